Context: an optimization exercise on an open-source flow, tuned for small area. The choices shown serve that exercise and are no tape-out recipe.
RTL that was checked went through simulation tests only; none was proved equivalent to the original.
Runs are listed by start time; runs that overlapped did not see each other's results, and the first one shown may already differ from the original design.
The series may have gaps, and a smaller design here may also do less where the tests do not look.
For run 13, only the layout was checked, not whether the RTL still works.
Power is estimated from default activity; no workload was simulated.

### flow/constraint.sdc
create_clock -name core_clock -period 10.0 [get_ports {clk}]
set_input_delay 2.0000 -clock core_clock [delete_from_list [all_inputs] [get_ports {clk}]]
set_output_delay 2.0000 -clock core_clock [all_outputs]
set_load 0.01 [all_outputs]
### flow/config.mk
export PLATFORM = sky130hd
export DESIGN_NAME = mucom_engine
export DESIGN_NICKNAME = mucom_engine
export VERILOG_FILES = /design/flow/design.v
export SDC_FILE = /design/flow/constraint.sdc
export NUM_CORES = 4
export LEC_CHECK = 0
export CAP_MARGIN = 20
export CORE_MARGIN = 2
export CORE_UTILIZATION = 40
export SLEW_MARGIN = 20
### flow/run.sh
#!/bin/bash
# synth_recipe.tcl (not shown) runs the flow's synth.tcl, then flattens the netlist and writes it again
# the make line also repeats each setting of config.mk as NAME=value (left out here)
make -C /OpenROAD-flow-scripts/flow DESIGN_CONFIG=/design/flow/config.mk WORK_HOME=/design/flow/orfs CLKGATE_MAP_FILE= SYNTH_SCRIPT=/design/flow/synth_recipe.tcl finish
### flow/design.v
module mucom_engine (
    input  wire        clk,
    input  wire        rst,
    input  wire        cmd_valid,
    output wire        cmd_ready,
    input  wire [3:0]  cmd_op,
    input  wire [7:0]  cmd_index,
    input  wire [3:0]  cmd_size,
    input  wire [63:0] cmd_data,
    input  wire [15:0] cmd_ms,
    output reg         res_valid,
    output reg  [1:0]  res_status,
    output reg         res_got,
    output reg  [31:0] res_elapsed,
    output reg  [63:0] res_out,
    input  wire [31:0] now,
    input  wire        rx_valid,
    input  wire [7:0]  rx_byte,
    output wire        rx_ready,
    input  wire [15:0] tx_space,
    output wire        tx_valid,
    output wire [7:0]  tx_byte,
    input  wire        tx_ready,
    output wire        crit,
    output wire        flush_req,
    input  wire        flush_done,
    output wire        disp_valid,
    output reg  [1:0]  disp_kind,
    output reg  [3:0]  disp_dcnt,
    output reg  [71:0] disp_data,
    input  wire        reply_valid,
    input  wire [7:0]  reply_index,
    input  wire [3:0]  reply_size,
    input  wire [63:0] reply_data
);
    localparam [1:0] K_WREQ = 2'b00;
    localparam [1:0] K_RREQ = 2'b01;
    localparam [1:0] K_RRSP = 2'b10;
    localparam [1:0] K_EXEC = 2'b11;
    localparam [3:0] OP_SETTO = 4'd1, OP_GETLC = 4'd2, OP_POLL = 4'd3, OP_READ = 4'd4,
                     OP_WRITE = 4'd5, OP_INVOKE = 4'd6, OP_INVOKE0 = 4'd7;
    localparam [1:0] ST_OK = 2'd0, ST_ERR = 2'd1, ST_TIMEOUT = 2'd2, ST_COMM = 2'd3;
    localparam [15:0] HEADROOM_MIN = 16'd22;
    localparam [3:0] S_IDLE   = 4'd0,
                     S_POLL   = 4'd1,    
                     S_DISP   = 4'd2,    
                     S_RWAIT  = 4'd3,    
                     S_RSEND  = 4'd4,    
                     S_TXWAIT = 4'd5,    
                     S_TXCHK  = 4'd6,    
                     S_SEND   = 4'd7,    
                     S_FLUSH  = 4'd8,    
                     S_RSPCHK = 4'd9,    
                     S_DONE   = 4'd10;   
    localparam [1:0] R_POLLCMD = 2'd0, R_DRAIN = 2'd1, R_TXWAIT = 2'd2, R_RSPWAIT = 2'd3;
    function [3:0] rawlen;
        input [3:0] n;
        begin
            case (n)
                4'd1:    rawlen = 4'd2;
                4'd2:    rawlen = 4'd3;
                4'd3:    rawlen = 4'd5;
                4'd4:    rawlen = 4'd6;
                4'd5:    rawlen = 4'd7;
                4'd6:    rawlen = 4'd8;
                4'd7:    rawlen = 4'd9;
                4'd8:    rawlen = 4'd10;
                default: rawlen = 4'd11;
            endcase
        end
    endfunction
    function [87:0] pack;
        input [1:0]  kind;
        input [2:0]  cntf;
        input [3:0]  n;
        input [71:0] l;            
        reg   [71:0] s;            
        integer i, j;
        begin
            for (i = 0; i < 9; i = i + 1)
                s[71 - 8*i -: 8] = (i < n) ? l[8*i +: 8] : 8'h00;
            pack[87 -: 8] = {1'b1, kind, cntf, s[71:70]};
            for (j = 1; j < 11; j = j + 1)
                pack[87 - 8*j -: 8] = {1'b0, s[71 - 2 - 7*(j-1) -: 7]};
        end
    endfunction
    reg  [3:0]  state;
    reg  [1:0]  ret;
    reg  [3:0]  op;
    reg         got;
    reg  signed [15:0] timeout;
    reg  [31:0] lastcomm;
    reg  [31:0] t0;
    reg  [31:0] t0r;
    reg  [7:0]  req_index;
    reg  [3:0]  req_size;
    wire [31:0] elapsed_t0  = now - t0;
    wire [31:0] elapsed_t0r = now - t0r;
    wire [31:0] timeout_z   = {16'd0, timeout};
    wire        space_ok    = (tx_space >= HEADROOM_MIN);
    reg  [7:0]  txbuf  [0:10];
    reg  [3:0]  txlen;
    reg  [7:0]  rtxbuf [0:10];
    reg  [3:0]  rtxlen;
    reg  [3:0]  txidx;
    reg  [3:0]  cnt;
    reg  [1:0]  kind;
    reg  [3:0]  dcnt;
    reg  [7:0]  raw [0:10];
    reg  [3:0]  rsp_dcnt;
    reg  [71:0] rspb;
    wire        take     = (state == S_POLL) && rx_valid;
    wire        rx_start = rx_byte[7];
    wire [3:0]  need     = (kind == K_RREQ) ? 4'd2 :
                           (dcnt == 4'd1)   ? 4'd3 : dcnt + 4'd3;
    wire        complete = take && !rx_start && (cnt != 4'd0) && (cnt + 4'd1 >= need);
    reg  [7:0]  raw_now [0:10];
    integer j;
    always @(*) begin
        for (j = 0; j < 11; j = j + 1)
            raw_now[j] = (j == cnt) ? rx_byte : raw[j];
    end
    wire [71:0] stream = {raw_now[0][1:0],
                          raw_now[1][6:0], raw_now[2][6:0], raw_now[3][6:0],
                          raw_now[4][6:0], raw_now[5][6:0], raw_now[6][6:0],
                          raw_now[7][6:0], raw_now[8][6:0], raw_now[9][6:0],
                          raw_now[10][6:0]};
    reg  [71:0] unpacked;
    integer i;
    always @(*) begin
        for (i = 0; i < 9; i = i + 1)
            unpacked[8*i +: 8] = stream[71 - 8*i -: 8];
    end
    assign cmd_ready  = (state == S_IDLE);
    assign rx_ready   = (state == S_POLL);
    assign disp_valid = (state == S_DISP);
    assign crit       = (state == S_SEND) || (state == S_RSEND);
    assign tx_valid   = crit;
    assign tx_byte    = (state == S_RSEND) ? rtxbuf[txidx] : txbuf[txidx];
    assign flush_req  = (state == S_FLUSH);
    wire        reply_ok   = reply_valid && (disp_kind == K_RREQ) &&
                             (reply_size >= 4'd1) && (reply_size <= 4'd8);
    wire        size_ok    = (cmd_size >= 4'd1) && (cmd_size <= 4'd8);
    wire [87:0] cmd_frame  = pack((cmd_op == OP_WRITE) ? K_WREQ : K_EXEC,
                                  (cmd_op == OP_INVOKE0) ? 3'd0 : cmd_size[2:0] - 3'd1,
                                  (cmd_op == OP_INVOKE0) ? 4'd2 : cmd_size + 4'd1,
                                  (cmd_op == OP_INVOKE0) ? {64'd0, cmd_index}
                                                         : {cmd_data, cmd_index});
    wire [3:0]  cmd_len    = rawlen((cmd_op == OP_INVOKE0) ? 4'd2 : cmd_size + 4'd1);
    wire [87:0] req_frame  = pack(K_RREQ, req_size[2:0] - 3'd1, 4'd1, {64'd0, req_index});
    wire [87:0] rsp_frame  = pack(K_RRSP, reply_size[2:0] - 3'd1, reply_size + 4'd1,
                                  {reply_data, reply_index});
    integer m;
    always @(posedge clk) begin
        if (rst) begin
            state     <= S_IDLE;
            cnt       <= 4'd0;
            timeout   <= 16'sd100;
            lastcomm  <= 32'd0;
            res_valid <= 1'b0;
        end else begin
            res_valid <= 1'b0;
            case (state)
                S_IDLE: if (cmd_valid) begin
                    op <= cmd_op;
                    case (cmd_op)
                        OP_SETTO: begin
                            timeout    <= ($signed(cmd_ms) < 16'sd2) ? 16'sd2 : $signed(cmd_ms);
                            res_status <= ST_OK;
                            state      <= S_DONE;
                        end
                        OP_GETLC: begin
                            res_elapsed <= now - lastcomm;
                            res_status  <= ST_OK;
                            state       <= S_DONE;
                        end
                        OP_POLL: begin
                            got   <= 1'b0;
                            ret   <= R_POLLCMD;
                            state <= S_POLL;
                        end
                        OP_READ: begin
                            if (!size_ok) begin
                                res_status <= ST_ERR;
                                state      <= S_DONE;
                            end else begin
                                req_index <= cmd_index;
                                req_size  <= cmd_size;
                                got       <= 1'b0;
                                ret       <= R_DRAIN;
                                state     <= S_POLL;
                            end
                        end
                        OP_WRITE, OP_INVOKE, OP_INVOKE0: begin
                            if (!size_ok && cmd_op != OP_INVOKE0) begin
                                res_status <= ST_ERR;
                                state      <= S_DONE;
                            end else begin
                                for (m = 0; m < 11; m = m + 1)
                                    txbuf[m] <= cmd_frame[87 - 8*m -: 8];
                                txlen <= cmd_len;
                                t0    <= now;
                                state <= S_TXWAIT;
                            end
                        end
                        default: ;   
                    endcase
                end
                S_POLL: begin
                    if (!rx_valid) begin
                        case (ret)
                            R_POLLCMD: begin
                                res_got    <= got;
                                res_status <= ST_OK;
                                state      <= S_DONE;
                            end
                            R_DRAIN: begin
                                for (m = 0; m < 11; m = m + 1)
                                    txbuf[m] <= req_frame[87 - 8*m -: 8];
                                txlen <= 4'd2;
                                t0    <= now;
                                state <= S_TXWAIT;
                            end
                            R_TXWAIT:  state <= S_TXCHK;
                            default:   state <= S_RSPCHK;
                        endcase
                    end else if (rx_start) begin
                        raw[0] <= rx_byte;
                        cnt    <= 4'd1;
                        kind   <= rx_byte[6:5];
                        dcnt   <= {1'b0, rx_byte[4:2]} + 4'd1;
                    end else if (cnt != 4'd0) begin
                        raw[cnt] <= rx_byte;
                        if (complete) begin
                            cnt      <= 4'd0;
                            lastcomm <= now;
                            if (kind == K_RRSP) begin
                                got      <= 1'b1;
                                rsp_dcnt <= dcnt;
                                rspb     <= unpacked;
                            end else begin
                                disp_kind <= kind;
                                disp_dcnt <= dcnt;
                                disp_data <= unpacked;
                                state     <= S_DISP;
                            end
                        end else begin
                            cnt <= cnt + 4'd1;
                        end
                    end
                end
                S_DISP: begin
                    if (reply_ok) begin
                        for (m = 0; m < 11; m = m + 1)
                            rtxbuf[m] <= rsp_frame[87 - 8*m -: 8];
                        rtxlen <= rawlen(reply_size + 4'd1);
                        t0r    <= now;
                        state  <= S_RWAIT;
                    end else begin
                        state <= S_POLL;
                    end
                end
                S_RWAIT: begin
                    if (space_ok) begin
                        txidx <= 4'd0;
                        state <= S_RSEND;
                    end else if (elapsed_t0r >= timeout_z) begin
                        state <= S_POLL;        
                    end
                end
                S_RSEND: if (tx_ready) begin
                    if (txidx == rtxlen - 4'd1) state <= S_POLL;
                    else txidx <= txidx + 4'd1;
                end
                S_TXWAIT: begin
                    if (space_ok) begin
                        txidx <= 4'd0;
                        state <= S_SEND;
                    end else if (op == OP_READ) begin
                        ret   <= R_TXWAIT;
                        state <= S_POLL;
                    end else if (elapsed_t0 >= timeout_z) begin
                        res_status <= ST_OK;    
                        state      <= S_DONE;
                    end
                end
                S_TXCHK: begin
                    if (elapsed_t0 >= timeout_z) begin
                        res_status <= ST_TIMEOUT;
                        state      <= S_DONE;
                    end else begin
                        state <= S_TXWAIT;
                    end
                end
                S_SEND: if (tx_ready) begin
                    if (txidx == txlen - 4'd1) begin
                        if (op == OP_READ) begin
                            state <= S_FLUSH;
                        end else begin
                            res_status <= ST_OK;
                            state      <= S_DONE;
                        end
                    end else begin
                        txidx <= txidx + 4'd1;
                    end
                end
                S_FLUSH: if (flush_done) begin
                    t0    <= now;
                    got   <= 1'b0;
                    ret   <= R_RSPWAIT;
                    state <= S_POLL;
                end
                S_RSPCHK: begin
                    if (got) begin
                        if (rsp_dcnt != req_size || rspb[7:0] != req_index) begin
                            res_status <= ST_COMM;
                        end else begin
                            for (m = 0; m < 8; m = m + 1)
                                if (m < req_size) res_out[8*m +: 8] <= rspb[8*m + 8 +: 8];
                            res_status <= ST_OK;
                        end
                        state <= S_DONE;
                    end else if (elapsed_t0 >= timeout_z) begin
                        cnt        <= 4'd0;
                        res_status <= ST_TIMEOUT;
                        state      <= S_DONE;
                    end else begin
                        got   <= 1'b0;
                        state <= S_POLL;
                    end
                end
                S_DONE: begin
                    res_valid <= 1'b1;
                    state     <= S_IDLE;
                end
                default: state <= S_IDLE;
            endcase
        end
    end
endmodule
==> reports/qor.tcl, run 1 <==
set qor(synth-seq-cells) 635
set qor(rsz0062_at_grt) {no}
set qor(syn-num-nets) 2929
set qor(first_global_vias) 21816
set qor(drtPass1Iterations) 8
set qor(yosys.area.top_type) {edfxtp_1}
set qor(placement.setup.worst_slack_ns) 2.319
set qor(power.ir.vdd_worst_v) 0.0001286
set qor(ant_nets) 0
set qor(clk-insertion-delay-late_ns) 0.63
set qor(grt_first_pass_wirelength_mm) 132.6
set qor(synth.lib_cells_used.distinct) 95
set qor(grt_start_max_net_pins) 82
set qor(synth_async_sr_flop_share) 0
set qor(cts_repair_resize_count) 0
set qor(num_io_pins) 427
set qor(detailedRoute.firstIterationViolations) 1660
set qor(critical_path.max_stage_delay_ns) 0.90
set qor(crit_path_cell_trace) {clkdlybuf4s50_1, ha_1, a21oi_1, o2bb2ai_1, a311oi_2, a21oi_2, nor2_1, xnor2_1, ha_1, nand4_1, or4_1, o2111ai_1, a2111oi_4, nand4_2, nor4b_4, nand3_4, a21oi_1, a2111oi_1}
set qor(grtUsageTotal) 0.2190
set qor(cpLargestDelayFamily) {compound AO/OA/AOI/OAI gates}
set qor(post_synthesis_average_cell_area_um2) 12.26
set qor(floorplan.core_area_mm2) 0.07721
set qor(placement.io_buffers) 425
set qor(power-per-cell-area_mw_per_mm2) 177.3
set qor(power.leakage_uw) 0.01388
set qor(finalNetCount) 3378
set qor(setup.worst_path.start_class) {input port}
set qor(tritoncts) {done}
set qor(worst-slew-pin-transition_ns) 1.106
set qor(sinks_on_clock_net) 635
set qor(crit_end_element) {flop}
set qor(viasPerCell) 5.359
set qor(synth-seq-area-share) 0.5955
set qor(finClkSkew_ns) 0.04182
set qor(synth.cell_area_mm2) 0.03106
set qor(cell_types_with_the_largest_area_share_after_synthesis) {edfxtp_1, ha_1, dfxtp_1}
set qor(multiInputGateArea_mm2) 0.01169
set qor(clkTransAtPathRegs_ns) 0.06
set qor(dieWidth_um) 282.7
set qor(setup_viol) 0
set qor(floorplan.rows) 102
set qor(period_needed_ns) 6.963
set qor(fill_cells) 6830
set qor(synth_cell_count_leaders) {edfxtp_1, nor2_1, inv_1}
set qor(postCtsSetupBuffers) 0
set qor(htree_levels) 3
set qor(dieArea_mm2) 0.07990
set qor(max_slew_margin) 0.2601
set qor(final.setup.tns_ns) 0
set qor(final_worst_path_setup_slack_ns) 3.037
set qor(grt.overflow.total) 0
set qor(fin_crit_sh) 0.6963
set qor(postSynth.topFlopCell) {edfxtp_1}
set qor(status) {timing/DRC/antenna clean}
set qor(timing.fmax_mhz) 143.6
set qor(remaining_drc_errors) 0
set qor(dp.final_hpwl_mm) 65.86
set qor(min-delay-path-class) {flop to flop}
set qor(synth.yosys.warnings) 4
set qor(finalHoldViolCount) 0
set qor(layout_area_growth_over_synthesis_pct) 25.16
set qor(cp.buffers_inverters) 1
set qor(grt_antenna_before_repair) 12
set qor(cts-root-to-sink-buffers) 3
set qor(maxCapViolCount) 0
set qor(sequential_cell_area_mm2) 0.01850
set qor(totalWireLength_mm) 89.72
set qor(routability_cong) 0.8787
set qor(wl_per_cell_um) 21.98
set qor(routed-via-count) 21876
set qor(layout-drive-gt1-share) 0.07568
set qor(synth_top_area_frac) 0.5588
set qor(most_repeated_cell_in_the_gate_level_netlist_after_synthesis) {edfxtp_1}
set qor(floorplan.die.height_um) 282.7
set qor(criticalPathCategory) {input port to flop}
set qor(critical_path.max_fanout) 7
set qor(crit_required_ns) 10.23
set qor(floorplan.initialDensity) 0.4023
set qor(cts-root-buf) {clkbuf_16}
set qor(cts_inserted_buffers) 72
set qor(drv_slew) 0
set qor(synth_enable_flop_cells) 578
set qor(synth_cells) 2533
set qor(worstPathArrival_ns) 7.19
set qor(cts-hold-fix-buffers) 0
set qor(crit_slowest_cell) {a2111oi_1}
-- routing by layer --
| layer | wire, µm | vias to the layer above | GRT usage |
|---|---|---|---|
| met5 | 108 | - | 0 |
| met4 | 1611 | 18 | 0.05237 |
| met2 | 41590 | 634 | 0.3545 |
| li1 | - | 10295 | - |
| met1 | 39340 | 10808 | 0.2941 |
| met3 | 7074 | 121 | 0.05683 |
-- state kept, by name (all words and copies together) (netlist names), 8 cells and up --
| name | flops |
|---|---|
| lastcomm | 32 |
| t0r | 32 |
| disp_data | 72 |
| rtxbuf | 75 |
| txbuf | 77 |
| rspb | 72 |
| res_elapsed | 32 |
| res_out | 64 |
| t0 | 32 |
| req_index | 8 |
| timeout | 16 |
| raw | 72 |
-- power by group --
part / switching, µW / leakage [µW] / total (µW) / internal, µW
combinational: 751 / 0.00708 / 1280 / 529
sequential: 49.2 / 0.00568 / 3040 / 2990
clock: 1120 / 0.00112 / 2570 / 1450
-- through the flow --
| step | utilization | cells | total power, µW | area, µm² | hold slack [ns] |
|---|---|---|---|---|---|
| final | 0.5035 | 4082 | 6891 | 38880 | 0.4124 |
| after floorplan | - | 2533 | 3898 | 31060 | 0.4003 |
| after CTS | 0.5034 | 4079 | 6943 | 38870 | 0.4076 |
| after global routing | 0.5034 | 4080 | 7203 | 38870 | 0.4032 |
| after detailed placement | 0.4734 | 3948 | 4359 | 36550 | 0.4045 |
| after global placement | 0.4733 | 3948 | 4348 | 36550 | 0.4005 |
-- path summary, 6_finish.rpt --
check / from / end / slack (ns) / cells past startpoint
hold reg to reg: rspb[25] / res_out[17] / 0.41 / 0
hold / removal: rspb[25] / res_out[17] / 0.41 / 0
setup / recovery: now[6] / res_status[1] / 3.04 / 18
setup reg to reg: t0[6] / res_status[0] / 4.77 / 18
-- cell families after synthesis --
logic type | after synthesis | share of synthesized area
xor gates and xnor gates | 105 | 0.02961
DFF | 635 | 0.5955
AOI/OAI and AO/OA | 512 | 0.1126
buffers and inverters | 243 | 0.03017
muxes | 113 | 0.03911
adders and majority gates | 162 | 0.06590
and+or+nand+nor | 763 | 0.1271
-- worst reg2reg max path, cell delays in order (launching register included) --
cell	delay [ns]
edfxtp_1	0.32
inv_1	0.04
ha_1	0.35
a21oi_1	0.33
o2bb2ai_1	0.13
a311oi_2	0.47
a21oi_2	0.19
nor2_1	0.26
xnor2_1	0.10
ha_1	0.30
nand4_1	0.12
or4_1	0.60
o2111ai_1	0.19
a2111oi_4	0.10
nand4_2	0.14
nor4b_4	0.08
nand3_4	0.14
a21oi_1	0.09
a2111oi_1	0.90
-- layout make-up --
class,count,area share
inverters,168,0.01622
well taps,1040,0.03347
clock inverters,37,0.01027
flip-flops and latches,635,0.4758
clock buffers,94,0.04924
repair buffers,450,0.1141
diodes,3,0.0001931
multi-input cells,1655,0.3007
-- layout by cell type (no fill, tap or decap), drive strengths merged, types with 18 or more instances in the layout --
cell           instances
a211oi                19
a21o                  51
a21oi                144
a22o                  20
a22oi                 39
and2                 142
and3                  18
buf                   26
clkbuf                94
clkdlybuf4s50        424
clkinv                35
dfxtp                 57
edfxtp               578
ha                   158
inv                  166
mux2                  67
mux2i                 46
nand2                145
nand2b                23
nand3                 53
nand4                 24
nor2                 190
nor2b                 51
nor3                  40
nor4                  18
o21ai                 87
xnor2                 63
xor2                  42
==> run 2, diff against run 1 <==
==> flow/design.v (replaced) <==
module mucom_engine (
    input  wire        clk,
    input  wire        rst,
    input  wire        cmd_valid,
    output wire        cmd_ready,
    input  wire [3:0]  cmd_op,
    input  wire [7:0]  cmd_index,
    input  wire [3:0]  cmd_size,
    input  wire [63:0] cmd_data,
    input  wire [15:0] cmd_ms,
    output reg         res_valid,
    output reg  [1:0]  res_status,
    output wire        res_got,
    output wire [31:0] res_elapsed,
    output reg  [63:0] res_out,
    input  wire [31:0] now,
    input  wire        rx_valid,
    input  wire [7:0]  rx_byte,
    output wire        rx_ready,
    input  wire [15:0] tx_space,
    output wire        tx_valid,
    output wire [7:0]  tx_byte,
    input  wire        tx_ready,
    output wire        crit,
    output wire        flush_req,
    input  wire        flush_done,
    output wire        disp_valid,
    output wire [1:0]  disp_kind,
    output wire [3:0]  disp_dcnt,
    output wire [71:0] disp_data,
    input  wire        reply_valid,
    input  wire [7:0]  reply_index,
    input  wire [3:0]  reply_size,
    input  wire [63:0] reply_data
);
    localparam [1:0] K_WREQ = 2'b00;
    localparam [1:0] K_RREQ = 2'b01;
    localparam [1:0] K_RRSP = 2'b10;
    localparam [1:0] K_EXEC = 2'b11;
    localparam [3:0] OP_SETTO = 4'd1, OP_GETLC = 4'd2, OP_POLL = 4'd3, OP_READ = 4'd4,
                     OP_WRITE = 4'd5, OP_INVOKE = 4'd6, OP_INVOKE0 = 4'd7;
    localparam [1:0] ST_OK = 2'd0, ST_ERR = 2'd1, ST_TIMEOUT = 2'd2, ST_COMM = 2'd3;
    localparam [3:0] S_IDLE   = 4'd0,
                     S_POLL   = 4'd1,    
                     S_DISP   = 4'd2,    
                     S_RWAIT  = 4'd3,    
                     S_RSEND  = 4'd4,    
                     S_TXWAIT = 4'd5,    
                     S_TXCHK  = 4'd6,    
                     S_SEND   = 4'd7,    
                     S_FLUSH  = 4'd8,    
                     S_RSPCHK = 4'd9,    
                     S_DONE   = 4'd10;   
    localparam [1:0] R_POLLCMD = 2'd0, R_DRAIN = 2'd1, R_TXWAIT = 2'd2, R_RSPWAIT = 2'd3;
    function [3:0] lastidx;
        input [1:0] k;
        input [2:0] c;
        begin
            if (k == K_RREQ)    lastidx = 4'd1;
            else if (c == 3'd0) lastidx = 4'd2;
            else                lastidx = {1'b0, c} + 4'd3;
        end
    endfunction
    function [31:0] sub32;
        input [31:0] a;
        input [31:0] b;
        reg br;
        integer k;
        begin
            br = 1'b0;
            for (k = 0; k < 32; k = k + 1) begin
                sub32[k] = a[k] ^ b[k] ^ br;
                br = (~a[k] & b[k]) | (~(a[k] ^ b[k]) & br);
            end
        end
    endfunction
    function ge15;
        input [14:0] a;
        input [14:0] b;
        reg br;
        integer k;
        begin
            br = 1'b0;
            for (k = 0; k < 15; k = k + 1)
                br = (~a[k] & b[k]) | (~(a[k] ^ b[k]) & br);
            ge15 = ~br;
        end
    endfunction
    reg  [3:0]  state;
    reg  [1:0]  ret;
    reg         got;
    reg  [14:0] timeout;         
    reg  [31:0] lastcomm;
    reg  [31:0] t0;
    reg  [31:0] t0r;
    reg  [7:0]  req_index;
    reg  [2:0]  req_cntf;
    reg  [1:0]  txkind;
    reg  [63:0] pb;
    reg         match;           
    reg         cp;              
    reg  [71:0] sb;              
    reg  [3:0]  cnt;
    reg  [1:0]  rkind;
    reg  [2:0]  rcntf;
    reg  [3:0]  txidx;
    wire st_idle   = (state == S_IDLE);
    wire st_poll   = (state == S_POLL);
    wire st_disp   = (state == S_DISP);
    wire st_rwait  = (state == S_RWAIT);
    wire st_rsend  = (state == S_RSEND);
    wire st_send   = (state == S_SEND);
    wire [31:0] elapsed  = sub32(now, st_rwait ? t0r : t0);
    wire        expired  = (elapsed[31:15] != 17'd0) || ge15(elapsed[14:0], timeout);
    wire        space_ok = (tx_space >= 16'd22);
    assign res_elapsed = sub32(t0, lastcomm);
    assign res_got     = got;
    wire        take     = st_poll && rx_valid;
    wire        rx_start = rx_byte[7];
    wire        cont     = take && !rx_start && (cnt != 4'd0);
    wire        sending  = st_send || st_rsend;
    wire [1:0]  lk       = st_send ? txkind : (st_rsend ? K_RRSP : rkind);
    wire [2:0]  lc       = st_send ? req_cntf : rcntf;
    wire [3:0]  lpos     = sending ? txidx : cnt;
    wire        at_last  = (lpos == lastidx(lk, lc));
    wire        complete = cont && at_last;
    assign cmd_ready  = st_idle;
    assign rx_ready   = st_poll;
    assign disp_valid = st_disp;
    assign crit       = sending;
    assign tx_valid   = sending;
    assign flush_req  = (state == S_FLUSH);
    assign disp_kind  = rkind;
    assign disp_dcnt  = {1'b0, rcntf} + 4'd1;
    genvar g;
    generate
        for (g = 0; g < 9; g = g + 1) begin : g_disp
            assign disp_data[8*g +: 8] = sb[71 - 8*g -: 8];
        end
    endgenerate
    wire [71:0] cs = {req_index, pb};
    reg  [7:0]  txraw;
    integer j;
    always @(*) begin
        txraw = ({8{st_rsend && txidx == 4'd0}} & {1'b1, K_RRSP, rcntf, sb[71:70]}) |
                ({8{st_send  && txidx == 4'd0}} & {1'b1, txkind, req_cntf, cs[71:70]});
        for (j = 1; j < 11; j = j + 1)
            txraw = txraw |
                    ({8{st_rsend && txidx == j}} & {1'b0, sb[69 - 7*(j-1) -: 7]}) |
                    ({8{st_send  && txidx == j}} & {1'b0, cs[69 - 7*(j-1) -: 7]});
    end
    wire [2:0]  vbits    = (lk == K_RREQ) ? 3'd6 : (lc == 3'd0) ? 3'd7 : lc;
    reg  [6:0]  keep;
    integer b;
    always @(*) begin
        for (b = 0; b < 7; b = b + 1)
            keep[b] = !at_last || ((3'd6 - b) < vbits);
    end
    assign tx_byte = {txraw[7], txraw[6:0] & keep};
    wire        reply_ok = reply_valid && (rkind == K_RREQ) &&
                           (reply_size >= 4'd1) && (reply_size <= 4'd8);
    wire        size_ok  = (cmd_size >= 4'd1) && (cmd_size <= 4'd8);
    integer m, c;
    always @(posedge clk) begin
        if (st_idle) begin
            req_index <= cmd_index;
            req_cntf  <= (cmd_op == OP_INVOKE0) ? 3'd0 : cmd_size[2:0] - 3'd1;
            txkind    <= (cmd_op == OP_READ)  ? K_RREQ :
                         (cmd_op == OP_WRITE) ? K_WREQ : K_EXEC;
        end
        if (cp) begin
            pb    <= sb[63:0];
            match <= (sb[71:64] == req_index) && (rcntf == req_cntf);
        end else if (st_idle) begin
            pb[63:56] <= (cmd_op == OP_INVOKE0) ? 8'h00 : cmd_data[7:0];
            for (m = 1; m < 8; m = m + 1)
                pb[63 - 8*m -: 8] <= cmd_data[8*m +: 8];
        end
        cp <= complete && (rkind == K_RRSP);
        if (st_disp) begin
            sb[71:64] <= reply_index;
            for (m = 0; m < 8; m = m + 1)
                sb[63 - 8*m -: 8] <= reply_data[8*m +: 8];
            rcntf <= reply_size[2:0] - 3'd1;
        end else if (take && rx_start) begin
            sb[71:70] <= rx_byte[1:0];
            rkind     <= rx_byte[6:5];
            rcntf     <= rx_byte[4:2];
        end else if (cont) begin
            for (c = 1; c < 11; c = c + 1)
                if (cnt == c) sb[69 - 7*(c-1) -: 7] <= rx_byte[6:0];
        end
        if (st_disp) t0r <= now;
        if (sending) begin
            if (tx_ready) txidx <= txidx + 4'd1;
        end else begin
            txidx <= 4'd0;
        end
    end
    always @(posedge clk) begin
        if (rst) begin
            state     <= S_IDLE;
            cnt       <= 4'd0;
            timeout   <= 15'd100;
            lastcomm  <= 32'd0;
            res_valid <= 1'b0;
        end else begin
            res_valid <= 1'b0;
            case (state)
                S_IDLE: begin
                    t0 <= now;
                    if (cmd_valid) begin
                        case (cmd_op)
                            OP_SETTO: begin
                                timeout    <= ($signed(cmd_ms) < 16'sd2) ? 15'd2 : cmd_ms[14:0];
                                res_status <= ST_OK;
                                state      <= S_DONE;
                            end
                            OP_GETLC: begin
                                res_status <= ST_OK;
                                state      <= S_DONE;
                            end
                            OP_POLL: begin
                                got   <= 1'b0;
                                ret   <= R_POLLCMD;
                                state <= S_POLL;
                            end
                            OP_READ: begin
                                if (!size_ok) begin
                                    res_status <= ST_ERR;
                                    state      <= S_DONE;
                                end else begin
                                    got   <= 1'b0;
                                    ret   <= R_DRAIN;
                                    state <= S_POLL;
                                end
                            end
                            OP_WRITE, OP_INVOKE, OP_INVOKE0: begin
                                if (!size_ok && cmd_op != OP_INVOKE0) begin
                                    res_status <= ST_ERR;
                                    state      <= S_DONE;
                                end else begin
                                    state <= S_TXWAIT;
                                end
                            end
                            default: ;   
                        endcase
                    end
                end
                S_POLL: begin
                    if (!rx_valid) begin
                        case (ret)
                            R_POLLCMD: begin
                                res_status <= ST_OK;
                                state      <= S_DONE;
                            end
                            R_DRAIN: begin
                                t0    <= now;
                                state <= S_TXWAIT;
                            end
                            R_TXWAIT:  state <= S_TXCHK;
                            default:   state <= S_RSPCHK;
                        endcase
                    end else if (rx_start) begin
                        cnt <= 4'd1;
                    end else if (cnt != 4'd0) begin
                        if (complete) begin
                            cnt      <= 4'd0;
                            lastcomm <= now;
                            if (rkind == K_RRSP) got   <= 1'b1;
                            else                 state <= S_DISP;
                        end else begin
                            cnt <= cnt + 4'd1;
                        end
                    end
                end
                S_DISP: begin
                    if (reply_ok) state <= S_RWAIT;
                    else          state <= S_POLL;
                end
                S_RWAIT: begin
                    if (space_ok)     state <= S_RSEND;
                    else if (expired) state <= S_POLL;        
                end
                S_RSEND: if (tx_ready && at_last) state <= S_POLL;
                S_TXWAIT: begin
                    if (space_ok) begin
                        state <= S_SEND;
                    end else if (txkind == K_RREQ) begin
                        ret   <= R_TXWAIT;
                        state <= S_POLL;
                    end else if (expired) begin
                        res_status <= ST_OK;    
                        state      <= S_DONE;
                    end
                end
                S_TXCHK: begin
                    if (expired) begin
                        res_status <= ST_TIMEOUT;
                        state      <= S_DONE;
                    end else begin
                        state <= S_TXWAIT;
                    end
                end
                S_SEND: if (tx_ready && at_last) begin
                    if (txkind == K_RREQ) begin
                        state <= S_FLUSH;
                    end else begin
                        res_status <= ST_OK;
                        state      <= S_DONE;
                    end
                end
                S_FLUSH: if (flush_done) begin
                    t0    <= now;
                    got   <= 1'b0;
                    ret   <= R_RSPWAIT;
                    state <= S_POLL;
                end
                S_RSPCHK: begin
                    if (got) begin
                        if (!match) begin
                            res_status <= ST_COMM;
                        end else begin
                            for (m = 0; m < 8; m = m + 1)
                                if (m <= req_cntf) res_out[8*m +: 8] <= pb[63 - 8*m -: 8];
                            res_status <= ST_OK;
                        end
                        state <= S_DONE;
                    end else if (expired) begin
                        cnt        <= 4'd0;
                        res_status <= ST_TIMEOUT;
                        state      <= S_DONE;
                    end else begin
                        state <= S_POLL;
                    end
                end
                S_DONE: begin
                    res_valid <= 1'b1;
                    state     <= S_IDLE;
                end
                default: state <= S_IDLE;
            endcase
        end
    end
endmodule
==> run 2 against run 1 <==
Now fails the layout checks on setup timing; clock power down 41%; first-iteration DRC count is 11% lower; critical path depth rose by 19; wire length shrank 24%; final area decreased by 38%; register-to-register slack got worse by 6.0 ns; via count is 35% lower; synthesized area shrank 44%; worst hold slack better by 0.040 ns; clock skew fell by 0.022 ns; critical path type is now flop to output port; highest routed layer unchanged.
==> reports/qor.tcl, run 2 <==
set qor(ant_nets) 0
set qor(drv_slew) 0
set qor(remaining_drc_errors) 0
set qor(num_io_pins) 427
set qor(power_frac_comb) 0.277
set qor(final_worst_path_setup_slack_ns) -3.981
set qor(grt_start_max_net_pins) 81
set qor(setup.worst_path.start_class) {flop}
set qor(finClkSkew_ns) 0.02006
set qor(sinks_on_clock_net) 349
set qor(checks_that_blocked_layout_checks) {setup timing}
set qor(totalWireLength_mm) 67.92
set qor(drtPass1Iterations) 6
set qor(yosys.area.top_type) {edfxtp_1}
set qor(crit_end_element) {output port}
set qor(crit_slowest_cell) {fa_2}
set qor(criticalPathCategory) {flop to output port}
set qor(synth_enable_flop_cells) 288
set qor(clkTransAtPathRegs_ns) 0.06
set qor(floorplan.core_area_mm2) 0.04298
set qor(viasPerCell) 5.566
set qor(dieArea_mm2) 0.04518
set qor(floorplan.initialDensity) 0.4048
set qor(worstPathArrival_ns) 11.98
set qor(synth.cell_area_mm2) 0.01740
set qor(finalNetCount) 2263
set qor(first_global_vias) 14060
set qor(cell_internal_pwr_uw) 3467
set qor(layout-drive-gt1-share) 0.1473
set qor(most_repeated_cell_in_the_gate_level_netlist_after_synthesis) {nand2_1}
set qor(critical_path.max_fanout) 2
set qor(switching_share) 0.3356
set qor(min-delay-path-class) {flop to flop}
set qor(post_dp_cell_area_mm2) 0.02253
set qor(final_common_cell) {clkdlybuf4s50_1}
set qor(clk-insertion-delay-late_ns) 0.55
set qor(power.ir.vdd_worst_v) 0.0001294
set qor(cpLargestDelayFamily) {adder cells}
set qor(multiInputGateArea_mm2) 0.007098
set qor(routed-via-count) 14232
set qor(synth-seq-cells) 349
set qor(regMostFlops) {sb}
set qor(switching_power_uw) 1751
set qor(wl_per_cell_um) 26.56
set qor(cell_types_with_the_largest_area_share_after_synthesis) {edfxtp_1, dfxtp_1, fa_1}
set qor(power.share.sequential) 0.434
set qor(power-per-cell-area_mw_per_mm2) 217.0
set qor(period_needed_ns) 13.98
set qor(final-instance-count-excl-fill) 2557
set qor(synth-seq-area-share) 0.5673
set qor(finalHoldWorstSlack_ns) 0.4523
set qor(dp.final_hpwl_mm) 52.69
set qor(layout_area_growth_over_synthesis_pct) 38.22
set qor(grt_first_pass_wirelength_mm) 96.72
set qor(cp_dominant_cell_by_count) {fa_2}
set qor(placement.io_buffers) 425
set qor(setup_viol) 25
set qor(floorplan.die.height_um) 212.5
set qor(critical_path.max_stage_delay_ns) 0.38
set qor(floorplan.rows) 76
set qor(maxCapViolCount) 0
set qor(rsz0062_at_grt) {yes}
set qor(cts-root-to-sink-buffers) 3
set qor(power_frac_clock) 0.289
set qor(fin_crit_sh) 1.398
set qor(tritoncts) {done}
set qor(timing.fmax_mhz) 71.53
set qor(crit_required_ns) 8.00
set qor(final_area_mm2) 0.02405
set qor(synth_cells) 1507
set qor(cp.buffers_inverters) 4
set qor(post_synthesis_average_cell_area_um2) 11.54
set qor(max_slew_margin) 0.2041
set qor(worst-slew-pin-transition_ns) 1.190
set qor(report.power.total_uw) 5218
set qor(power.leakage_uw) 0.008910
set qor(cts-hold-fix-buffers) 0
set qor(synth_async_sr_flop_share) 0
set qor(postSynth.topFlopCell) {edfxtp_1}
set qor(synth_top_area_frac) 0.4971
set qor(synth.yosys.warnings) 1
set qor(grtUsageTotal) 0.3003
set qor(synth.lib_cells_used.distinct) 73
set qor(finalHoldViolCount) 0
set qor(largest_register_ffs) 72
set qor(sequential_cell_area_mm2) 0.009871
set qor(dieWidth_um) 212.5
set qor(status) {finished with violations}
set qor(detailedRoute.firstIterationViolations) 1479
set qor(layout.cells.most_common_list) {clkdlybuf4s50_1, nand2_1, edfxtp_1}
set qor(place.detailed.instances) 2472
set qor(grt_antenna_before_repair) 14
set qor(layout_top_registers) {sb: 72 flops, pb: 64 flops, res_out: 64 flops}
set qor(cts-root-buf) {clkbuf_16}
set qor(htree_levels) 2
set qor(grt.overflow.total) 0
set qor(cts_inserted_buffers) 40
set qor(syn-num-nets) 1838
set qor(synth_cell_count_leaders) {nand2_1, edfxtp_1, inv_1}
set qor(fill_cells) 3697
set qor(routability_cong) 0.9240
[run 2: changes by cell type after synthesis, sizes merged, moves of 28 or more]
| cell | delta |
|---|---|
| nor2b | -40 |
| o21ai | -28 |
| a21oi | -81 |
| edfxtp | -290 |
| fa | +57 |
| a21o | -50 |
| xor2 | -38 |
| nand2 | +167 |
| inv | -55 |
| nor2 | -134 |
| xnor2 | -44 |
| ha | -122 |
| and2 | -132 |
| nand3 | -30 |
[run 2: final timing paths]
path,from,end,slack [ns],depth (start not counted)
worst max-delay path,t0[0],res_elapsed[31],-3.98,37
worst min-delay path,pb[40],res_out[16],0.45,0
worst max register to register,state[2],state[0],-1.26,47
worst min register to register,pb[40],res_out[16],0.45,0
[run 2: power by group through the flow]
stage | sequential, µW | combinational (µW) | clock [µW]
final | 2270 | 1450 | 1510
after global routing | 2270 | 1580 | 1580
after CTS | 2250 | 1450 | 1520
after detailed placement | 2280 | 1420 | 0
after global placement | 2270 | 1410 | 0
after floorplan | 2150 | 741 | 0
[run 2: cell families (layout without fill, tap and decap cells)]
kind of cell | count (synthesis) | count (layout) | synth area share
AO/OA/AOI/OAI | 263 | 263 | 0.1028
XOR/XNOR | 23 | 23 | 0.01201
adder cells (fa/ha/maj) | 97 | 97 | 0.09551
buffers and inverters | 192 | 647 | 0.04294
flip-flops | 349 | 349 | 0.5673
multiplexers | 80 | 80 | 0.05006
other | 0 | 10 | 0
AND/OR/NAND/NOR | 503 | 503 | 0.1293
[run 2: final cells by class]
class / instances / share of cell area
Antenna cell: 10 / 0.001041
Clock inverter: 17 / 0.007909
Tap cell: 585 / 0.03044
Inverter: 111 / 0.01790
Clock buffer: 55 / 0.04740
Sequential cell: 349 / 0.4105
Multi-Input combinational cell: 966 / 0.2952
Timing Repair Buffer: 464 / 0.1896
[run 2: worst reg2reg max path: cells and delay by family (launching register included)]
family / cells / cell delay [ns]
AND/OR/NAND/NOR: 8 / 1.34
flip-flops: 1 / 0.31
adder cells (fa/ha/maj): 31 / 8.76
buffers and inverters: 5 / 0.40
AO/OA/AOI/OAI: 3 / 0.37
[run 2: through the flow]
stage                 util  TNS, ns  setup WS, ns
floorplan                -   -35.37        -2.994
detailed placement  0.5241   -59.00        -3.889
CTS                 0.5580   -50.54        -4.064
global placement    0.5241   -56.84        -3.796
finish              0.5594   -48.43        -3.981
global route        0.5593   -54.70        -4.286
[run 2: layer usage]
metal | wire (µm) | global-route usage
met5 | 64 | 0
met4 | 2563 | 0.1150
met2 | 31090 | 0.4745
met3 | 6451 | 0.06558
met1 | 27750 | 0.4053
[run 2: timing repair]
item,CTS,global route
setup buffers,3,1
endpoints found under the setup margin,26,26
gates resized for setup,96,15
pin swaps,8,7
cloned,0,0
==> run 3, diff against run 2 <==
==> flow/flow/run.sh (new file) <==
#!/bin/bash
# Standard layout, with the smallest buffer (buf_1) on every input and output port
# in place of the default clkdlybuf4s50_1. Each tool's output goes to a log here.
set -euo pipefail
export BUFFER_PORTS_ARGS="-buffer_cell sky130_fd_sc_hd__buf_1"
bash standard.sh synth > synth.log 2>&1
bash standard.sh > layout.log 2>&1
==> flow/standard.sh (new file) <==
#!/bin/bash
# synth_recipe.tcl (not shown) runs the flow's synth.tcl, then flattens the netlist and writes it again
# the make line also repeats each setting of config.mk as NAME=value (left out here)
make -C /OpenROAD-flow-scripts/flow DESIGN_CONFIG=/design/flow/config.mk WORK_HOME=/design/flow/orfs CLKGATE_MAP_FILE= SYNTH_SCRIPT=/design/flow/synth_recipe.tcl "${@:-finish}"
removed: flow/run.sh
==> run 3 against run 2 <==
Still fails the layout checks on setup timing; critical path depth is the same; largest power group unchanged; clock-buffer cell count fell by 7; non-clock buffer count is 15 higher; synthesized area stayed put; worst hold slack better by 0.0020 ns.
==> reports/qor.tcl, run 3 <==
set qor(status) {finished with violations}
set qor(checks_that_blocked_layout_checks) {setup timing}
set qor(floorplan.rows) 76
set qor(synth.yosys.warnings) 1
set qor(viasPerCell) 5.556
set qor(synth_async_sr_flop_share) 0
set qor(drv_slew) 0
set qor(totalWireLength_mm) 64.92
set qor(max_slew_margin) 0.2281
set qor(layout-drive-gt1-share) 0.1482
set qor(setup_viol) 25
set qor(sequential_cell_area_mm2) 0.009871
set qor(final.setup.tns_ns) -51.70
set qor(criticalPathCategory) {flop to output port}
set qor(floorplan.die.height_um) 212.5
set qor(grtUsageTotal) 0.2849
set qor(dieArea_mm2) 0.04518
set qor(routability_cong) 0.9674
set qor(power-per-cell-area_mw_per_mm2) 230.8
set qor(postSynth.topFlopCell) {edfxtp_1}
set qor(post_synthesis_average_cell_area_um2) 11.54
set qor(tritoncts) {done}
set qor(critical_path.max_stage_delay_ns) 0.37
set qor(cts_inserted_buffers) 40
set qor(cp_dominant_cell_by_count) {fa_2}
set qor(cts-hold-fix-buffers) 0
set qor(placement.io_buffers) 425
set qor(synth-seq-area-share) 0.5673
set qor(hold_start) {pb[46]}
set qor(maxCapViolCount) 0
set qor(drtPass1Iterations) 10
set qor(finalHoldViolCount) 0
set qor(ant_nets) 0
set qor(synth.cell_area_mm2) 0.01740
set qor(floorplan.initialDensity) 0.4048
set qor(layout_top_registers) {sb: 72 flops, pb: 64 flops, res_out: 64 flops}
set qor(crit_end_element) {output port}
set qor(period_needed_ns) 14.00
set qor(hold-path-cell-count) 0
set qor(regMostFlops) {sb}
set qor(cell_types_with_the_largest_area_share_after_synthesis) {edfxtp_1, dfxtp_1, fa_1}
set qor(cts-root-to-sink-buffers) 3
set qor(synth_top_area_frac) 0.4971
set qor(clk-insertion-delay-late_ns) 0.57
set qor(finalNetCount) 2278
set qor(final_worst_path_setup_slack_ns) -3.998
set qor(layout.cells.most_common_list) {buf_1, nand2_1, edfxtp_1}
set qor(grt_antenna_before_repair) 20
set qor(reg_to_reg_critical_path_endpoint) {state[2]}
set qor(cts-root-buf) {clkbuf_16}
set qor(crit-reg2reg-launch) {t0[0]}
set qor(floorplan.core_area_mm2) 0.04298
set qor(synth_enable_flop_cells) 288
set qor(power.ir.vdd_worst_v) 0.0001381
set qor(multiInputGateArea_mm2) 0.007102
set qor(layout_area_growth_over_synthesis_pct) 23.84
set qor(r2r_setup_slack_ns) -2.07
set qor(dp.final_hpwl_mm) 49.69
set qor(most_repeated_cell_in_the_gate_level_netlist_after_synthesis) {nand2_1}
set qor(wl_per_cell_um) 25.23
set qor(worstPathArrival_ns) 12.00
set qor(sinks_on_clock_net) 349
set qor(grt_first_pass_wirelength_mm) 91.98
set qor(largest_register_ffs) 72
set qor(crit_required_ns) 8.00
set qor(synth_cells) 1507
set qor(first_global_vias) 13960
set qor(fin_crit_sh) 1.400
set qor(rsz0062_at_grt) {yes}
set qor(power.leakage_uw) 0.007818
set qor(synth.lib_cells_used.distinct) 73
set qor(synth_cell_count_leaders) {nand2_1, edfxtp_1, inv_1}
set qor(clkTransAtPathRegs_ns) 0.06
set qor(synth-seq-cells) 349
set qor(grt_start_max_net_pins) 85
set qor(timing.reg2reg.worst_path_depth) 56
set qor(min-delay-path-class) {flop to flop}
set qor(htree_levels) 2
set qor(num_io_pins) 427
set qor(final_common_cell) {buf_1}
set qor(grt.overflow.total) 0
set qor(dieWidth_um) 212.5
set qor(setup.worst_path.start_class) {flop}
set qor(finClkSkew_ns) 0.02469
set qor(timing.fmax_mhz) 71.44
set qor(crit_slowest_cell) {fa_2}
set qor(worstHoldEndpoint) {res_out[22]}
set qor(worst-slew-pin-transition_ns) 1.154
set qor(yosys.area.top_type) {edfxtp_1}
set qor(remaining_drc_errors) 0
set qor(routed-via-count) 14295
set qor(fill_cells) 4022
set qor(syn-num-nets) 1838
set qor(final_cell_utilization_of_the_core) 0.5012
set qor(detailedRoute.firstIterationViolations) 1879
set qor(critical_path.max_fanout) 2
[run 3: cell types whose count changed in the layout (fill, tap and decap cells not counted), moves of 4 or more]
cell,previous run,this run
buf_1,0,411
buf_4,37,42
buf_6,14,23
clkbuf_1,9,5
clkdlybuf4s50_1,408,0
clkinv_1,4,13
[run 3: worst max path at each step]
| stage | startpoint | end | slack [ns] |
|---|---|---|---|
| final | t0[0] | res_elapsed[31] | -4.00 |
| after CTS | t0[0] | res_elapsed[31] | -4.01 |
| after global placement | t0[0] | res_elapsed[31] | -3.37 |
| after detailed placement | t0[0] | res_elapsed[31] | -3.45 |
| after floorplan | t0[0] | res_elapsed[31] | -2.99 |
| after global routing | t0[0] | res_elapsed[31] | -4.34 |
[run 3: critical path: cells and delay by family, from the launching register on]
family,cells,cell delay [ns]
buffers and inverters,4,0.30
adder cells (fa/ha/maj),31,10.53
flip-flops,1,0.34
XOR/XNOR,2,0.28
[run 3: where the power goes]
group          switching, µW  internal, µW
clock network            608           797
logic                    886           425
registers                249          2010
total                   1740          3230
[run 3: routing by layer]
layer,track usage,share of wire,up-vias
met1,0.3803,0.40,7041
met2,0.4451,0.46,807
li1,-,-,6289
met5,0,0.0017,-
met4,0.1211,0.039,16
met3,0.06780,0.10,142
[run 3: area by class of cell]
class,count,area share
sequential,349,0.4582
multi-input combinational,966,0.3297
timing repair buffer,479,0.09966
clock buffer,48,0.05030
tap,585,0.03398
inverter,111,0.01998
clock inverter,24,0.006969
antenna,11,0.001278
[run 3: cells by family (layout without fill, tap and decap cells)]
family          after synthesis  count (layout)  synth area share
compound gates              263             263            0.1028
xor+xnor                     23              23           0.01201
fa+ha+maj                    97              97           0.09551
buf+inv                     192             662           0.04294
flops                       349             349            0.5673
mux                          80              80           0.05006
other cells                   0              11                 0
simple gates                503             503            0.1293
[run 3: stage by stage]
step           cells  hold WS (ns)  setup WS [ns]  total power [µW]  cell area, µm²
2_1_floorplan   1507        0.4219         -2.994              2895           17580
3_3_place_gp    2475        0.4323         -3.372              3486           19900
3_5_place_dp    2475        0.4348         -3.453              3513           19900
4_1_cts         2577        0.4467         -4.009              4982           21600
5_1_grt         2571        0.4587         -4.338              5184           21540
6_report        2573        0.4543         -3.998              4972           21540
[run 3: repair_timing]
| action | in CTS | in global routing |
|---|---|---|
| setup endpoints to repair | 25 | 25 |
| gates resized for setup | 65 | 33 |
| setup buffers | 31 | 10 |
| pin swaps | 9 | 7 |
| endpoints found under the hold margin | 0 | 0 |
==> run 4, diff against run 3 <==
--- a/flow/design.v
+++ b/flow/design.v
@@ -62,17 +62,4 @@
         end
     endfunction
-    function [31:0] sub32;
-        input [31:0] a;
-        input [31:0] b;
-        reg br;
-        integer k;
-        begin
-            br = 1'b0;
-            for (k = 0; k < 32; k = k + 1) begin
-                sub32[k] = a[k] ^ b[k] ^ br;
-                br = (~a[k] & b[k]) | (~(a[k] ^ b[k]) & br);
-            end
-        end
-    endfunction
     function ge15;
         input [14:0] a;
@@ -91,5 +78,6 @@
     reg         got;
     reg  [14:0] timeout;         
-    reg  [31:0] lastcomm;
+    reg  [31:0] lastcomm;        
+    reg         lc_set;
     reg  [31:0] t0;
     reg  [31:0] t0r;
@@ -111,8 +99,10 @@
     wire st_rsend  = (state == S_RSEND);
     wire st_send   = (state == S_SEND);
-    wire [31:0] elapsed  = sub32(now, st_rwait ? t0r : t0);
+    wire [31:0] base     = ({32{st_rwait}} & t0r) | ({32{st_idle && lc_set}} & lastcomm) |
+                          ({32{!st_rwait && !st_idle}} & t0);
+    wire [31:0] elapsed  = now - base;
     wire        expired  = (elapsed[31:15] != 17'd0) || ge15(elapsed[14:0], timeout);
     wire        space_ok = (tx_space >= 16'd22);
-    assign res_elapsed = sub32(t0, lastcomm);
+    assign res_elapsed = t0;
     assign res_got     = got;
     wire        take     = st_poll && rx_valid;
@@ -203,5 +193,5 @@
             cnt       <= 4'd0;
             timeout   <= 15'd100;
-            lastcomm  <= 32'd0;
+            lc_set    <= 1'b0;
             res_valid <= 1'b0;
         end else begin
@@ -209,5 +199,5 @@
             case (state)
                 S_IDLE: begin
-                    t0 <= now;
+                    t0 <= (cmd_op == OP_GETLC) ? elapsed : now;
                     if (cmd_valid) begin
                         case (cmd_op)
@@ -268,4 +258,5 @@
                             cnt      <= 4'd0;
                             lastcomm <= now;
+                            lc_set   <= 1'b1;
                             if (rkind == K_RRSP) got   <= 1'b1;
                             else                 state <= S_DISP;
==> run 4 against run 3 <==
Sequential cell count rose by 1; clock-buffer cell count shrank 1; the run now finishes clean; register-to-register slack improved by 5.0 ns.
==> reports/qor.tcl, run 4 <==
set qor(status) {timing/DRC/antenna clean}
set qor(totalWireLength_mm) 66.02
set qor(power_frac_comb) 0.302
set qor(routed-via-count) 14871
set qor(cts_repair_resize_count) 0
set qor(synth.lib_cells_used.distinct) 68
set qor(cp.buffers_inverters) 3
set qor(drv_slew) 0
set qor(critical_path.max_fanout) 34
set qor(cts-hold-fix-buffers) 0
set qor(num_io_pins) 427
set qor(switching_share) 0.3802
set qor(place.detailed.instances) 2526
set qor(ant_nets) 0
set qor(dieArea_mm2) 0.04621
set qor(yosys.area.top_type) {edfxtp_1}
set qor(post_synthesis_average_cell_area_um2) 11.21
set qor(detailedRoute.firstIterationViolations) 1624
set qor(setup_viol) 0
set qor(wl_per_cell_um) 25.35
set qor(floorplan.initialDensity) 0.4043
set qor(sinks_on_clock_net) 350
set qor(crit_slowest_cell) {dfxtp_1}
set qor(rsz0062_at_grt) {no}
set qor(dieWidth_um) 215.0
set qor(first_global_vias) 14310
set qor(layout-drive-gt1-share) 0.07282
set qor(criticalPathCategory) {flop to flop}
set qor(finalHoldViolCount) 0
set qor(power.leakage_uw) 0.007486
set qor(postSynth.topFlopCell) {edfxtp_1}
set qor(min-delay-path-class) {flop to flop}
set qor(layout_top_registers) {sb: 72 flops, pb: 64 flops, res_out: 64 flops}
set qor(final_common_cell) {buf_1}
set qor(period_needed_ns) 7.096
set qor(synth_cell_count_leaders) {edfxtp_1, nand2_1, a21oi_1}
set qor(final.setup.tns_ns) 0
set qor(critical_path.max_stage_delay_ns) 0.74
set qor(finClkSkew_ns) 0.03312
set qor(power.share.sequential) 0.440
set qor(final-instance-count-excl-fill) 2604
set qor(largest_register_ffs) 72
set qor(power-per-cell-area_mw_per_mm2) 271.9
set qor(regMostFlops) {sb}
set qor(synth_top_area_frac) 0.5398
set qor(postCtsSetupBuffers) 0
set qor(synth_async_sr_flop_share) 0
set qor(drtPass1Iterations) 7
set qor(crit_required_ns) 10.23
set qor(worstPathArrival_ns) 7.33
set qor(routability_cong) 0.9595
set qor(clkTransAtPathRegs_ns) 0.07
set qor(cell_types_with_the_largest_area_share_after_synthesis) {edfxtp_1, nand2_1, ha_1}
set qor(floorplan.rows) 77
set qor(timing.fmax_mhz) 140.9
set qor(power.ir.vdd_worst_v) 0.0001710
set qor(syn-num-nets) 1889
set qor(layout.cells.most_common_list) {buf_1, edfxtp_1, nand2_1}
set qor(grtUsageTotal) 0.2777
set qor(placement.io_buffers) 425
set qor(synth_cells) 1588
set qor(viasPerCell) 5.711
set qor(synth.cell_area_mm2) 0.01780
set qor(worst-slew-pin-transition_ns) 1.088
set qor(remaining_drc_errors) 0
set qor(floorplan.die.height_um) 215.0
set qor(synth_enable_flop_cells) 320
set qor(report.power.total_uw) 5766
set qor(grt_first_pass_wirelength_mm) 94.42
set qor(cts_inserted_buffers) 39
set qor(most_repeated_cell_in_the_gate_level_netlist_after_synthesis) {edfxtp_1}
set qor(floorplan.core_area_mm2) 0.04403
set qor(synth-seq-area-share) 0.5735
set qor(cpLargestDelayFamily) {compound AO/OA/AOI/OAI gates}
set qor(htree_levels) 2
set qor(fill_cells) 4178
set qor(cell_internal_pwr_uw) 3574
set qor(crit_end_element) {flop}
set qor(grt_start_max_net_pins) 74
set qor(clk-insertion-delay-late_ns) 0.59
set qor(cts-root-buf) {clkbuf_16}
set qor(fin_crit_sh) 0.7096
set qor(power_frac_clock) 0.258
set qor(grt_antenna_before_repair) 15
set qor(tritoncts) {done}
set qor(finalNetCount) 2276
set qor(maxCapViolCount) 0
set qor(dp.final_hpwl_mm) 50.73
set qor(grt.overflow.total) 0
set qor(setup.worst_path.start_class) {flop}
set qor(layout_area_growth_over_synthesis_pct) 19.15
set qor(cts-root-to-sink-buffers) 3
set qor(switching_power_uw) 2192
set qor(synth.yosys.warnings) 1
set qor(synth-seq-cells) 350
set qor(max_slew_margin) 0.2716
==> run 4: worst reg2reg max path, stage by stage, from the launching register on <==
cell	delay, ns
dfxtp_1	0.74
inv_1	0.24
nor3_2	0.19
buf_4	0.42
nand2_1	0.13
nand3_1	0.16
inv_1	0.06
ha_1	0.26
nor2b_1	0.14
o2111ai_1	0.30
and3_1	0.28
o21ai_0	0.11
a21oi_1	0.19
xor2_1	0.25
ha_1	0.30
a21o_1	0.18
a2111oi_0	0.67
o211ai_1	0.19
a211oi_1	0.34
nor2_1	0.11
o211ai_1	0.14
nor4_1	0.11
nand4b_1	0.14
or4_1	0.47
a21oi_1	0.16
nor4_1	0.47
==> run 4: cell families after synthesis <==
logic type	Yosys count	share of synthesized area
AO/OA/AOI/OAI	381	0.1438
buffers and inverters	129	0.02875
flip-flops	350	0.5735
AND/OR/NAND/NOR	540	0.1377
XOR/XNOR	49	0.02411
multiplexers	73	0.04533
adder cells (fa/ha/maj)	66	0.04681
==> run 4: routing by layer <==
layer	GRT usage	part of all wire
met1	0.3584	0.39
met2	0.4535	0.47
met3	0.06483	0.099
met4	0.1079	0.038
met5	0	0.0016
==> run 4: cell type report <==
| cell class | instances | area [µm²] | share of cell area |
|---|---|---|---|
| sequential | 350 | 10210 | 0.4814 |
| multi-input combinational | 1109 | 7109 | 0.3352 |
| timing repair buffer | 436 | 1678 | 0.07910 |
| clock buffer | 47 | 1006 | 0.04742 |
| tap | 592 | 740.7 | 0.03492 |
| clock inverter | 24 | 301.5 | 0.01422 |
| inverter | 39 | 147.6 | 0.006960 |
| antenna | 7 | 17.52 | 0.0008258 |
==> run 4: worst paths after layout <==
check | from | to | slack (ns) | cells past startpoint
min reg2reg | pb[6] | res_out[62] | 0.46 | 0
min | pb[6] | res_out[62] | 0.46 | 0
max | state[1] | res_status[0] | 2.90 | 25
max reg2reg | state[1] | res_status[0] | 2.90 | 25
==> run 4: metrics by stage <==
step	hold WS (ns)	cell area, µm²	worst slack [ns]	utilization
finish	0.4607	21210	2.904	0.4818
global route	0.4723	21200	2.276	0.4816
CTS	0.4515	21190	2.973	0.4813
detailed placement	0.4370	19880	2.620	0.4516
global placement	0.4300	19880	2.664	0.4516
floorplan	0.4252	17800	3.983	-
==> run 4: power by group through the flow <==
stage	clock, µW	combinational (µW)	sequential, µW
3_5_place_dp	0	1730	2540
4_1_cts	1510	1740	2510
3_3_place_gp	0	1710	2530
6_report	1490	1740	2540
2_1_floorplan	0	1130	2360
5_1_grt	1560	1920	2550
==> run 5, diff against run 4 <==
--- a/flow/design.v
+++ b/flow/design.v
@@ -62,4 +62,21 @@
         end
     endfunction
+    function [31:0] sub32;
+        input [31:0] a;
+        input [31:0] b;
+        reg [31:0] p, g;
+        reg [32:0] bw;
+        integer k;
+        begin
+            p = ~(a ^ b);
+            g = ~a & b;
+            bw[0] = 1'b0;
+            for (k = 0; k < 32; k = k + 2) begin
+                bw[k+1] = g[k] | (p[k] & bw[k]);
+                bw[k+2] = g[k+1] | (p[k+1] & g[k]) | (p[k+1] & p[k] & bw[k]);
+            end
+            sub32 = ~p ^ bw[31:0];
+        end
+    endfunction
     function ge15;
         input [14:0] a;
@@ -99,7 +116,9 @@
     wire st_rsend  = (state == S_RSEND);
     wire st_send   = (state == S_SEND);
-    wire [31:0] base     = ({32{st_rwait}} & t0r) | ({32{st_idle && lc_set}} & lastcomm) |
-                          ({32{!st_rwait && !st_idle}} & t0);
-    wire [31:0] elapsed  = now - base;
+    wire        use_t0   = (state == S_TXWAIT) || (state == S_TXCHK) || (state == S_RSPCHK);
+    wire [31:0] base     = ({32{st_rwait}} & t0r) |
+                           ({32{st_idle && lc_set && cmd_op == OP_GETLC}} & lastcomm) |
+                           ({32{use_t0}} & t0);
+    wire [31:0] elapsed  = sub32(now, base);
     wire        expired  = (elapsed[31:15] != 17'd0) || ge15(elapsed[14:0], timeout);
     wire        space_ok = (tx_space >= 16'd22);
@@ -151,4 +170,29 @@
                            (reply_size >= 4'd1) && (reply_size <= 4'd8);
     wire        size_ok  = (cmd_size >= 4'd1) && (cmd_size <= 4'd8);
+    wire [71:0] rs;              
+    wire [71:0] xs;              
+    wire [71:0] wr;              
+    assign rs[71:64] = reply_index;
+    assign xs[71:70] = rx_byte[1:0];
+    assign wr[71:70] = {2{take && rx_start}};
+    generate
+        for (g = 0; g < 8; g = g + 1) begin : g_rs
+            assign rs[63 - 8*g -: 8] = reply_data[8*g +: 8];
+        end
+        for (g = 1; g < 11; g = g + 1) begin : g_wr
+            assign xs[69 - 7*(g-1) -: 7] = rx_byte[6:0];
+            assign wr[69 - 7*(g-1) -: 7] = {7{cont && cnt == g}};
+        end
+    endgenerate
+    wire [71:0] sb_next = ({72{st_disp}} & rs) | (wr & xs) | (~{72{st_disp}} & ~wr & sb);
+    wire [63:0] cd;              
+    assign cd[63:56] = (cmd_op == OP_INVOKE0) ? 8'h00 : cmd_data[7:0];
+    generate
+        for (g = 1; g < 8; g = g + 1) begin : g_cd
+            assign cd[63 - 8*g -: 8] = cmd_data[8*g +: 8];
+        end
+    endgenerate
+    wire [63:0] pb_next = ({64{cp}} & sb[63:0]) | ({64{st_idle}} & cd) |
+                          (~{64{cp || st_idle}} & pb);
     integer m, c;
     always @(posedge clk) begin
@@ -159,25 +203,13 @@
                          (cmd_op == OP_WRITE) ? K_WREQ : K_EXEC;
         end
-        if (cp) begin
-            pb    <= sb[63:0];
-            match <= (sb[71:64] == req_index) && (rcntf == req_cntf);
-        end else if (st_idle) begin
-            pb[63:56] <= (cmd_op == OP_INVOKE0) ? 8'h00 : cmd_data[7:0];
-            for (m = 1; m < 8; m = m + 1)
-                pb[63 - 8*m -: 8] <= cmd_data[8*m +: 8];
-        end
+        if (cp) match <= (sb[71:64] == req_index) && (rcntf == req_cntf);
+        pb <= pb_next;
         cp <= complete && (rkind == K_RRSP);
+        sb <= sb_next;
         if (st_disp) begin
-            sb[71:64] <= reply_index;
-            for (m = 0; m < 8; m = m + 1)
-                sb[63 - 8*m -: 8] <= reply_data[8*m +: 8];
             rcntf <= reply_size[2:0] - 3'd1;
         end else if (take && rx_start) begin
-            sb[71:70] <= rx_byte[1:0];
-            rkind     <= rx_byte[6:5];
-            rcntf     <= rx_byte[4:2];
-        end else if (cont) begin
-            for (c = 1; c < 11; c = c + 1)
-                if (cnt == c) sb[69 - 7*(c-1) -: 7] <= rx_byte[6:0];
+            rkind <= rx_byte[6:5];
+            rcntf <= rx_byte[4:2];
         end
         if (st_disp) t0r <= now;
@@ -199,5 +231,5 @@
             case (state)
                 S_IDLE: begin
-                    t0 <= (cmd_op == OP_GETLC) ? elapsed : now;
+                    t0 <= elapsed;
                     if (cmd_valid) begin
                         case (cmd_op)
@@ -246,5 +278,5 @@
                             end
                             R_DRAIN: begin
-                                t0    <= now;
+                                t0    <= elapsed;
                                 state <= S_TXWAIT;
                             end
@@ -303,5 +335,5 @@
                 end
                 S_FLUSH: if (flush_done) begin
-                    t0    <= now;
+                    t0    <= elapsed;
                     got   <= 1'b0;
                     ret   <= R_RSPWAIT;
--- a/flow/config.mk
+++ b/flow/config.mk
@@ -9,3 +9,5 @@
 export CORE_MARGIN = 2
 export CORE_UTILIZATION = 40
+export CTS_BUF_LIST = sky130_fd_sc_hd__clkbuf_4
+export CTS_CLUSTER_SIZE = 20
 export SLEW_MARGIN = 20
==> run 5 against run 4 <==
Maximum frequency shrank 12%; largest power group unchanged; via count grew 6.4%; clock power shrank 14%; largest cell class unchanged; utilization barely moved; worst hold slack better by 0.0028 ns; cell count is 5.7% higher; synthesized area shrank 5.3%; setup slack worse by 1.0 ns; still clean on timing, DRC and antenna; register-to-register slack worse by 0.11 ns; first-iteration DRC count up 19%.
==> reports/qor.tcl, run 5 <==
set qor(floorplan.die.height_um) 209.4
set qor(fill_cells) 4082
set qor(synth-seq-area-share) 0.5246
set qor(synth_enable_flop_cells) 184
set qor(synth_cell_count_leaders) {nand2_1, a22oi_1, edfxtp_1}
set qor(layout_top_registers) {sb: 72 flops, pb: 64 flops, res_out: 64 flops}
set qor(yosys.area.top_type) {edfxtp_1}
set qor(min-delay-path-class) {flop to flop}
set qor(power_frac_comb) 0.318
set qor(tritoncts) {done}
set qor(postSynth.topFlopCell) {edfxtp_1}
set qor(power_frac_clock) 0.221
set qor(criticalPathCategory) {flop to output port}
set qor(cts-hold-fix-buffers) 0
set qor(postCtsSetupBuffers) 0
set qor(timing.reg2reg.worst_path_depth) 23
set qor(drtPass1Iterations) 10
set qor(clkTransAtPathRegs_ns) 0.07
set qor(power-per-cell-area_mw_per_mm2) 289.2
set qor(detailedRoute.firstIterationViolations) 1933
set qor(largest_register_ffs) 72
set qor(power.leakage_uw) 0.008013
set qor(floorplan.initialDensity) 0.4039
set qor(syn-num-nets) 2006
set qor(remaining_drc_errors) 0
set qor(floorplan.core_area_mm2) 0.04176
set qor(synth-seq-cells) 350
set qor(crit_end_element) {output port}
set qor(regMostFlops) {sb}
set qor(final.setup.tns_ns) 0
set qor(grt_start_max_net_pins) 67
set qor(first_global_vias) 15247
set qor(switching_power_uw) 2498
set qor(final_common_cell) {buf_1}
set qor(layout-drive-gt1-share) 0.08514
set qor(most_repeated_cell_in_the_gate_level_netlist_after_synthesis) {nand2_1}
set qor(crit-reg2reg-launch) {state[2]}
set qor(drv_slew) 0
set qor(maxCapViolCount) 0
set qor(cell_types_with_the_largest_area_share_after_synthesis) {edfxtp_1, dfxtp_1, a22oi_1}
set qor(num_io_pins) 427
set qor(crit_path_cell_trace) {nand4b_1, mux2i_1, ha_1, inv_1, ha_1, inv_1, a21oi_1, a31oi_1, a311oi_1, nor2_1, and3_1, a31oi_1, buf_1}
set qor(htree_levels) 3
set qor(critical_path.max_fanout) 22
set qor(sinks_on_clock_net) 350
set qor(rsz0062_at_grt) {no}
set qor(totalWireLength_mm) 67.01
set qor(layout.cells.most_common_list) {buf_1, nand2_1, a22oi_1}
set qor(max_slew_margin) 0.2896
set qor(synth_cells) 1692
set qor(multiInputGateArea_mm2) 0.007244
set qor(reg_to_reg_critical_path_endpoint) {state[2]}
set qor(placement.io_buffers) 425
set qor(routed-via-count) 15816
set qor(dieWidth_um) 209.4
set qor(wl_per_cell_um) 24.34
set qor(synth.lib_cells_used.distinct) 68
set qor(grt_antenna_before_repair) 8
set qor(clk-insertion-delay-late_ns) 0.83
set qor(setup.worst_path.start_class) {flop}
set qor(crit_slowest_cell) {dfxtp_1}
set qor(synth_async_sr_flop_share) 0
set qor(synth.cell_area_mm2) 0.01687
set qor(routability_cong) 0.9546
set qor(status) {timing/DRC/antenna clean}
set qor(cts-root-buf) {clkbuf_4}
set qor(viasPerCell) 5.745
set qor(critical_path.max_stage_delay_ns) 0.84
set qor(hold_start) {pb[47]}
set qor(crit_required_ns) 8.00
set qor(ant_nets) 0
set qor(finalNetCount) 2446
set qor(layout_area_growth_over_synthesis_pct) 19.36
set qor(dp.final_hpwl_mm) 50.57
set qor(cts-root-to-sink-buffers) 3
set qor(worst-slew-pin-transition_ns) 1.066
set qor(synth.yosys.warnings) 1
set qor(cts_inserted_buffers) 95
set qor(floorplan.rows) 75
set qor(startpoint) {state[1]}
set qor(finalHoldWorstSlack_ns) 0.4635
set qor(dieArea_mm2) 0.04383
set qor(final_cell_utilization_of_the_core) 0.4821
set qor(timing.critical_path.to) {tx_byte[6]}
set qor(post_synthesis_average_cell_area_um2) 9.969
set qor(setup_viol) 0
set qor(finClkSkew_ns) 0.07037
set qor(timing.fmax_mhz) 123.6
set qor(synth_top_area_frac) 0.3276
set qor(r2r_setup_slack_ns) 2.79
set qor(switching_share) 0.4290
set qor(finalHoldViolCount) 0
set qor(grt.overflow.total) 0
set qor(sequential_cell_area_mm2) 0.008850
set qor(cts_repair_resize_count) 0
set qor(worstPathArrival_ns) 6.09
set qor(fin_crit_sh) 0.8093
set qor(cell_internal_pwr_uw) 3324
set qor(power.ir.vdd_worst_v) 0.0001665
set qor(period_needed_ns) 8.093
set qor(grtUsageTotal) 0.2987
set qor(power.share.sequential) 0.462
set qor(grt_first_pass_wirelength_mm) 96.29
-- run 5: per-stage QoR --
step,area (µm²),cells,total power [µW],setup WS [ns]
final,20130,2753,5822,1.907
after global routing,20130,2751,6139,1.684
after CTS,20120,2747,5798,2.174
after detailed placement,18910,2574,4502,1.943
after global placement,18910,2574,4456,2.017
after floorplan,16870,1692,3564,3.056
-- run 5: logic make-up (layout without fill, tap and decap cells) --
kind of cell,Yosys count,in the layout,synth area share
compound gates,400,400,0.1751
xor+xnor,37,37,0.01921
fa+ha+maj,79,79,0.06572
buf+inv,209,725,0.04695
flops,350,350,0.5246
mux,9,9,0.005415
other cells,0,6,0
simple gates,608,608,0.1630
-- run 5: area by class of cell --
type	count	share of cell area
clock inverter	27	0.005717
inverter	110	0.02063
multi-input combinational	1133	0.3598
tap	539	0.03350
timing repair buffer	442	0.08558
antenna	6	0.0007458
sequential	350	0.4396
clock buffer	146	0.05444
-- run 5: layer usage --
layer | global-route usage | vias to the layer above | part of all wire
met5 | 0 | - | 0.00066
met4 | 0.1616 | 6 | 0.053
met3 | 0.07796 | 189 | 0.096
met2 | 0.4906 | 904 | 0.47
met1 | 0.3598 | 7577 | 0.38
li1 | - | 7140 | -
-- run 5: worst max-delay path: cells and delay by family, from the launching register on --
kind | cells | cell delay (ns)
AOI/OAI and AO/OA | 4 | 1.43
adders and majority gates | 2 | 0.60
buffers and inverters | 3 | 0.36
DFF | 1 | 0.84
muxes | 1 | 0.72
and+or+nand+nor | 3 | 1.32
-- run 5: power groups by stage --
stage / sequential, µW / combinational, µW / clock [µW]
finish: 2690 / 1850 / 1280
global route: 2690 / 2060 / 1390
CTS: 2650 / 1830 / 1310
detailed placement: 2680 / 1820 / 0
global placement: 2670 / 1790 / 0
floorplan: 2410 / 1150 / 0
-- run 5: worst min path at each step --
stage,end,cells past startpoint
global placement,res_out[23],0
floorplan,res_out[10],0
global route,res_out[23],0
finish,res_out[23],0
detailed placement,res_out[23],0
CTS,res_out[23],0
==> run 6, diff against run 5 <==
==> flow/flow/run.sh (replaced) <==
#!/bin/bash
# Standard layout with the smallest buffer (buf_1) on every input and output port
# and a clock tree of fewer, larger clusters without dummy loads. Each tool's
# output goes to a log of its own here.
set -euo pipefail
export BUFFER_PORTS_ARGS="-buffer_cell sky130_fd_sc_hd__buf_1"
export CTS_ARGS="-sink_clustering_enable -repair_clock_nets -buf_list sky130_fd_sc_hd__clkbuf_8 -sink_clustering_size 16 -sink_clustering_max_diameter 80 -dont_use_dummy_load"
bash standard.sh synth > synth.log 2>&1
bash standard.sh > layout.log 2>&1
--- a/flow/config.mk
+++ b/flow/config.mk
@@ -9,5 +9,3 @@
 export CORE_MARGIN = 2
 export CORE_UTILIZATION = 40
-export CTS_BUF_LIST = sky130_fd_sc_hd__clkbuf_4
-export CTS_CLUSTER_SIZE = 20
 export SLEW_MARGIN = 20
==> run 6 against run 5 <==
Cell count shrank 5.3%; die area is the same; clock skew rose by 0.048 ns; global-route usage down 0.60 points; synthesized cell count is the same; sequential share of layout area up 1.9 points; sequential cell count is the same; first-iteration DRC count decreased by 3.9%; wire length down 1.2%.
==> reports/qor.tcl, run 6 <==
set qor(layout_area_growth_over_synthesis_pct) 14.52
set qor(final_common_cell) {buf_1}
set qor(power.ir.vdd_worst_v) 0.0001522
set qor(synth.yosys.warnings) 1
set qor(yosys.area.top_type) {edfxtp_1}
set qor(hold-path-cell-count) 0
set qor(grt_start_max_net_pins) 67
set qor(cts-hold-fix-buffers) 0
set qor(max_slew_margin) 0.2829
set qor(timing.reg2reg.worst_path_depth) 23
set qor(cts_inserted_buffers) 29
set qor(synth_async_sr_flop_share) 0
set qor(synth-seq-cells) 350
set qor(cell_types_with_the_largest_area_share_after_synthesis) {edfxtp_1, dfxtp_1, a22oi_1}
set qor(placement.io_buffers) 425
set qor(layout_top_registers) {sb: 72 flops, pb: 64 flops, res_out: 64 flops}
set qor(post_synthesis_average_cell_area_um2) 9.969
set qor(dp.final_hpwl_mm) 50.57
set qor(layout-drive-gt1-share) 0.02955
set qor(placement.setup.worst_slack_ns) 1.943
set qor(final_worst_path_setup_slack_ns) 2.174
set qor(cts-root-to-sink-buffers) 3
set qor(period_needed_ns) 7.826
set qor(postSynth.topFlopCell) {edfxtp_1}
set qor(criticalPathCategory) {flop to output port}
set qor(first_global_vias) 14639
set qor(drv_slew) 0
set qor(num_io_pins) 427
set qor(min-delay-path-class) {flop to flop}
set qor(syn-num-nets) 2006
set qor(clk-insertion-delay-late_ns) 0.67
set qor(grt_first_pass_wirelength_mm) 95.04
set qor(synth-seq-area-share) 0.5246
set qor(detailedRoute.firstIterationViolations) 1858
set qor(finalHoldWorstSlack_ns) 0.4489
set qor(place.detailed.instances) 2574
set qor(worst-slew-pin-transition_ns) 1.076
set qor(maxCapViolCount) 0
set qor(timing.fmax_mhz) 127.8
set qor(routability_cong) 0.9546
set qor(most_repeated_cell_in_the_gate_level_netlist_after_synthesis) {nand2_1}
set qor(floorplan.core_area_mm2) 0.04176
set qor(setup_viol) 0
set qor(regMostFlops) {sb}
set qor(floorplan.die.height_um) 209.4
set qor(grt.overflow.total) 0
set qor(routed-via-count) 15302
set qor(synth.lib_cells_used.distinct) 68
set qor(final-instance-count-excl-fill) 2607
set qor(largest_register_ffs) 72
set qor(status) {timing/DRC/antenna clean}
set qor(fin_crit_sh) 0.7826
set qor(ant_nets) 0
set qor(critical_path.max_fanout) 22
set qor(postCtsSetupBuffers) 0
set qor(cts-root-buf) {clkbuf_8}
set qor(synth_enable_flop_cells) 184
set qor(clkTransAtPathRegs_ns) 0.10
set qor(viasPerCell) 5.870
set qor(synth_cells) 1692
set qor(grtUsageTotal) 0.2927
set qor(synth.cell_area_mm2) 0.01687
set qor(htree_levels) 1
set qor(drtPass1Iterations) 8
set qor(cts_repair_resize_count) 0
set qor(crit_required_ns) 8.00
set qor(grt_antenna_before_repair) 7
set qor(rsz0062_at_grt) {no}
set qor(dieWidth_um) 209.4
set qor(synth_cell_count_leaders) {nand2_1, a22oi_1, edfxtp_1}
set qor(totalWireLength_mm) 66.24
set qor(setup.worst_path.start_class) {flop}
set qor(crit_end_element) {output port}
set qor(worstPathArrival_ns) 5.83
set qor(synth_top_area_frac) 0.3276
set qor(power-per-cell-area_mw_per_mm2) 272.4
set qor(dieArea_mm2) 0.04383
set qor(finClkSkew_ns) 0.1188
set qor(final_cell_utilization_of_the_core) 0.4626
set qor(power.leakage_uw) 0.007486
set qor(sinks_on_clock_net) 350
set qor(final.setup.tns_ns) 0
set qor(layout.cells.most_common_list) {buf_1, nand2_1, a22oi_1}
set qor(finalNetCount) 2380
set qor(tritoncts) {done}
set qor(remaining_drc_errors) 0
set qor(finalHoldViolCount) 0
set qor(floorplan.initialDensity) 0.4039
set qor(wl_per_cell_um) 25.41
set qor(floorplan.rows) 75
==> run 6: cell counts after synthesis <==
No cell type changed its count.
==> run 6: routing by layer <==
layer / global-route usage / part of all wire
met1: 0.3643 / 0.39
met2: 0.4902 / 0.48
met3: 0.06285 / 0.090
met4: 0.1300 / 0.046
met5: 0 / 0.00071
==> run 6: worst paths after layout <==
| path | slack [ns] | end | start |
|---|---|---|---|
| setup / recovery | 2.17 | tx_byte[1] | state[1] |
| hold / removal | 0.45 | res_out[19] | pb[43] |
| setup reg to reg | 2.75 | state[2] | state[2] |
| hold reg to reg | 0.45 | res_out[19] | pb[43] |
==> run 6: cell type report <==
| type | instances | area, µm² |
|---|---|---|
| clock buffer | 29 | 399.1 |
| timing repair buffer | 442 | 1723 |
| sequential | 350 | 8850 |
| inverter | 110 | 415.4 |
| tap | 539 | 674.4 |
| fill | 4107 | 22440 |
| multi-input combinational | 1133 | 7244 |
| antenna | 4 | 10.01 |
==> run 6: where the power goes <==
group          internal, µW  switching [µW]  leakage [µW]
sequential             2040             645       0.00307
combinational           619            1230       0.00420
clock                   258             473      0.000209
total                  2910            2350       0.00749
==> run 6: cell families after synthesis <==
kind of cell,Yosys count,share of synthesized area
AND/OR/NAND/NOR,608,0.1630
buffers and inverters,209,0.04695
XOR/XNOR,37,0.01921
multiplexers,9,0.005415
flip-flops,350,0.5246
AO/OA/AOI/OAI,400,0.1751
adder cells (fa/ha/maj),79,0.06572
==> run 6: worst max-delay path: stages, from the launching register on <==
cell	delay [ns]
dfxtp_1	0.83
nand4b_1	0.65
mux2i_1	0.71
ha_1	0.28
inv_1	0.05
ha_1	0.32
inv_1	0.08
a21oi_1	0.15
a31oi_1	0.07
a311oi_1	0.68
nor2_1	0.29
and3_1	0.37
a211oi_1	0.55
buf_1	0.21
==> run 6: through the flow <==
| stage | area [µm²] | power (µW) |
|---|---|---|
| floorplan | 16870 | 3564 |
| global placement | 18910 | 4456 |
| detailed placement | 18910 | 4502 |
| CTS | 19310 | 5224 |
| global route | 19310 | 5535 |
| finish | 19320 | 5262 |
==> run 7, diff against run 6 <==
==> flow/flow/run.sh (replaced) <==
#!/bin/bash
# Standard layout with the smallest buffer (buf_1) on every input and output port
# and a clock tree of fewer, larger clusters without dummy loads. Each tool's
# output goes to a log of its own here.
set -euo pipefail
export BUFFER_PORTS_ARGS="-buffer_cell sky130_fd_sc_hd__buf_1"
export CTS_ARGS="-sink_clustering_enable -repair_clock_nets -buf_list sky130_fd_sc_hd__clkbuf_16 -sink_clustering_size 30 -sink_clustering_max_diameter 120 -dont_use_dummy_load"
bash standard.sh synth > synth.log 2>&1
bash standard.sh > layout.log 2>&1
==> run 7 against run 6 <==
Combinational power about the same; largest cell class unchanged; synthesized area is the same; critical path depth is the same; power about the same; maximum frequency rose by 0.25%; sequential share of layout area barely moved.
==> reports/qor.tcl, run 7 <==
set qor(status) {timing/DRC/antenna clean}
set qor(max_slew_margin) 0.2942
set qor(critical_path.max_fanout) 22
set qor(dp.final_hpwl_mm) 50.57
set qor(grt_antenna_before_repair) 7
set qor(fin_crit_sh) 0.7807
set qor(drv_slew) 0
set qor(layout-drive-gt1-share) 0.02340
set qor(synth_cell_count_leaders) {nand2_1, a22oi_1, edfxtp_1}
set qor(dieArea_mm2) 0.04383
set qor(finClkSkew_ns) 0.03905
set qor(htree_levels) 1
set qor(setup.worst_path.start_class) {flop}
set qor(synth_cells) 1692
set qor(grtUsageTotal) 0.2907
set qor(power_frac_clock) 0.141
set qor(switching_share) 0.4405
set qor(wl_per_cell_um) 25.30
set qor(totalWireLength_mm) 65.62
set qor(synth_comb_area_leader) {compound AO/OA/AOI/OAI gates}
set qor(final_worst_path_setup_slack_ns) 2.193
set qor(synth-seq-area-share) 0.5246
set qor(hold-path-cell-count) 0
set qor(layout_top_registers) {sb: 72 flops, pb: 64 flops, res_out: 64 flops}
set qor(clk-insertion-delay-late_ns) 0.54
set qor(power.leakage_uw) 0.007475
set qor(regMostFlops) {sb}
set qor(criticalPathCategory) {flop to output port}
set qor(viasPerCell) 5.841
set qor(rsz0062_at_grt) {no}
set qor(final.setup.tns_ns) 0
set qor(reg_to_reg_critical_path_endpoint) {state[2]}
set qor(most_repeated_cell_in_the_gate_level_netlist_after_synthesis) {nand2_1}
set qor(remaining_drc_errors) 0
set qor(final_cell_utilization_of_the_core) 0.4626
set qor(tritoncts) {done}
set qor(first_global_vias) 14532
set qor(num_io_pins) 427
set qor(placement.io_buffers) 425
set qor(floorplan.rows) 75
set qor(cts-root-buf) {clkbuf_16}
set qor(floorplan.die.height_um) 209.4
set qor(crit_end_element) {output port}
set qor(crit-reg2reg-launch) {state[2]}
set qor(synth_enable_flop_cells) 184
set qor(dieWidth_um) 209.4
set qor(floorplan.core_area_mm2) 0.04176
set qor(startpoint) {state[1]}
set qor(routability_cong) 0.9546
set qor(clkTransAtPathRegs_ns) 0.12
set qor(fill_cells) 4094
set qor(finalHoldWorstSlack_ns) 0.4698
set qor(syn-num-nets) 2006
set qor(worstHoldEndpoint) {res_out[23]}
set qor(synth_simple_gate_area_share) 0.1630
set qor(grt_first_pass_wirelength_mm) 94.27
set qor(r2r_setup_slack_ns) 2.77
set qor(synth.yosys.warnings) 1
set qor(power.share.sequential) 0.508
set qor(cts-hold-fix-buffers) 0
set qor(min-delay-path-class) {flop to flop}
set qor(largest_register_ffs) 72
set qor(power-per-cell-area_mw_per_mm2) 272.6
set qor(synth-xor-area-share) 0.01921
set qor(grt_start_max_net_pins) 67
set qor(synth.lib_cells_used.distinct) 68
set qor(switching_power_uw) 2320
set qor(drtPass1Iterations) 10
set qor(synth-compound-area-share) 0.1751
set qor(synth-seq-cells) 350
set qor(period_needed_ns) 7.807
set qor(cell_internal_pwr_uw) 2946
set qor(synth.cell_area_mm2) 0.01687
set qor(crit_required_ns) 8.00
set qor(synth_fa_ha_area_frac) 0.06572
set qor(layout_area_growth_over_synthesis_pct) 14.52
set qor(detailedRoute.firstIterationViolations) 1993
set qor(postSynth.topFlopCell) {edfxtp_1}
set qor(yosys.area.top_type) {edfxtp_1}
set qor(synth_async_sr_flop_share) 0
set qor(timing.reg2reg.worst_path_depth) 23
set qor(timing.fmax_mhz) 128.1
set qor(cts-root-to-sink-buffers) 3
set qor(worst-slew-pin-transition_ns) 1.059
set qor(synth_top_area_frac) 0.3276
set qor(postCtsSetupBuffers) 0
set qor(worstPathArrival_ns) 5.81
set qor(routed-via-count) 15152
set qor(report.power.total_uw) 5266
set qor(finalNetCount) 2367
set qor(floorplan.initialDensity) 0.4039
set qor(power.ir.vdd_worst_v) 0.0001892
set qor(layout.cells.most_common_list) {buf_1, nand2_1, a22oi_1}
set qor(ant_nets) 0
set qor(power_frac_comb) 0.350
set qor(sinks_on_clock_net) 350
set qor(post_synthesis_average_cell_area_um2) 9.969
set qor(cell_types_with_the_largest_area_share_after_synthesis) {edfxtp_1, dfxtp_1, a22oi_1}
set qor(setup_viol) 0
set qor(placement.setup.worst_slack_ns) 1.943
set qor(finalHoldViolCount) 0
set qor(cts_inserted_buffers) 16
set qor(yosys-mux-area-fraction) 0.005415
set qor(grt.overflow.total) 0
set qor(maxCapViolCount) 0
set qor(final_common_cell) {buf_1}
set qor(hold_start) {pb[47]}
set qor(cts_repair_resize_count) 0
## run 7: cell type report
cell class	instances	area, µm²	area share
antenna	4	10.01	0.0005182
clock buffer	16	400.4	0.02073
inverter	110	415.4	0.02150
multi-input combinational	1133	7244	0.3750
sequential	350	8850	0.4581
tap	539	674.4	0.03491
timing repair buffer	442	1723	0.08919
## run 7: power by group through the flow
stage / sequential, µW / clock [µW] / combinational, µW
final: 2680 / 744 / 1850
after global routing: 2690 / 799 / 2060
after CTS: 2650 / 763 / 1830
after detailed placement: 2680 / 0 / 1820
after global placement: 2670 / 0 / 1790
after floorplan: 2410 / 0 / 1150
## run 7: layer usage
| metal | GRT usage | vias to the layer above | part of all wire |
|---|---|---|---|
| li1 | - | 6874 | - |
| met1 | 0.3624 | 7227 | 0.39 |
| met2 | 0.4854 | 874 | 0.47 |
| met3 | 0.05985 | 171 | 0.093 |
| met4 | 0.1350 | 6 | 0.049 |
| met5 | 0 | - | 0.00066 |
## run 7: cells by family (layout without fill, tap and decap cells)
group / Yosys count / count (layout)
AOI/OAI and AO/OA: 400 / 400
xor gates and xnor gates: 37 / 37
adders and majority gates: 79 / 79
buffers and inverters: 209 / 568
DFF: 350 / 350
muxes: 9 / 9
other: 0 / 4
and+or+nand+nor: 608 / 608
## run 7: how the worst max path moves through the flow
stage / to / slack (ns) / cells after the start
after floorplan: state[2] / 3.06 / 22
after global placement: state[2] / 2.02 / 23
after detailed placement: state[2] / 1.94 / 23
after CTS: tx_byte[6] / 2.44 / 13
after global routing: tx_byte[6] / 1.97 / 13
final: tx_byte[1] / 2.19 / 13
## run 7: critical path, cell delays in order (launching register included)
cell	delay, ns
dfxtp_1	0.85
nand4b_1	0.67
mux2i_1	0.72
ha_1	0.28
inv_1	0.05
ha_1	0.32
inv_1	0.08
a21oi_1	0.16
a31oi_1	0.07
a311oi_1	0.69
nor2_1	0.28
and3_1	0.36
a211oi_1	0.52
buf_1	0.20
## run 7: through the flow
| stage | instances | instance area [µm²] |
|---|---|---|
| CTS | 2590 | 19310 |
| detailed placement | 2574 | 18910 |
| global placement | 2574 | 18910 |
| finish | 2594 | 19320 |
| floorplan | 1692 | 16870 |
| global route | 2593 | 19310 |
==> run 8, diff against run 7 <==
--- a/flow/design.v
+++ b/flow/design.v
@@ -195,5 +195,5 @@
     wire [63:0] pb_next = ({64{cp}} & sb[63:0]) | ({64{st_idle}} & cd) |
                           (~{64{cp || st_idle}} & pb);
-    integer m, c;
+    integer m;
     always @(posedge clk) begin
         if (st_idle) begin
==> flow/flow/run.sh (replaced) <==
#!/bin/bash
# Standard layout with the smallest buffer (buf_1) on every input and output port
# and a clock tree of fewer, larger clusters without dummy loads. Each tool's
# output goes to a log of its own here.
set -euo pipefail
export BUFFER_PORTS_ARGS="-buffer_cell sky130_fd_sc_hd__buf_1"
export CTS_ARGS="-sink_clustering_enable -repair_clock_nets -buf_list sky130_fd_sc_hd__clkbuf_8 -sink_clustering_size 16 -sink_clustering_max_diameter 80 -dont_use_dummy_load"
bash standard.sh synth > synth.log 2>&1
bash standard.sh > layout.log 2>&1
==> run 8 against run 7 <==
Final area about the same; synthesized cell count stayed put; sequential power hardly changed; maximum frequency shrank 0.25%; synthesized area unchanged; utilization about the same; clock skew rose by 0.080 ns; first-iteration DRC count fell by 6.8%; setup slack got worse by 0.019 ns; clock power fell by 2%; critical endpoint unchanged; largest cell class unchanged.
==> reports/qor.tcl, run 8 <==
set qor(layout_top_registers) {sb: 72 flops, pb: 64 flops, res_out: 64 flops}
set qor(synth.cell_area_mm2) 0.01687
set qor(timing.reg2reg.worst_path_depth) 23
set qor(min-delay-path-class) {flop to flop}
set qor(dieArea_mm2) 0.04383
set qor(crit_end_element) {output port}
set qor(sinks_on_clock_net) 350
set qor(detailedRoute.firstIterationViolations) 1858
set qor(criticalPathCategory) {flop to output port}
set qor(critical_path.max_fanout) 22
set qor(floorplan.rows) 75
set qor(synth-seq-area-share) 0.5246
set qor(viasPerCell) 5.870
set qor(routed-via-count) 15302
set qor(grt.met3_usage) 0.06285
set qor(layout.cells.most_common_list) {buf_1, nand2_1, a22oi_1}
set qor(grt_start_max_net_pins) 67
set qor(setup_viol) 0
set qor(cts_inserted_buffers) 29
set qor(final_common_cell) {buf_1}
set qor(drv_slew) 0
set qor(power-per-cell-area_mw_per_mm2) 272.4
set qor(layout_area_growth_over_synthesis_pct) 14.52
set qor(remaining_drc_errors) 0
set qor(grt.met1_usage) 0.3643
set qor(synth_cells) 1692
set qor(floorplan.initialDensity) 0.4039
set qor(routability_cong) 0.9546
set qor(layout-drive-gt1-share) 0.02955
set qor(grt_util_met2) 0.4902
set qor(dieWidth_um) 209.4
set qor(power.ir.vdd_worst_v) 0.0001522
set qor(finalHoldWorstSlack_ns) 0.4489
set qor(grt.overflow.total) 0
set qor(clkTransAtPathRegs_ns) 0.10
set qor(postCtsSetupBuffers) 0
set qor(clk-insertion-delay-late_ns) 0.67
set qor(fin_crit_sh) 0.7826
set qor(grtUsageTotal) 0.2927
set qor(synth_async_sr_flop_share) 0
set qor(grt_antenna_before_repair) 7
set qor(cts-hold-fix-buffers) 0
set qor(global_route.peak_usage_layer) {met2}
set qor(fill_cells) 4107
set qor(largest_register_ffs) 72
set qor(post_synthesis_average_cell_area_um2) 9.969
set qor(synth.yosys.warnings) 1
set qor(first_global_vias) 14639
set qor(power.leakage_uw) 0.007486
set qor(floorplan.die.height_um) 209.4
set qor(maxCapViolCount) 0
set qor(finClkSkew_ns) 0.1188
set qor(htree_levels) 1
set qor(finalHoldViolCount) 0
set qor(final-instance-count-excl-fill) 2607
set qor(syn-num-nets) 2006
set qor(synth-seq-cells) 350
set qor(synth_enable_flop_cells) 184
set qor(report.power.total_uw) 5262
set qor(period_needed_ns) 7.826
set qor(cts_repair_resize_count) 0
set qor(worst-slew-pin-transition_ns) 1.076
set qor(wl_per_cell_um) 25.41
set qor(regMostFlops) {sb}
set qor(synth.lib_cells_used.distinct) 68
set qor(status) {timing/DRC/antenna clean}
set qor(hold-path-cell-count) 0
set qor(max_slew_margin) 0.2829
set qor(num_io_pins) 427
set qor(timing.fmax_mhz) 127.8
set qor(rsz0062_at_grt) {no}
set qor(dp.final_hpwl_mm) 50.57
set qor(synth_top_area_frac) 0.3276
set qor(most_repeated_cell_in_the_gate_level_netlist_after_synthesis) {nand2_1}
set qor(final.setup.tns_ns) 0
set qor(synth_cell_count_leaders) {nand2_1, a22oi_1, edfxtp_1}
set qor(ant_nets) 0
set qor(cell_types_with_the_largest_area_share_after_synthesis) {edfxtp_1, dfxtp_1, a22oi_1}
set qor(yosys.area.top_type) {edfxtp_1}
set qor(crit_required_ns) 8.00
set qor(drtPass1Iterations) 8
set qor(setup.worst_path.start_class) {flop}
set qor(postSynth.topFlopCell) {edfxtp_1}
set qor(placement.io_buffers) 425
set qor(floorplan.core_area_mm2) 0.04176
set qor(grt_first_pass_wirelength_mm) 95.04
set qor(worstPathArrival_ns) 5.83
set qor(tritoncts) {done}
set qor(place.detailed.instances) 2574
set qor(finalNetCount) 2380
set qor(cts-root-buf) {clkbuf_8}
set qor(cts-root-to-sink-buffers) 3
set qor(totalWireLength_mm) 66.24
==> run 8: worst paths after layout <==
| check | startpoint | endpoint | slack, ns |
|---|---|---|---|
| max | state[1] | tx_byte[1] | 2.17 |
| min | pb[43] | res_out[19] | 0.45 |
| max reg2reg | state[2] | state[2] | 2.75 |
| min reg2reg | pb[43] | res_out[19] | 0.45 |
==> run 8: cells by family (layout without fill, tap and decap cells) <==
| group | Yosys count | count (layout) | synth area share |
|---|---|---|---|
| compound gates | 400 | 400 | 0.1751 |
| xor+xnor | 37 | 37 | 0.01921 |
| fa+ha+maj | 79 | 79 | 0.06572 |
| buf+inv | 209 | 581 | 0.04695 |
| flops | 350 | 350 | 0.5246 |
| mux | 9 | 9 | 0.005415 |
| other cells | 0 | 4 | 0 |
| simple gates | 608 | 608 | 0.1630 |
==> run 8: per-stage QoR <==
step / util / worst slack (ns) / instance area (µm²)
global placement: 0.4528 / 2.017 / 18910
finish: 0.4626 / 2.174 / 19320
CTS: 0.4623 / 2.400 / 19310
global route: 0.4625 / 1.911 / 19310
floorplan: - / 3.056 / 16870
detailed placement: 0.4528 / 1.943 / 18910
==> run 8: area by class of cell <==
type                       count  area [µm²]  area share
sequential                   350        8850      0.4582
multi-input combinational   1133        7244      0.3750
timing repair buffer         442        1723     0.08920
tap                          539       674.4     0.03491
inverter                     110       415.4     0.02151
clock buffer                  29       399.1     0.02066
antenna                        4       10.01   0.0005182
==> run 8: power by group <==
| part | internal [µW] | switching (µW) |
|---|---|---|
| registers | 2040 | 645 |
| clock network | 258 | 473 |
| logic | 619 | 1230 |
| total | 2910 | 2350 |
==> run 8: per-layer routing <==
| layer | wire length, µm | vias up | part of all wire |
|---|---|---|---|
| li1 | - | 6892 | - |
| met1 | 25550 | 7396 | 0.39 |
| met2 | 31570 | 845 | 0.48 |
| met3 | 5988 | 163 | 0.090 |
| met4 | 3079 | 6 | 0.046 |
| met5 | 47 | - | 0.00071 |
==> run 8: critical path, cell delays in order, from the launching register on <==
cell and delay, ns:
dfxtp_1 0.83, nand4b_1 0.65, mux2i_1 0.71, ha_1 0.28, inv_1 0.05, ha_1 0.32, inv_1 0.08, a21oi_1 0.15
a31oi_1 0.07, a311oi_1 0.68, nor2_1 0.29, and3_1 0.37, a211oi_1 0.55, buf_1 0.21
==> run 9, diff against run 8 <==
--- a/flow/config.mk
+++ b/flow/config.mk
@@ -6,6 +6,6 @@
 export NUM_CORES = 4
 export LEC_CHECK = 0
-export CAP_MARGIN = 20
+export CAP_MARGIN = 0
 export CORE_MARGIN = 2
-export CORE_UTILIZATION = 40
-export SLEW_MARGIN = 20
+export CORE_UTILIZATION = 65
+export SLEW_MARGIN = 0
==> run 9 against run 8 <==
Sequential cell count unchanged; sequential share of layout area grew 0.78 points; non-clock buffer count shrank 1; utilization grew 29 points; worst hold slack better by 0.022 ns; first-iteration DRC count up 55%; die area shrank 38%; setup slack got worse by 0.33 ns; critical endpoint is now state[2]; largest cell class unchanged.
==> reports/qor.tcl, run 9 <==
set qor(dieWidth_um) 165.1
set qor(dp.final_hpwl_mm) 47.44
set qor(yosys.area.top_type) {edfxtp_1}
set qor(layout_area_growth_over_synthesis_pct) 12.61
set qor(regMostFlops) {sb}
set qor(cts_repair_resize_count) 0
set qor(routed-via-count) 16075
set qor(drtPass1Iterations) 10
set qor(synth.lib_cells_used.distinct) 68
set qor(final.setup.tns_ns) 0
set qor(cts_inserted_buffers) 25
set qor(synth-seq-cells) 350
set qor(power.share.sequential) 0.516
set qor(period_needed_ns) 8.154
set qor(switching_share) 0.4525
set qor(synth.yosys.warnings) 1
set qor(dieArea_mm2) 0.02725
set qor(finalHoldViolCount) 0
set qor(cell_types_with_the_largest_area_share_after_synthesis) {edfxtp_1, dfxtp_1, a22oi_1}
set qor(r2r_setup_slack_ns) 2.39
set qor(power.leakage_uw) 0.007452
set qor(synth_enable_flop_cells) 184
set qor(finClkSkew_ns) 0.07014
set qor(floorplan.core_area_mm2) 0.02533
set qor(grtUsageTotal) 0.4515
set qor(totalWireLength_mm) 62.85
set qor(final-instance-count-excl-fill) 2394
set qor(timing.fmax_mhz) 122.6
set qor(power_frac_clock) 0.127
set qor(synth_cells) 1692
set qor(layout_top_registers) {sb: 72 flops, pb: 64 flops, res_out: 64 flops}
set qor(switching_power_uw) 2382
set qor(report.power.total_uw) 5265
set qor(crit_required_ns) 10.46
set qor(num_io_pins) 427
set qor(worstPathArrival_ns) 8.61
set qor(setup.worst_path.start_class) {input port}
set qor(final_common_cell) {buf_1}
set qor(cell_internal_pwr_uw) 2883
set qor(htree_levels) 1
set qor(power.ir.vdd_worst_v) 0.0002190
set qor(layout-drive-gt1-share) 0.02720
set qor(finalNetCount) 2375
set qor(ant_nets) 0
set qor(placement.io_buffers) 425
set qor(most_repeated_cell_in_the_gate_level_netlist_after_synthesis) {nand2_1}
set qor(multiInputGateArea_mm2) 0.007244
set qor(crit_slowest_cell) {o41ai_1}
set qor(crit_end_element) {flop}
set qor(status) {timing/DRC/antenna clean}
set qor(clkTransAtPathRegs_ns) 0.10
set qor(criticalPathCategory) {input port to flop}
set qor(cts-root-to-sink-buffers) 3
set qor(power_frac_comb) 0.357
set qor(syn-num-nets) 2006
set qor(grt_antenna_before_repair) 6
set qor(rsz0062_at_grt) {no}
set qor(critical_path.max_stage_delay_ns) 0.65
set qor(viasPerCell) 6.715
set qor(routability_cong) 1.086
set qor(maxCapViolCount) 0
set qor(critical_path.max_fanout) 25
set qor(setup_viol) 0
set qor(cts-hold-fix-buffers) 0
set qor(synth_top_area_frac) 0.3276
set qor(remaining_drc_errors) 0
set qor(floorplan.initialDensity) 0.6660
set qor(wl_per_cell_um) 26.25
set qor(synth_async_sr_flop_share) 0
set qor(sinks_on_clock_net) 350
set qor(clk-insertion-delay-late_ns) 0.63
set qor(finalHoldWorstSlack_ns) 0.4707
set qor(detailedRoute.firstIterationViolations) 2878
set qor(min-delay-path-class) {flop to flop}
set qor(floorplan.die.height_um) 165.1
set qor(synth_cell_count_leaders) {nand2_1, a22oi_1, edfxtp_1}
set qor(synth.cell_area_mm2) 0.01687
set qor(tritoncts) {done}
set qor(worst-slew-pin-transition_ns) 1.163
set qor(synth-seq-area-share) 0.5246
set qor(place.detailed.instances) 2364
set qor(cp_dominant_cell_by_count) {nand2_1}
set qor(layout.cells.most_common_list) {buf_1, nand2_1, a22oi_1}
set qor(sequential_cell_area_mm2) 0.008850
set qor(grt.overflow.total) 0
set qor(largest_register_ffs) 72
set qor(fill_cells) 1821
set qor(post_synthesis_average_cell_area_um2) 9.969
set qor(floorplan.rows) 58
set qor(cts-root-buf) {clkbuf_8}
set qor(fin_crit_sh) 0.8154
set qor(power-per-cell-area_mw_per_mm2) 277.2
set qor(crit_path_cell_trace) {buf_1, or2_2, nor4_4, buf_4, a22oi_1, nand2_1, ha_1, a2111oi_0, nand3_1, nand4_1, a211o_1, a21oi_1, o41ai_1, o21a_1, fa_1, nor4_1, nand2_1, or3_1, nor3_4, a31oi_1, and3_1, mux2_1}
set qor(postCtsSetupBuffers) 0
set qor(first_global_vias) 14879
set qor(grt_start_max_net_pins) 86
set qor(grt_first_pass_wirelength_mm) 90.23
set qor(postSynth.topFlopCell) {edfxtp_1}
set qor(drv_slew) 0
set qor(max_slew_margin) 0.2193
==> run 9: cells by family (layout without fill, tap and decap cells) <==
group	Yosys count	in the layout	synth area share
compound gates	400	400	0.1751
xor+xnor	37	37	0.01921
fa+ha+maj	79	79	0.06572
buf+inv	209	576	0.04695
flops	350	350	0.5246
mux	9	9	0.005415
other cells	0	5	0
simple gates	608	608	0.1630
==> run 9: path summary, 6_finish.rpt <==
path,endpoint,start,depth (start not counted)
min reg2reg,pb[41],pb[41],2
max reg2reg,state[2],state[2],21
max,state[2],cmd_op[2],22
min,pb[41],pb[41],2
==> run 9: cell type report <==
cell class	instances	share of cell area
sequential	350	0.4659
multi-input combinational	1133	0.3814
inverter	110	0.02187
tap	330	0.02174
antenna	5	0.0006587
timing repair buffer	441	0.09031
clock buffer	25	0.01811
==> run 9: critical path: cells and delay by family <==
kind	cells	cell delay (ns)
compound gates	7	1.97
fa+ha+maj	2	0.71
buf+inv	2	0.56
mux	1	0.31
simple gates	10	3.03
==> run 9: routing by layer <==
metal  routed length [µm]  vias to the layer above  global-route usage
li1                     -                     6884                   -
met1                22600                     7496              0.6155
met2                26740                     1467              0.6617
met3                10510                      228              0.1633
met4                 3005                        0              0.1735
met5                    0                        -                   0
==> run 9: per-stage QoR <==
step	cell area (µm²)	setup slack, ns	utilization
after CTS	18980	2.052	0.7495
after detailed placement	18640	1.499	0.7359
after floorplan	16870	3.056	-
after global routing	18990	1.584	0.7499
final	18990	1.846	0.7500
after global placement	18640	1.818	0.7359
==> run 9: power groups by stage <==
stage	Combinational (µW)	Clock, µW	Sequential, µW
after floorplan	1150	0	2410
after global placement	1730	0	2650
after detailed placement	1800	0	2670
after CTS	1820	660	2630
after global routing	2050	711	2700
final	1880	667	2720
==> run 10, diff against run 9 <==
==> flow/flow/run.sh (replaced) <==
#!/bin/bash
# The standard layout with three changes, each tool's output in a log of its own here:
#  - synthesis is the standard one, but its ABC run maps for area (flow/area.abc),
#  - the smallest buffer (buf_1) on every input and output port,
#  - a clock tree of fewer, larger clusters without dummy loads.
set -euo pipefail
here=$PWD
export BUFFER_PORTS_ARGS="-buffer_cell sky130_fd_sc_hd__buf_1"
export CTS_ARGS="-sink_clustering_enable -repair_clock_nets -buf_list sky130_fd_sc_hd__clkbuf_8 -sink_clustering_size 16 -sink_clustering_max_diameter 80 -dont_use_dummy_load"
export MY_ABC_SCRIPT=$here/flow/area.abc
std=$(grep -o 'SYNTH_SCRIPT=[^ ]*' standard.sh | head -n 1 | cut -d= -f2)
cat > my_synth.tcl <<EOT
# the standard synthesis script, with ABC's script swapped for flow/area.abc
proc abc {args} {
  set i [lsearch -exact \$args -script]
  if {\$i >= 0} { lset args [expr {\$i + 1}] \$::env(MY_ABC_SCRIPT) }
  yosys abc {*}\$args
}
source {$std}
EOT
sed "s|SYNTH_SCRIPT=[^ ]*|SYNTH_SCRIPT=$here/my_synth.tcl|" standard.sh > my_standard.sh
bash my_standard.sh synth > synth.log 2>&1
bash my_standard.sh > layout.log 2>&1
==> flow/flow/area.abc (new file) <==
strash
dch -f
map -a
mfs2
strash
dch -f
map -a
topo
stime -c
buffer -c
upsize -c
dnsize -c
--- a/flow/config.mk
+++ b/flow/config.mk
@@ -6,6 +6,6 @@
 export NUM_CORES = 4
 export LEC_CHECK = 0
-export CAP_MARGIN = 0
+export CAP_MARGIN = 20
 export CORE_MARGIN = 2
-export CORE_UTILIZATION = 65
-export SLEW_MARGIN = 0
+export CORE_UTILIZATION = 40
+export SLEW_MARGIN = 20
==> run 10 against run 9 <==
Still clean; utilization decreased by 28 points; worst hold slack got worse by 0.0028 ns; sequential power decreased by 8.1%; clock-buffer cell count increased by 2; clock skew increased by 0.0033 ns; maximum frequency decreased by 11%; non-clock buffer count increased by 12; die area increased by 56%; global-route usage decreased by 17 points; highest routed layer is now met5.
==> reports/qor.tcl, run 10 <==
set qor(largest_register_ffs) 72
set qor(setup.worst_path.start_class) {input port}
set qor(grt_first_pass_wirelength_mm) 88.69
set qor(rsz0062_at_grt) {no}
set qor(floorplan.core_area_mm2) 0.04065
set qor(crit-reg2reg-launch) {state[2]}
set qor(detailedRoute.firstIterationViolations) 1325
set qor(clk-insertion-delay-late_ns) 0.62
set qor(timing.fmax_mhz) 108.6
set qor(totalWireLength_mm) 62.82
set qor(power.ir.vdd_worst_v) 0.0002133
set qor(post_dp_cell_area_mm2) 0.01869
set qor(postCtsSetupBuffers) 0
set qor(grtUsageTotal) 0.2847
set qor(crit_end_element) {flop}
set qor(worstPathArrival_ns) 9.67
set qor(crit_required_ns) 10.46
set qor(min-delay-path-class) {flop to flop}
set qor(floorplan.initialDensity) 0.4026
set qor(post_synthesis_average_cell_area_um2) 9.741
set qor(cts_repair_resize_count) 0
set qor(hold-path-cell-count) 0
set qor(cts_inserted_buffers) 27
set qor(num_io_pins) 427
set qor(period_needed_ns) 9.209
set qor(yosys.area.top_type) {edfxtp_1}
set qor(layout-drive-gt1-share) 0.03883
set qor(synth.yosys.warnings) 1
set qor(synth-seq-cells) 350
set qor(status) {timing/DRC/antenna clean}
set qor(switching_share) 0.4251
set qor(remaining_drc_errors) 0
set qor(place.detailed.instances) 2616
set qor(routability_cong) 0.9300
set qor(dieArea_mm2) 0.04255
set qor(final_common_cell) {buf_1}
set qor(setup_viol) 0
set qor(layout_area_growth_over_synthesis_pct) 16.75
set qor(synth_cells) 1680
set qor(layout_top_registers) {sb: 72 flops, pb: 64 flops, res_out: 64 flops}
set qor(power_frac_clock) 0.139
set qor(floorplan.rows) 74
set qor(critical_path.max_stage_delay_ns) 0.47
set qor(power_frac_comb) 0.361
set qor(most_repeated_cell_in_the_gate_level_netlist_after_synthesis) {nand2_1}
set qor(power-per-cell-area_mw_per_mm2) 261.8
set qor(hold_start) {pb[40]}
set qor(clkTransAtPathRegs_ns) 0.10
set qor(grt_start_max_net_pins) 69
set qor(critical_path.max_fanout) 6
set qor(placement.io_buffers) 425
set qor(syn-num-nets) 1994
set qor(criticalPathCategory) {input port to flop}
set qor(cts-root-buf) {clkbuf_8}
set qor(cts-hold-fix-buffers) 0
set qor(switching_power_uw) 2126
set qor(synth.cell_area_mm2) 0.01636
set qor(reg_to_reg_critical_path_endpoint) {state[1]}
set qor(power.share.sequential) 0.500
set qor(htree_levels) 1
set qor(power.leakage_uw) 0.007479
set qor(synth.lib_cells_used.distinct) 43
set qor(sinks_on_clock_net) 350
set qor(cts-root-to-sink-buffers) 3
set qor(viasPerCell) 5.569
set qor(finalHoldViolCount) 0
set qor(regMostFlops) {sb}
set qor(routed-via-count) 14742
set qor(synth_async_sr_flop_share) 0
set qor(timing.reg2reg.worst_path_depth) 51
set qor(maxCapViolCount) 0
set qor(tritoncts) {done}
set qor(floorplan.die.height_um) 206.3
set qor(dp.final_hpwl_mm) 48.81
set qor(grt_antenna_before_repair) 6
set qor(r2r_setup_slack_ns) 1.14
set qor(dieWidth_um) 206.3
set qor(layout.cells.most_common_list) {buf_1, nand2_1, inv_1}
set qor(finalNetCount) 2428
set qor(max_slew_margin) 0.2851
set qor(synth_cell_count_leaders) {nand2_1, inv_1, edfxtp_1}
set qor(drv_slew) 0
set qor(cp_dominant_cell_by_count) {nor2_1}
set qor(cell_types_with_the_largest_area_share_after_synthesis) {edfxtp_1, dfxtp_1, a22oi_1}
set qor(first_global_vias) 13914
set qor(synth_top_area_frac) 0.3376
set qor(postSynth.topFlopCell) {edfxtp_1}
set qor(worstHoldEndpoint) {res_out[16]}
set qor(worst-slew-pin-transition_ns) 1.068
set qor(final-instance-count-excl-fill) 2647
set qor(final.setup.tns_ns) 0
set qor(finClkSkew_ns) 0.07345
set qor(synth-seq-area-share) 0.5407
set qor(crit_slowest_cell) {fa_1}
set qor(final_area_mm2) 0.01911
set qor(cell_internal_pwr_uw) 2875
set qor(fin_crit_sh) 0.9209
set qor(ant_nets) 0
set qor(wl_per_cell_um) 23.73
set qor(grt.overflow.total) 0
set qor(synth_enable_flop_cells) 184
set qor(drtPass1Iterations) 6
## run 10: metal layers
metal  GRT usage  vias to the layer above  wire (µm)
met5           0                        -         51
met4      0.1031                        8       2326
met3     0.04841                      119       5003
met2      0.4889                      742      30420
met1      0.3603                     7082      25020
li1            -                     6791          -
## run 10: worst max-delay path by stage
stage               from  endpoint  slack (ns)  depth (start not counted)
2_1_floorplan  cmd_op[1]  state[2]        1.46                         48
3_3_place_gp   cmd_op[2]  state[2]        0.16                         48
3_5_place_dp   cmd_op[2]  state[3]       -0.07                         48
4_1_cts        cmd_op[2]  state[3]        0.58                         48
5_1_grt        cmd_op[1]  state[0]        0.04                         48
6_report       cmd_op[1]  state[1]        0.79                         47
## run 10: layout make-up
cell class / count / area, µm²
Antenna cell: 3 / 7.507
Clock buffer: 27 / 371.6
Fill cell: 4039 / 21540
Inverter: 225 / 844.6
Multi-Input combinational cell: 1057 / 6549
Sequential cell: 350 / 8850
Tap cell: 532 / 665.6
Timing Repair Buffer: 453 / 1818
## run 10: metrics by stage
stage | total power, µW | util | setup slack, ns | hold slack [ns]
2_1_floorplan | 3477 | - | 1.465 | 0.4263
3_3_place_gp | 4270 | 0.4598 | 0.1600 | 0.4386
4_1_cts | 4996 | 0.4689 | 0.5794 | 0.4601
5_1_grt | 5285 | 0.4699 | 0.03590 | 0.4744
6_report | 5001 | 0.4700 | 0.7905 | 0.4679
3_5_place_dp | 4308 | 0.4598 | -0.07112 | 0.4459
## run 10: critical path: cells and delay by family
kind | cells | cell delay [ns]
and+or+nand+nor | 22 | 2.44
AOI/OAI and AO/OA | 18 | 3.75
adders and majority gates | 3 | 1.04
buffers and inverters | 4 | 0.42
## run 10: kinds of logic (layout without fill, tap and decap cells)
family	after synthesis	in the layout	synth area share
compound gates	430	430	0.1840
xor+xnor	34	34	0.01820
fa+ha+maj	79	79	0.06774
buf+inv	273	705	0.06285
flops	350	350	0.5407
other cells	0	3	0
simple gates	514	514	0.1265
## run 10: power groups by stage
stage,clock (µW),sequential [µW],combinational (µW)
floorplan,0,2420,1050
global placement,0,2510,1760
detailed placement,0,2520,1790
CTS,713,2490,1790
global route,754,2530,2000
finish,695,2500,1810
==> run 11, diff against run 10 <==
--- a/flow/design.v
+++ b/flow/design.v
@@ -116,7 +116,9 @@
     wire st_rsend  = (state == S_RSEND);
     wire st_send   = (state == S_SEND);
-    wire        use_t0   = (state == S_TXWAIT) || (state == S_TXCHK) || (state == S_RSPCHK);
-    wire [31:0] base     = ({32{st_rwait}} & t0r) |
-                           ({32{st_idle && lc_set && cmd_op == OP_GETLC}} & lastcomm) |
+    wire        tx_read  = (txkind == K_RREQ);
+    wire        use_t0r  = st_rwait || (state == S_TXWAIT && !tx_read);
+    wire        use_t0   = (state == S_TXWAIT && tx_read) || (state == S_TXCHK) ||
+                           (state == S_RSPCHK);
+    wire [31:0] base     = ({32{use_t0r}} & t0r) | ({32{st_idle && lc_set}} & lastcomm) |
                            ({32{use_t0}} & t0);
     wire [31:0] elapsed  = sub32(now, base);
@@ -213,5 +215,5 @@
             rcntf <= rx_byte[4:2];
         end
-        if (st_disp) t0r <= now;
+        if (st_disp || st_idle) t0r <= now;
         if (sending) begin
             if (tx_ready) txidx <= txidx + 4'd1;
==> run 11 against run 10 <==
Still clean; maximum frequency up 0.70%; critical path depth up 3; clock skew down 0.012 ns; non-clock buffer count down 8; clock-buffer cell count down 1.
==> reports/qor.tcl, run 11 <==
set qor(synth_async_sr_flop_share) 0
set qor(worstPathArrival_ns) 9.63
set qor(multiInputGateArea_mm2) 0.006481
set qor(fill_cells) 4005
set qor(drv_slew) 0
set qor(tritoncts) {done}
set qor(clkTransAtPathRegs_ns) 0.10
set qor(placement.io_buffers) 425
set qor(post_dp_cell_area_mm2) 0.01865
set qor(routability_cong) 0.9926
set qor(worstHoldEndpoint) {res_out[3]}
set qor(largest_register_ffs) 72
set qor(max_slew_margin) 0.2837
set qor(regMostFlops) {sb}
set qor(routed-via-count) 14951
set qor(most_repeated_cell_in_the_gate_level_netlist_after_synthesis) {nand2_1}
set qor(postCtsSetupBuffers) 0
set qor(crit_slowest_cell) {dfxtp_1}
set qor(synth_enable_flop_cells) 184
set qor(synth_fa_ha_area_frac) 0.06763
set qor(grt_start_max_net_pins) 76
set qor(cts_inserted_buffers) 26
set qor(cp_dominant_cell_by_count) {nor2_1}
set qor(fin_crit_sh) 0.9145
set qor(power-per-cell-area_mw_per_mm2) 261.7
set qor(num_io_pins) 427
set qor(cell_types_with_the_largest_area_share_after_synthesis) {edfxtp_1, dfxtp_1, a22oi_1}
set qor(drtPass1Iterations) 6
set qor(timing.fmax_mhz) 109.3
set qor(status) {timing/DRC/antenna clean}
set qor(synth_cells) 1678
set qor(wl_per_cell_um) 23.72
set qor(viasPerCell) 5.672
set qor(critical_path.max_stage_delay_ns) 0.49
set qor(reg_to_reg_critical_path_endpoint) {state[0]}
set qor(layout-drive-gt1-share) 0.03335
set qor(first_global_vias) 14241
set qor(r2r_setup_slack_ns) 0.85
set qor(syn-num-nets) 1992
set qor(htree_levels) 1
set qor(final.setup.tns_ns) 0
set qor(grtUsageTotal) 0.2855
set qor(layout.cells.most_common_list) {buf_1, nand2_1, inv_1}
set qor(hold_start) {pb[59]}
set qor(totalWireLength_mm) 62.53
set qor(yosys-mux-area-fraction) 0
set qor(floorplan.rows) 74
set qor(floorplan.initialDensity) 0.4033
set qor(power.ir.vdd_worst_v) 0.0001548
set qor(floorplan.core_area_mm2) 0.04065
set qor(post_synthesis_average_cell_area_um2) 9.769
set qor(synth-seq-cells) 350
set qor(layout_area_growth_over_synthesis_pct) 16.29
set qor(grt.overflow.total) 0
set qor(setup.worst_path.start_class) {flop}
set qor(min-delay-path-class) {flop to flop}
set qor(sinks_on_clock_net) 350
set qor(synth-xor-area-share) 0.01817
set qor(hold-path-cell-count) 0
set qor(cts-hold-fix-buffers) 0
set qor(remaining_drc_errors) 0
set qor(dieArea_mm2) 0.04262
set qor(dieWidth_um) 206.4
set qor(crit-reg2reg-launch) {state[0]}
set qor(finalHoldViolCount) 0
set qor(crit_end_element) {flop}
set qor(crit_required_ns) 10.48
set qor(synth.yosys.warnings) 1
set qor(layout_top_registers) {sb: 72 flops, pb: 64 flops, res_out: 64 flops}
set qor(synth_comb_area_leader) {compound AO/OA/AOI/OAI gates}
set qor(worst-slew-pin-transition_ns) 1.074
set qor(ant_nets) 0
set qor(detailedRoute.firstIterationViolations) 1611
set qor(synth-seq-area-share) 0.5398
set qor(synth_simple_gate_area_share) 0.1242
set qor(synth_top_area_frac) 0.3371
set qor(cts-root-to-sink-buffers) 3
set qor(grt_first_pass_wirelength_mm) 89.56
set qor(synth.cell_area_mm2) 0.01639
set qor(grt_antenna_before_repair) 8
set qor(synth-compound-area-share) 0.1817
set qor(critical_path.max_fanout) 24
set qor(yosys.area.top_type) {edfxtp_1}
set qor(rsz0062_at_grt) {no}
set qor(setup_viol) 0
set qor(report.power.total_uw) 4989
set qor(synth_cell_count_leaders) {nand2_1, inv_1, edfxtp_1}
set qor(postSynth.topFlopCell) {edfxtp_1}
set qor(power.leakage_uw) 0.007456
set qor(criticalPathCategory) {flop to flop}
set qor(dp.final_hpwl_mm) 48.33
set qor(final_common_cell) {buf_1}
set qor(floorplan.die.height_um) 206.4
set qor(final_area_mm2) 0.01906
set qor(finClkSkew_ns) 0.06186
set qor(maxCapViolCount) 0
set qor(timing.reg2reg.worst_path_depth) 50
set qor(finalNetCount) 2415
set qor(clk-insertion-delay-late_ns) 0.65
set qor(cts-root-buf) {clkbuf_8}
set qor(synth.lib_cells_used.distinct) 42
set qor(period_needed_ns) 9.145
set qor(sequential_cell_area_mm2) 0.008848
run 11: logic make-up after synthesis:
group                      Yosys count
AOI/OAI and AO/OA                  416
xor gates and xnor gates            34
adders and majority gates           79
buffers and inverters              298
DFF                                350
and+or+nand+nor                    501
run 11: stage by stage:
stage,worst slack (ns),utilization,hold slack (ns),std cells
after floorplan,2.022,-,0.4082,1678
after global placement,0.6990,0.4588,0.4108,2604
after detailed placement,0.3991,0.4588,0.4161,2604
after CTS,0.7129,0.4676,0.4034,2630
after global routing,0.03336,0.4688,0.4035,2634
final,0.8548,0.4690,0.3852,2636
run 11: layout make-up:
class	count	area share
Sequential cell	350	0.4642
Multi-Input combinational cell	1030	0.3400
Timing Repair Buffer	445	0.09262
Inverter	248	0.04884
Tap cell	532	0.03492
Clock buffer	26	0.01877
Antenna cell	5	0.0006564
run 11: per-layer routing:
layer,GRT usage,vias up,part of all wire
li1,-,6766,-
met1,0.3946,7179,0.42
met2,0.4251,843,0.43
met3,0.07032,157,0.11
met4,0.1214,6,0.043
met5,0,-,0.00054
run 11: what timing repair did:
item / 4_1_cts / 5_1_grt
endpoints found under the hold margin: 0 / 0
setup endpoints to repair: 0 / 6
gates resized for setup: 0 / 1
run 11: report_power, final:
group | internal [µW] | switching (µW) | total (µW) | leakage, µW
Sequential | 2080 | 446 | 2530 | 0.00312
Combinational | 567 | 1210 | 1780 | 0.00415
Clock | 232 | 454 | 686 | 0.000187
Total | 2880 | 2110 | 4990 | 0.00746
run 11: worst max path at each step:
stage | startpoint | to | cells past startpoint
after floorplan | now[0] | cnt[1] | 43
after global placement | now[0] | state[0] | 44
after detailed placement | now[0] | state[2] | 44
after CTS | state[0] | state[2] | 50
after global routing | state[0] | state[1] | 50
final | state[0] | state[0] | 50
run 11: critical path, delay by kind of cell, from the launching register on:
family,cells,cell delay (ns)
flops,1,0.49
simple gates,24,3.38
fa+ha+maj,2,0.70
buf+inv,7,1.03
compound gates,17,3.41
==> run 12, diff against run 11 <==
--- a/flow/flow/run.sh
+++ b/flow/flow/run.sh
@@ -1,5 +1,6 @@
 #!/bin/bash
 # The standard layout with three changes, each tool's output in a log of its own here:
-#  - synthesis is the standard one, but its ABC run maps for area (flow/area.abc),
+#  - synthesis is the standard one, but without full-adder extraction and with
+#    an ABC run that maps for area (flow/area.abc),
 #  - the smallest buffer (buf_1) on every input and output port,
 #  - a clock tree of fewer, larger clusters without dummy loads.
@@ -11,5 +12,7 @@
 std=$(grep -o 'SYNTH_SCRIPT=[^ ]*' standard.sh | head -n 1 | cut -d= -f2)
 cat > my_synth.tcl <<EOT
-# the standard synthesis script, with ABC's script swapped for flow/area.abc
+# the standard synthesis script, with ABC's script swapped for flow/area.abc and
+# no full-adder extraction, so ABC maps the adders' logic with the rest
+proc extract_fa {args} {}
 proc abc {args} {
   set i [lsearch -exact \$args -script]
==> flow/flow/area.abc (replaced) <==
strash
dch -f
map -a
mfs2
strash
dch -f
map -a
mfs2
strash
dch -f
map -a
topo
stime -c
buffer -c
dnsize -c
==> run 12 against run 11 <==
Critical path depth is 7 higher; via count is 0.13% higher; first-iteration DRC count is 20% higher; cell count is 0.42% higher; die area is 4.0% lower; sequential power hardly changed; global-route usage is 1.3 points higher; worst hold slack better by 0.064 ns; wire length is 1.5% higher; sequential cell count stayed put.
==> reports/qor.tcl, run 12 <==
set qor(placement.io_buffers) 425
set qor(reg_to_reg_critical_path_endpoint) {state[0]}
set qor(timing.fmax_mhz) 113.1
set qor(synth.cell_area_mm2) 0.01573
set qor(hold-path-cell-count) 0
set qor(post_synthesis_average_cell_area_um2) 9.230
set qor(crit_end_element) {flop}
set qor(synth_enable_flop_cells) 184
set qor(floorplan.die.height_um) 202.3
set qor(synth_top_area_frac) 0.3513
set qor(dp.final_hpwl_mm) 50.00
set qor(finalHoldWorstSlack_ns) 0.4488
set qor(setup.worst_path.start_class) {flop}
set qor(crit_slowest_cell) {o31ai_1}
set qor(cp_dominant_cell_by_count) {nand2_1}
set qor(cts_inserted_buffers) 26
set qor(floorplan.rows) 72
set qor(worstHoldEndpoint) {res_out[13]}
set qor(viasPerCell) 5.656
set qor(final_worst_path_setup_slack_ns) 1.156
set qor(synth-seq-cells) 350
set qor(fin_crit_sh) 0.8844
set qor(cts_repair_resize_count) 0
set qor(synth_cells) 1704
set qor(worst-slew-pin-transition_ns) 1.068
set qor(cts-root-buf) {clkbuf_8}
set qor(layout.cells.most_common_list) {buf_1, nand2_1, inv_1}
set qor(wl_per_cell_um) 23.98
set qor(rsz0062_at_grt) {no}
set qor(critical_path.max_fanout) 30
set qor(final.setup.tns_ns) 0
set qor(finalNetCount) 2362
set qor(grt_first_pass_wirelength_mm) 90.76
set qor(grt_antenna_before_repair) 5
set qor(routability_cong) 1.008
set qor(critical_path.max_stage_delay_ns) 0.59
set qor(remaining_drc_errors) 0
set qor(synth_async_sr_flop_share) 0
set qor(totalWireLength_mm) 63.48
set qor(grtUsageTotal) 0.2983
set qor(floorplan.core_area_mm2) 0.03874
set qor(r2r_setup_slack_ns) 1.16
set qor(postCtsSetupBuffers) 0
set qor(dieArea_mm2) 0.04092
set qor(synth_cell_count_leaders) {nand2_1, inv_1, edfxtp_1}
set qor(num_io_pins) 427
set qor(htree_levels) 1
set qor(crit-reg2reg-launch) {state[0]}
set qor(layout_area_growth_over_synthesis_pct) 16.66
set qor(min-delay-path-class) {flop to flop}
set qor(synth-seq-area-share) 0.5626
set qor(dieWidth_um) 202.3
set qor(final_common_cell) {buf_1}
set qor(synth.yosys.warnings) 1
set qor(worstPathArrival_ns) 9.35
set qor(sinks_on_clock_net) 350
set qor(most_repeated_cell_in_the_gate_level_netlist_after_synthesis) {nand2_1}
set qor(finalHoldViolCount) 0
set qor(cts-root-to-sink-buffers) 3
set qor(postSynth.topFlopCell) {edfxtp_1}
set qor(ant_nets) 0
set qor(synth.lib_cells_used.distinct) 41
set qor(clkTransAtPathRegs_ns) 0.10
set qor(first_global_vias) 14024
set qor(layout-drive-gt1-share) 0.02541
set qor(routed-via-count) 14971
set qor(timing.reg2reg.worst_path_depth) 57
set qor(power.ir.vdd_worst_v) 0.0001767
set qor(cts-hold-fix-buffers) 0
set qor(layout_top_registers) {sb: 72 flops, pb: 64 flops, res_out: 64 flops}
set qor(max_slew_margin) 0.2827
set qor(floorplan.initialDensity) 0.4060
set qor(syn-num-nets) 1939
set qor(finClkSkew_ns) 0.05026
set qor(status) {timing/DRC/antenna clean}
set qor(drv_slew) 0
set qor(hold_start) {pb[53]}
set qor(yosys.area.top_type) {edfxtp_1}
set qor(report.power.total_uw) 5020
set qor(grt_start_max_net_pins) 85
set qor(crit_required_ns) 10.50
set qor(period_needed_ns) 8.844
set qor(criticalPathCategory) {flop to flop}
set qor(clk-insertion-delay-late_ns) 0.63
set qor(power-per-cell-area_mw_per_mm2) 273.6
set qor(maxCapViolCount) 0
set qor(regMostFlops) {sb}
set qor(drtPass1Iterations) 6
set qor(setup_viol) 0
set qor(tritoncts) {done}
set qor(cell_types_with_the_largest_area_share_after_synthesis) {edfxtp_1, dfxtp_1, a22oi_1}
set qor(placement.setup.worst_slack_ns) 0.9894
set qor(detailedRoute.firstIterationViolations) 1936
set qor(grt.overflow.total) 0
set qor(power.leakage_uw) 0.006966
set qor(largest_register_ffs) 72
run 12: cell types whose count changed in the layout (fill, tap and decap cells not counted), moves of 16 or more:
cell	delta
ha_1	-63
fa_1	-16
nor2_1	+38
xnor2_1	+18
nand2_1	+18
o21ai_0	+40
run 12: layout make-up:
class                   instances  area [µm²]
diodes                          4       10.01
clock buffers                  26       357.8
fillers                      3842       20390
inverters                     239       897.1
multi-input cells            1069        5851
flip-flops and latches        350        8848
well taps                     518       648.1
repair buffers                441        1735
run 12: cells by family after synthesis:
family                    after synthesis  share of synthesized area
and+or+nand+nor                       551                     0.1415
AOI/OAI and AO/OA                     465                     0.1981
xor gates and xnor gates               53                    0.02952
DFF                                   350                     0.5626
buffers and inverters                 285                    0.06826
run 12: worst max-delay path by stage:
stage	startpoint	to	slack, ns	cells after the start
floorplan	now[0]	state[0]	2.56	47
global placement	now[0]	state[0]	1.07	48
detailed placement	now[0]	state[0]	0.99	48
CTS	state[0]	state[0]	1.12	57
global route	state[0]	state[0]	0.16	57
finish	state[0]	state[0]	1.16	57
run 12: stage by stage:
step | instances | utilization | area (µm²)
after detailed placement | 2616 | 0.4634 | 17950
after global routing | 2646 | 0.4736 | 18350
after floorplan | 1704 | - | 15730
after CTS | 2642 | 0.4727 | 18310
final | 2647 | 0.4736 | 18350
after global placement | 2616 | 0.4634 | 17950
run 12: metal layers:
layer / global-route usage / share of wire / vias to the layer above
met5: 0 / 0.00043 / -
li1: - / - / 6837
met3: 0.06433 / 0.10 / 126
met4: 0.09254 / 0.031 / 4
met2: 0.4576 / 0.44 / 852
met1: 0.4211 / 0.43 / 7152
run 12: power by group:
group | total, µW | internal, µW | switching (µW)
clock network | 693 | 233 | 461
registers | 2550 | 2080 | 466
logic | 1780 | 539 | 1240
total | 5020 | 2850 | 2170
run 12: worst max-delay path, delay by kind of cell (launching register included):
family	cells	cell delay, ns
DFF	1	0.48
xor gates and xnor gates	1	0.14
buffers and inverters	8	1.02
AOI/OAI and AO/OA	16	3.65
and+or+nand+nor	32	3.40
==> run 13, diff against run 12 <==
--- a/flow/design.v
+++ b/flow/design.v
@@ -109,5 +109,4 @@
     reg  [1:0]  rkind;
     reg  [2:0]  rcntf;
-    reg  [3:0]  txidx;
     wire st_idle   = (state == S_IDLE);
     wire st_poll   = (state == S_POLL);
@@ -133,4 +132,5 @@
     wire [1:0]  lk       = st_send ? txkind : (st_rsend ? K_RRSP : rkind);
     wire [2:0]  lc       = st_send ? req_cntf : rcntf;
+    wire [3:0]  txidx    = t0r[3:0];      
     wire [3:0]  lpos     = sending ? txidx : cnt;
     wire        at_last  = (lpos == lastidx(lk, lc));
@@ -215,9 +215,10 @@
             rcntf <= rx_byte[4:2];
         end
-        if (st_disp || st_idle) t0r <= now;
-        if (sending) begin
-            if (tx_ready) txidx <= txidx + 4'd1;
-        end else begin
-            txidx <= 4'd0;
+        if (st_disp || st_idle) begin
+            t0r <= now;
+        end else if ((state == S_TXWAIT || st_rwait) && space_ok) begin
+            t0r[3:0] <= 4'd0;
+        end else if (sending && tx_ready) begin
+            t0r[3:0] <= t0r[3:0] + 4'd1;
         end
     end
==> run 13 against run 12 <==
Synthesized area fell by 0.48%; utilization is 0.18 points higher; critical path depth is 5 higher; critical endpoint is now res_status[0]; non-clock buffer count is 7 higher; combinational power is 16% lower; via count is 0.98% higher; cell count about the same; clock-buffer cell count is 1 higher; first-iteration DRC count shrank 8.4%; sequential share of layout area shrank 0.50 points.
==> reports/qor.tcl, run 13 <==
set qor(fill_cells) 3839
set qor(viasPerCell) 5.709
set qor(dp.final_hpwl_mm) 49.14
set qor(multiInputGateArea_mm2) 0.005986
set qor(cp.buffers_inverters) 10
set qor(synth.lib_cells_used.distinct) 43
set qor(floorplan.die.height_um) 201.8
set qor(synth_cells) 1698
set qor(layout.cells.most_common_list) {buf_1, nand2_1, inv_1}
set qor(drv_slew) 0
set qor(timing.reg2reg.worst_path_depth) 62
set qor(final.setup.tns_ns) 0
set qor(postCtsSetupBuffers) 0
set qor(placement.io_buffers) 425
set qor(grtUsageTotal) 0.3023
set qor(rsz0062_at_grt) {no}
set qor(routability_cong) 0.9713
set qor(crit_required_ns) 10.26
set qor(status) {timing/DRC/antenna clean}
set qor(r2r_setup_slack_ns) 1.29
set qor(worstPathArrival_ns) 8.97
set qor(synth_cell_count_leaders) {nand2_1, inv_1, edfxtp_1}
set qor(timing.fmax_mhz) 114.8
set qor(hold_start) {pb[59]}
set qor(num_io_pins) 427
set qor(final_worst_path_setup_slack_ns) 1.291
set qor(tritoncts) {done}
set qor(cts-root-buf) {clkbuf_8}
set qor(hold-path-cell-count) 0
set qor(drtPass1Iterations) 7
set qor(floorplan.core_area_mm2) 0.03865
set qor(most_repeated_cell_in_the_gate_level_netlist_after_synthesis) {nand2_1}
set qor(htree_levels) 1
set qor(floorplan.rows) 72
set qor(routed-via-count) 15118
set qor(crit-reg2reg-launch) {state[0]}
set qor(antenna-diode-count) 0
set qor(grt_start_max_net_pins) 53
set qor(placement.setup.worst_slack_ns) 0.2102
set qor(layout_area_growth_over_synthesis_pct) 17.38
set qor(totalWireLength_mm) 64.18
set qor(worst-slew-pin-transition_ns) 1.068
set qor(power.ir.vdd_worst_v) 0.0001735
set qor(synth-seq-cells) 346
set qor(grt.overflow.total) 0
set qor(maxCapViolCount) 0
set qor(grt_antenna_before_repair) 0
set qor(critical_path.max_stage_delay_ns) 0.40
set qor(finClkSkew_ns) 0.06162
set qor(post_synthesis_average_cell_area_um2) 9.218
set qor(grt_first_pass_wirelength_mm) 91.45
set qor(sequential_cell_area_mm2) 0.008768
set qor(sinks_on_clock_net) 346
set qor(yosys.area.top_type) {edfxtp_1}
set qor(detailedRoute.firstIterationViolations) 1774
set qor(synth_async_sr_flop_share) 0
set qor(cp_dominant_cell_by_count) {nand2_1}
set qor(finalHoldViolCount) 0
set qor(synth.yosys.warnings) 1
set qor(period_needed_ns) 8.709
set qor(layout_top_registers) {sb: 72 flops, pb: 64 flops, res_out: 64 flops}
set qor(cell_types_with_the_largest_area_share_after_synthesis) {edfxtp_1, dfxtp_1, nand2_1}
set qor(synth_enable_flop_cells) 184
set qor(worstHoldEndpoint) {res_out[3]}
set qor(cts_inserted_buffers) 27
set qor(min-delay-path-class) {flop to flop}
set qor(cts-hold-fix-buffers) 0
set qor(largest_register_ffs) 72
set qor(final_common_cell) {buf_1}
set qor(floorplan.initialDensity) 0.4050
set qor(setup_viol) 0
set qor(power-per-cell-area_mw_per_mm2) 257.4
set qor(synth-seq-area-share) 0.5602
set qor(syn-num-nets) 1933
set qor(layout-drive-gt1-share) 0.03568
set qor(setup.worst_path.start_class) {flop}
set qor(criticalPathCategory) {flop to flop}
set qor(dieWidth_um) 201.8
set qor(clk-insertion-delay-late_ns) 0.64
set qor(fin_crit_sh) 0.8709
set qor(wl_per_cell_um) 24.24
set qor(cts-root-to-sink-buffers) 3
set qor(synth_top_area_frac) 0.3530
set qor(ant_nets) 0
set qor(regMostFlops) {sb}
set qor(first_global_vias) 14170
set qor(finalNetCount) 2367
set qor(postSynth.topFlopCell) {edfxtp_1}
set qor(synth.cell_area_mm2) 0.01565
set qor(dieArea_mm2) 0.04073
set qor(clkTransAtPathRegs_ns) 0.11
set qor(max_slew_margin) 0.2856
set qor(cpLargestDelayFamily) {simple AND/OR/NAND/NOR gates}
set qor(critical_path.max_fanout) 6
set qor(crit_slowest_cell) {a2111oi_2}
set qor(remaining_drc_errors) 0
set qor(power.leakage_uw) 0.006943
set qor(reg_to_reg_critical_path_endpoint) {res_status[0]}
set qor(crit_end_element) {flop}
[run 13: changes by cell type after synthesis, sizes merged, moves of 7 or more]
cell	before	now
nand2	282	324
inv	237	217
o22ai	20	8
a22oi	145	156
nand3	32	22
nor3	20	30
a21oi	67	58
o211ai	3	12
nor2	181	173
o21ai	116	108
xnor2	32	24
o2111ai	3	10
o221ai	47	40
[run 13: power breakdown]
part	switching (µW)	total [µW]	internal [µW]
logic	1020	1490	464
registers	499	2540	2040
clock network	459	700	241
total	1980	4730	2750
[run 13: stage by stage]
step	power (µW)	utilization	hold slack (ns)	instances	area, µm²
2_1_floorplan	3230	-	0.4082	1698	15650
3_3_place_gp	3973	0.4645	0.4204	2620	17950
3_5_place_dp	3998	0.4645	0.4261	2620	17950
4_1_cts	4682	0.4741	0.4486	2647	18320
5_1_grt	4952	0.4754	0.4628	2648	18370
6_report	4730	0.4754	0.4432	2648	18370
[run 13: layer usage]
metal / global-route usage / up-vias / part of all wire
li1: - / 6867 / -
met1: 0.4213 / 7219 / 0.41
met2: 0.4720 / 907 / 0.45
met3: 0.06256 / 125 / 0.10
met4: 0.09559 / 0 / 0.033
met5: 0 / - / 0
[run 13: what timing repair did]
item	CTS	global route
resized for setup	0	9
endpoints found under the setup margin	0	11
hold endpoints to repair	0	0
[run 13: worst max-delay path by stage]
stage / startpoint / to / slack (ns) / cells past startpoint
6_report: state[0] / res_status[0] / 1.29 / 62
4_1_cts: state[0] / state[1] / 0.64 / 63
3_3_place_gp: now[1] / state[0] / 0.40 / 55
3_5_place_dp: now[1] / res_status[1] / 0.21 / 53
5_1_grt: state[0] / cnt[1] / 0.06 / 63
2_1_floorplan: now[1] / res_status[0] / 1.66 / 52
[run 13: kinds of logic after synthesis]
| family | count (synthesis) | share of synthesized area |
|---|---|---|
| buffers and inverters | 261 | 0.06283 |
| AO/OA/AOI/OAI | 452 | 0.1965 |
| flip-flops | 346 | 0.5602 |
| XOR/XNOR | 47 | 0.02630 |
| multiplexers | 1 | 0.0006395 |
| adder cells (fa/ha/maj) | 3 | 0.001919 |
| AND/OR/NAND/NOR | 588 | 0.1516 |
[run 13: cell type report]
| type | instances | area share |
|---|---|---|
| inverters | 218 | 0.04454 |
| repair buffers | 448 | 0.09691 |
| flip-flops and latches | 346 | 0.4773 |
| well taps | 518 | 0.03528 |
| multi-input cells | 1091 | 0.3258 |
| clock buffers | 27 | 0.02023 |
[run 13: worst register-to-register path, delay by kind of cell, from the launching register on]
kind            cells  cell delay (ns)
simple gates       35             3.49
compound gates     15             2.81
buf+inv            10             0.92
fa+ha+maj           2             0.75
flops               1             0.38

[re-timing with driven ports]
Ports are ideal in the flow. The routed layouts listed here were re-timed in OpenROAD. Step 1 sets driving cells, clkbuf_16 on the clock port and buf_2 on the other inputs (assumed; they add their load-dependent delay and slew). Step 2 also shifts input and output timing later by t, the mid clock arrival at the registers, as if the neighbouring blocks saw the same clock. Slacks: no drivers / after step 1 / after step 2; pairs: no drivers / after step 1.
| run | t, ns | setup WS [ns] | latest minus earliest clock arrival (ns) | slew at the worst register clock pin (ns) | worst data-port slew with drivers (ns) |
|---|---|---|---|---|---|
| run 1 | 0.684 | 3.037 / 3.087 / 2.403 | 0.042 / 0.042 | 0.06 / 0.06 | 0.13 |
| run 2 | 0.603 | -3.981 / -4.039 / -3.436 | 0.020 / 0.020 | 0.06 / 0.06 | 0.11 |
| run 3 | 0.623 | -3.998 / -4.060 / -3.437 | 0.025 / 0.026 | 0.06 / 0.06 | 0.09 |
| run 4 | 0.630 | 2.904 / 2.867 / 2.503 | 0.041 / 0.040 | 0.07 / 0.07 | 0.10 |
| run 5 | 0.843 | 1.907 / 1.855 / 1.994 | 0.072 / 0.072 | 0.08 / 0.08 | 0.11 |
| run 6 | 0.665 | 2.174 / 2.124 / 1.896 | 0.119 / 0.119 | 0.11 / 0.11 | 0.11 |
| run 7 | 0.573 | 2.193 / 2.140 / 1.979 | 0.040 / 0.039 | 0.12 / 0.12 | 0.11 |
| run 8 | 0.665 | 2.174 / 2.124 / 1.896 | 0.119 / 0.119 | 0.11 / 0.11 | 0.11 |
| run 9 | 0.631 | 1.846 / 1.847 / 1.216 | 0.071 / 0.071 | 0.12 / 0.12 | 0.14 |
| run 10 | 0.637 | 0.791 / 0.815 / 0.178 | 0.074 / 0.074 | 0.11 / 0.11 | 0.10 |
| run 11 | 0.666 | 0.855 / 0.855 / 0.370 | 0.064 / 0.064 | 0.11 / 0.11 | 0.10 |
| run 12 | 0.662 | 1.156 / 1.156 / 0.982 | 0.061 / 0.061 | 0.12 / 0.12 | 0.10 |
| run 13 | 0.662 | 1.291 / 1.291 / 0.715 | 0.062 / 0.062 | 0.11 / 0.11 | 0.08 |
For run 1, which loses most, drivers alone change the setup slack by +0.050 ns; drivers and shift together by -0.634 ns.
